Source: an optimization exercise on an open RTL-to-GDS flow (aim: small area, a short achievable clock period and few clock cycles). Production flows keep margins and buffers that such runs may drop.
RTL that was checked went through simulation tests only; none was proved equivalent to the original.
Runs are listed by start time; runs that overlapped did not see each other's results, and the first one shown may already differ from the original design.
The series may have gaps, and a smaller design here may also do less where the tests do not look.
Function not checked in runs 1 and 2: the RTL went through the layout flow alone.
Power is estimated from default activity; no workload was simulated.

<file path="flow/config.mk">
export PLATFORM = sky130hd
export DESIGN_NAME = asmi_exec
export DESIGN_NICKNAME = asmi_exec
export VERILOG_FILES = /design/flow/design.v
export SDC_FILE = /design/flow/constraint.sdc
export NUM_CORES = 4
export LEC_CHECK = 0
export CAP_MARGIN = 20
export CORE_MARGIN = 2
export CORE_UTILIZATION = 30
export PLACE_DENSITY = 0.5
export SLEW_MARGIN = 20
</file>
<file path="flow/constraint.sdc">
create_clock -name core_clock -period 14.0 [get_ports {clk}]
set_input_delay 2.8000 -clock core_clock [delete_from_list [all_inputs] [get_ports {clk}]]
set_output_delay 2.8000 -clock core_clock [all_outputs]
set_load 0.01 [all_outputs]
</file>
<file path="flow/run.sh">
#!/bin/bash
# synth_recipe.tcl (not shown) runs the flow's synth.tcl, then flattens the netlist and writes it again
# the make line also repeats each setting of config.mk as NAME=value (left out here)
make -C /OpenROAD-flow-scripts/flow DESIGN_CONFIG=/design/flow/config.mk WORK_HOME=/design/flow/orfs CLKGATE_MAP_FILE= SYNTH_SCRIPT=/design/flow/synth_recipe.tcl finish
</file>
<file path="flow/design.v">
module asmi_exec (
    input  wire        clk,
    input  wire        rst,
    input  wire        policy,        
    input  wire        line_valid,
    output wire        line_ready,
    input  wire        line_eoi,      
    input  wire        line_lbl,      
    input  wire [3:0]  line_err,      
    input  wire [63:0] line_diw,
    output wire        mem_req,
    output wire        mem_we,
    output wire [9:0]  mem_addr,
    output wire [31:0] mem_wdata,
    input  wire [31:0] mem_rdata,
    output reg         print_valid,
    output reg  [3:0]  print_idx,
    output reg  [31:0] print_val,
    output reg         err_valid,
    output reg  [3:0]  err_code,
    output reg  [32:0] err_detail,
    output reg         lbl_valid,
    output reg  [9:0]  lbl_addr,
    output reg         done,
    output reg  [1:0]  outcome
);
    localparam OP_MOV   = 5'h01, OP_ADD = 5'h02, OP_SUB = 5'h03, OP_ADC = 5'h04,
               OP_SBC   = 5'h05, OP_LSL = 5'h06, OP_LSR = 5'h07, OP_ASR = 5'h08,
               OP_ROR   = 5'h09, OP_RRX = 5'h0A, OP_MUL = 5'h0B, OP_AND = 5'h0C,
               OP_ORR   = 5'h0D, OP_EOR = 5'h0E, OP_BIC = 5'h0F, OP_LDR = 5'h10,
               OP_STR   = 5'h11, OP_PRINT = 5'h12, OP_LABEL = 5'h1E, OP_EXIT = 5'h1F;
    localparam M_VREG = 3'b000, M_VIMM = 3'b001, M_AREG = 3'b100,
               M_AOFF = 3'b101, M_AABS = 3'b110, M_ALBL = 3'b111;
    localparam E_BOUNDS_ADDRESS = 4'h8, E_BOUNDS_LABEL = 4'h9,
               E_UNKNOWN_OPCODE = 4'hB, E_ILLEGAL_DIW  = 4'hF;
    localparam OUT_NONE = 2'd0, OUT_HALTED = 2'd1, OUT_UNKNOWN_ABORT = 2'd2,
               OUT_FATAL = 2'd3;
    localparam S_IDLE = 2'd0, S_EXEC = 2'd1, S_LOAD = 2'd2, S_HALT = 2'd3;
    reg [1:0]  state;
    reg        batch;
    reg        carry;
    reg [10:0] nla;                   
    reg [31:0] regs [0:15];
    reg        l_eoi;
    reg        l_lbl;
    reg [3:0]  l_err;
    reg [63:0] l_diw;
    reg [3:0]  ld_rd;                 
    assign line_ready = (state == S_IDLE);
    wire [4:0]  opc  = l_diw[63:59];
    wire [3:0]  rd   = l_diw[58:55];
    wire [3:0]  rn   = l_diw[54:51];
    wire [2:0]  mode = l_diw[50:48];
    wire [11:0] rsvd = l_diw[47:36];
    wire [3:0]  rm   = l_diw[35:32];
    wire [31:0] imm  = l_diw[31:0];
    wire [31:0] xn = regs[rn];
    wire [31:0] xm = regs[rm];
    wire [31:0] xd = regs[rd];
    wire [31:0] val = (mode == M_VIMM) ? imm : xm;
    wire is_mov   = (opc == OP_MOV);
    wire is_alu   = (opc >= OP_ADD) && (opc <= OP_BIC) && (opc != OP_RRX);
    wire is_rrx   = (opc == OP_RRX);
    wire is_mem   = (opc == OP_LDR) || (opc == OP_STR);
    wire is_print = (opc == OP_PRINT);
    wire is_label = (opc == OP_LABEL);
    wire is_exit  = (opc == OP_EXIT);
    wire value_mode_ok = (mode == M_VREG) ? (imm == 32'd0)
                       : (mode == M_VIMM) ? (rm == 4'd0)
                       : 1'b0;
    wire addr_mode_ok  = (mode == M_AREG) ? (imm == 32'd0)
                       : (mode == M_AOFF) ? 1'b1
                       : (mode == M_AABS) ? (rn == 4'd0)
                       : (mode == M_ALBL) ? (rn == 4'd0)
                       : 1'b0;
    wire bare_ok       = (mode == M_VREG) && (rm == 4'd0) && (imm == 32'd0);
    reg legal;
    always @(*) begin
        legal = 1'b0;
        if (rsvd == 12'd0) begin
            if (is_mov)
                legal = (rn == 4'd0) && value_mode_ok;
            else if (is_alu)
                legal = value_mode_ok;
            else if (is_rrx)
                legal = bare_ok;
            else if (is_mem)
                legal = (rm == 4'd0) && addr_mode_ok;
            else if (is_print)
                legal = (rn == 4'd0) && bare_ok;
            else if (is_label)
                legal = !l_lbl && (rd == 4'd0) && (rn == 4'd0) && (rm == 4'd0) &&
                        ((mode == M_VREG && imm == 32'd0) || mode == M_VIMM);
            else if (is_exit)
                legal = !l_lbl && (rd == 4'd0) && (rn == 4'd0) && bare_ok;
        end
    end
    wire [31:0] add_res = xn + val;
    wire [31:0] sub_res = xn - val;
    wire [32:0] adc_sum = {1'b0, xn} + {1'b0, val} + {32'd0, carry};
    wire [32:0] sbc_dif = {1'b0, xn} - {1'b0, val} - {32'd0, ~carry};
    wire [4:0]  shamt   = val[4:0];
    wire [31:0] lsl_res = xn << shamt;
    wire [31:0] lsr_res = xn >> shamt;
    wire [31:0] asr_res = $signed(xn) >>> shamt;
    wire [63:0] ror_dbl = {xn, xn} >> shamt;
    wire [31:0] ror_res = ror_dbl[31:0];
    wire [31:0] mul_res = xn * val;
    reg [31:0] alu_res;
    always @(*) begin
        case (opc)
            OP_MOV:  alu_res = val;
            OP_ADD:  alu_res = add_res;
            OP_SUB:  alu_res = sub_res;
            OP_ADC:  alu_res = adc_sum[31:0];
            OP_SBC:  alu_res = sbc_dif[31:0];
            OP_LSL:  alu_res = lsl_res;
            OP_LSR:  alu_res = lsr_res;
            OP_ASR:  alu_res = asr_res;
            OP_ROR:  alu_res = ror_res;
            OP_RRX:  alu_res = {1'b0, xn[31:1]};
            OP_MUL:  alu_res = mul_res;
            OP_AND:  alu_res = xn & val;
            OP_ORR:  alu_res = xn | val;
            OP_EOR:  alu_res = xn ^ val;
            OP_BIC:  alu_res = xn & ~val;
            default: alu_res = 32'd0;
        endcase
    end
    wire adc_c = adc_sum[32];
    wire sbc_c = ~sbc_dif[32];
    wire [31:0] off_mag = ~imm + 32'd1;             
    wire [32:0] off_pos = {1'b0, xn} + {1'b0, imm};
    wire [32:0] off_neg = (xn >= off_mag) ? {1'b0, xn - off_mag} : 33'd0;
    reg [32:0] ea;
    always @(*) begin
        case (mode)
            M_AREG:  ea = {1'b0, xn};
            M_AOFF:  ea = imm[31] ? off_neg : off_pos;
            default: ea = {1'b0, imm};                
        endcase
    end
    wire ea_oob = (ea >= 33'd1024);
    wire        lbl_def = l_lbl || is_label;
    reg  [3:0]  fault;
    wire        bounds_fault = (l_err == 4'd0) && legal && !(lbl_def && nla[10]) &&
                               is_mem && ea_oob;
    always @(*) begin
        if (l_err != 4'd0)
            fault = l_err;
        else if (!legal)
            fault = E_ILLEGAL_DIW;
        else if (lbl_def && nla[10])
            fault = E_BOUNDS_LABEL;
        else if (is_mem && ea_oob)
            fault = E_BOUNDS_ADDRESS;
        else
            fault = 4'd0;
    end
    wire exec_ok = (state == S_EXEC) && !l_eoi && (fault == 4'd0);
    wire do_str   = exec_ok && (opc == OP_STR);
    wire do_ldr   = exec_ok && (opc == OP_LDR);
    wire do_ldata = exec_ok && is_label && (mode == M_VIMM);
    assign mem_req   = do_str || do_ldr || do_ldata;
    assign mem_we    = do_str || do_ldata;
    assign mem_addr  = do_ldata ? nla[9:0] : ea[9:0];
    assign mem_wdata = do_ldata ? imm : xd;
    integer i;
    always @(posedge clk) begin
        print_valid <= 1'b0;
        err_valid   <= 1'b0;
        lbl_valid   <= 1'b0;
        if (rst) begin
            state      <= S_IDLE;
            batch      <= policy;
            carry      <= 1'b0;
            nla        <= 11'd0;
            done       <= 1'b0;
            outcome    <= OUT_NONE;
            print_idx  <= 4'd0;
            print_val  <= 32'd0;
            err_code   <= 4'd0;
            err_detail <= 33'd0;
            lbl_addr   <= 10'd0;
            l_eoi      <= 1'b0;
            l_lbl      <= 1'b0;
            l_err      <= 4'd0;
            l_diw      <= 64'd0;
            ld_rd      <= 4'd0;
            for (i = 0; i < 16; i = i + 1)
                regs[i] <= 32'd0;
        end else begin
            case (state)
                S_IDLE: begin
                    if (line_valid) begin
                        l_eoi <= line_eoi;
                        l_lbl <= line_lbl;
                        l_err <= line_err;
                        l_diw <= line_diw;
                        state <= S_EXEC;
                    end
                end
                S_EXEC: begin
                    state <= S_IDLE;
                    if (l_eoi) begin
                        done    <= 1'b1;
                        outcome <= OUT_HALTED;
                        state   <= S_HALT;
                    end else if (fault != 4'd0) begin
                        err_valid  <= 1'b1;
                        err_code   <= fault;
                        err_detail <= bounds_fault ? ea : 33'd0;
                        if (batch) begin
                            done    <= 1'b1;
                            outcome <= (fault == E_UNKNOWN_OPCODE) ? OUT_UNKNOWN_ABORT
                                                                   : OUT_FATAL;
                            state   <= S_HALT;
                        end
                    end else begin
                        if (lbl_def) begin
                            nla       <= nla + 11'd1;
                            lbl_valid <= 1'b1;
                            lbl_addr  <= nla[9:0];
                        end
                        if (is_mov || is_alu || is_rrx)
                            regs[rd] <= alu_res;
                        if (opc == OP_ADC)
                            carry <= adc_c;
                        if (opc == OP_SBC)
                            carry <= sbc_c;
                        if (is_print) begin
                            print_valid <= 1'b1;
                            print_idx   <= rd;
                            print_val   <= xd;
                        end
                        if (opc == OP_LDR) begin
                            ld_rd <= rd;
                            state <= S_LOAD;
                        end
                        if (is_exit) begin
                            done    <= 1'b1;
                            outcome <= OUT_HALTED;
                            state   <= S_HALT;
                        end
                    end
                end
                S_LOAD: begin
                    regs[ld_rd] <= mem_rdata;
                    state       <= S_IDLE;
                end
                default: ;                        
            endcase
        end
    end
endmodule
</file>
==> results of run 1 <==
## logic make-up after synthesis
| logic type | Yosys count |
|---|---|
| and+or+nand+nor | 2379 |
| AOI/OAI and AO/OA | 1482 |
| buffers and inverters | 1079 |
| adders and majority gates | 765 |
| DFF | 702 |
| muxes | 630 |
| xor gates and xnor gates | 251 |
## power by group through the flow
stage | Sequential, mW | Combinational, mW | Clock, mW
2_1_floorplan | 2.38 | 10.9 | 0
3_3_place_gp | 2.44 | 15.8 | 0
3_5_place_dp | 2.45 | 15.8 | 0
4_1_cts | 2.40 | 15.9 | 2.26
5_1_grt | 2.41 | 17.6 | 2.34
6_report | 2.41 | 16.2 | 2.25
## registers in the layout, summed over array words and instances (netlist names), 2 cells and up, named ones only
register    flops
print_val      32
outcome         2
lbl_addr       10
print_idx       4
ld_rd           4
state           2
regs          512
l_err           4
nla            11
l_diw          64
err_detail     33
err_code        4
## tightest hold or removal path, delay by kind of cell, from the launching register on
| kind | cells | cell delay [ns] |
|---|---|---|
| compound gates | 1 | 0.07 |
| simple gates | 1 | 0.05 |
| flops | 1 | 0.30 |
## path summary, 6_finish.rpt
kind / from / end / slack (ns) / cells past startpoint
max reg2reg: flop / regs[1][31] / 2.35 / 30
min: l_diw[52] / flop / 0.44 / 2
max: flop / mem_wdata[16] / 1.07 / 22
min reg2reg: l_diw[52] / flop / 0.44 / 2
## layout make-up
cell class,count,share of cell area (%)
Multi-Input combinational cell,5507,59.3
Sequential cell,702,24.1
Timing Repair Buffer,522,5.71
Tap cell,3150,4.93
Clock buffer,94,2.61
Inverter,531,2.49
Clock inverter,57,0.783
Antenna cell,23,0.0720
## cells in the final DEF, fill, tap and decap left out, types with 27 or more instances in the layout
cell,instances
ha_1,350
mux2_2,64
edfxtp_1,513
nand4_1,58
clkinv_1,28
o221ai_1,47
o22ai_1,42
nand2_1,576
nor2b_1,38
mux2_4,37
nor3_1,133
o31ai_1,42
mux4_2,417
nor2_1,1079
a21oi_1,429
mux2i_1,101
o21bai_1,27
fa_1,415
inv_1,511
and3_1,36
a21o_1,70
clkdlybuf4s50_1,238
nand3_1,188
a31oi_1,42
a211oi_1,55
a22o_1,33
clkbuf_16,81
buf_4,278
o211ai_1,55
xor2_1,80
dfxtp_1,177
a221oi_1,42
o21ai_0,303
xnor2_1,169
nand2b_1,44
nor4_1,28
o21a_1,42
## metal layers
| metal | vias up | wire length, µm | track usage [%] |
|---|---|---|---|
| met5 | - | 80 | 0 |
| met4 | 12 | 26900 | 18.8 |
| met3 | 901 | 33900 | 5.74 |
| met2 | 3938 | 167000 | 47.8 |
| met1 | 32984 | 144000 | 38.8 |
| li1 | 26414 | - | - |
==> impl_metrics.toml, run 1 <==
[outcome]
outcome = "timing/DRC/antenna clean"

[logic_synthesis]
synth_top_area_cell = "edfxtp_1"
synth.net_count = 8159
syn_area_mm2 = 0.0706
synth_flop_cell = "edfxtp_1"
synthAdderAreaFrac_pct = 18.0
synth.distinct_cells = 113
ys_seq_area_share_pct = 27.2
synthTopCellsByCount = "nor2_1, nand2_1, edfxtp_1, inv_1, a21oi_1"
synthArstFlopShare_pct = 0
synth_xor_xnor_area_share_pct = 3.15
synth_seq_cells = 702
synth_comb_area_leader = "adder cells"
synth_compound_area_share_pct = 13.9
ys_warn_count = 1
synth.most_common_cell = "nor2_1"
synth_top_area_share_pct = 21.8
synth_top_cells_by_area = "edfxtp_1, mux4_2, fa_1"
syn_avg_cell_area_um2 = 9.68
synth_cells = 7288
synth_edf_count = 513
synthSimpleGateAreaFrac_pct = 14.8
synth_mux_area_share_pct = 16.8

[power_and_ir_drop]
vdd_drop_max_mv = 0.906
p_leak_nw = 30.0
swShare_pct = 54.2
p_comb_share_pct = 77.7
finalPower_mw = 20.8
clock_power_share_pct = 10.8
internal_power_mw = 9.53
seqPwrFrac_pct = 11.6
p_switching_mw = 11.3
cellPowerDensity_mw_per_mm2 = 260

[cells_and_area]
nFillCells = 23837
stdcell_area_mm2 = 0.0799
multiInputGateArea_mm2 = 0.0474
layout.cells.non_filler = 10586
num-nets-final = 8216
area_growth_pct = 13.2
postLayoutCoreUtil_pct = 34.1
drive_above_1_share_pct = 14.9
seqCellArea_mm2 = 0.0192

[global_routing]
grt_max_degree = 69
antenna_found_initial = 26
grt_pass1_vias = 62740
grt_overflow = 0
grt_first_pass_wirelength_um = 511000
grt_usage_pct = 30.5

[placement]
dpl_cell_area_mm2 = 0.0771
gp_congestion = 1.03
dp_cells = 10410
dp_hpwl_um = 271000
io_buffers = 239
pre_cts_slack_ns = 2.03

[sta]
rsz0062_at_grt = "false"
worstMarginPinSlew_ns = 1.27
max_freq_mhz = 77.3
whs_ns = 0.438
skew_ns = 0.0514
hold_viol = 0
period_needed_ns = 12.93
setup_ws_ns = 1.07
drv_slew = 0
fin_setup_tns_ns = 0
fin_crit_sh_pct = 92.3
max-slew-margin-rel_pct = 15.0
setup_viol = 0

[clocking]
clk_latency_ns = 0.74
clk_pin_slew_ns = 0.06
cts_resized = 0
cts_htree_levels = 3
cts_made_buffers = 81
cts_max_path_buffers = 3
post_cts_buffers = 0
cts_tree = "done"
cts-root-buf = "clkbuf_16"
clock_sinks = 702
postCtsHoldBufs = 0

[worst_setup_path]
worst-path-buf-inv = 5
crit_top_cell = "buf_4"
start_kind = "flop"
slowest_delay_ns = 0.79
cp_slowest_cell = "dfxtp_4"
crit_fanout = 31
critPathTopFamily = "buffers and inverters"
arrival_ns = 10.13
required_ns = 11.20
critical_path_class = "flop to output pin"
end_kind = "output pin"
worstPathCellList = "buf_4, mux4_2, mux2_2, mux2i_4, buf_4, inv_1, ha_1, nand2_1, or3_1, o41ai_1, a211oi_1, nand3_1, a211oi_1, nand4_1, nor4_1, nand4_1, a2111oi_4, a41o_2, nand3_4, buf_4, mux2_4, clkdlybuf4s50_1"

[floorplanning]
io_pins = 240
die_h_um = 489
coreArea_mm2 = 0.235
fp-row-count = 178
start_util_pct = 30.1
die_width_um = 489
die-area_mm2 = 0.239

[drt]
antenna_left = 0
wl_um = 372000
drtPass1Iterations = 8
avgRoutedWirePerCell_um = 35.2
drtIter0Drc = 8379
drc_errors = 0
dr_total_vias = 64249
viasPerCell = 6.07

[job]
cap_violations = 0

[min_path]
min_path_type = "flop to flop"
==> run 2: changes to the inputs <==
==> flow/design.v (replaced) <==
module asmi_exec (
    input  wire        clk,
    input  wire        rst,
    input  wire        policy,        
    input  wire        line_valid,
    output wire        line_ready,
    input  wire        line_eoi,      
    input  wire        line_lbl,      
    input  wire [3:0]  line_err,      
    input  wire [63:0] line_diw,
    output wire        mem_req,
    output wire        mem_we,
    output wire [9:0]  mem_addr,
    output wire [31:0] mem_wdata,
    input  wire [31:0] mem_rdata,
    output wire        print_valid,
    output wire [3:0]  print_idx,
    output wire [31:0] print_val,
    output wire        err_valid,
    output wire [3:0]  err_code,
    output wire [32:0] err_detail,
    output wire        lbl_valid,
    output wire [9:0]  lbl_addr,
    output reg         done,
    output reg  [1:0]  outcome
);
    localparam OP_MOV   = 5'h01, OP_ADD = 5'h02, OP_SUB = 5'h03, OP_ADC = 5'h04,
               OP_SBC   = 5'h05, OP_LSL = 5'h06, OP_LSR = 5'h07, OP_ASR = 5'h08,
               OP_ROR   = 5'h09, OP_RRX = 5'h0A, OP_MUL = 5'h0B, OP_AND = 5'h0C,
               OP_ORR   = 5'h0D, OP_EOR = 5'h0E, OP_BIC = 5'h0F, OP_LDR = 5'h10,
               OP_STR   = 5'h11, OP_PRINT = 5'h12, OP_LABEL = 5'h1E, OP_EXIT = 5'h1F;
    localparam E_BOUNDS_ADDRESS = 4'h8, E_BOUNDS_LABEL = 4'h9,
               E_UNKNOWN_OPCODE = 4'hB, E_ILLEGAL_DIW  = 4'hF;
    integer i;
    genvar  g;
    reg        batch;
    reg        carry;
    reg [10:0] nla;                   
    reg        rst_r;                 
    reg        d_v;
    reg        d_eoi, d_lbl, d_rsvdz;
    reg [3:0]  d_err, d_rd, d_rn, d_rm;
    reg [4:0]  d_opc;
    reg [2:0]  d_mode;
    reg [31:0] d_imm;
    reg        e_v;
    reg [3:0]  e_rd;
    reg [31:0] opA, opB, opC;
    reg        e_pre_ok;              
    reg [3:0]  e_fcode;               
    reg        e_eoi, e_lbld, e_ldr, e_str, e_print, e_labd, e_exit, e_wop;
    reg        e_negoff, e_mul, e_ph2;
    reg        e_sadd, e_ssh, e_sand, e_sorr, e_seor, e_sbic, e_smov;
    reg        e_inv, e_cin1, e_cinc, e_setc;
    reg        e_shl, e_ror, e_asr;
    reg        ld1_v, ld2_v, buf_v;
    reg [3:0]  ld1_rd, ld2_rd, buf_rd;
    reg [31:0] ld_buf;
    reg        r_print_v, r_err_v, r_lbl_v, r_mreq, r_mwe;
    reg [3:0]  r_code;                
    reg [31:0] r_data;                
    reg        r_det32;
    reg [9:0]  r_maddr, r_laddr;
    assign print_valid = r_print_v;
    assign print_idx   = r_code;
    assign print_val   = r_data;
    assign err_valid   = r_err_v;
    assign err_code    = r_code;
    assign err_detail  = {r_det32, r_data};
    assign lbl_valid   = r_lbl_v;
    assign lbl_addr    = r_laddr;
    assign mem_req     = r_mreq;
    assign mem_we      = r_mwe;
    assign mem_addr    = r_maddr;
    assign mem_wdata   = r_data;
    wire [31:0] rf_wd;
    wire [3:0]  rf_wa;
    wire        rf_we;
    wire [31:0] rfv [0:15];
    wire [31:0] rf_wdr = rf_wd & {32{!rst_r}};
    generate
        for (g = 0; g < 16; g = g + 1) begin : g_rf
            reg [31:0] r;
            always @(posedge clk)
                if (rst_r || (rf_we && rf_wa == g))
                    r <= rf_wdr;
            assign rfv[g] = r;
        end
    endgenerate
    wire dc_mov   = (d_opc == OP_MOV);
    wire dc_alu   = (d_opc >= OP_ADD) && (d_opc <= OP_BIC) && (d_opc != OP_RRX);
    wire dc_rrx   = (d_opc == OP_RRX);
    wire dc_ldr   = (d_opc == OP_LDR);
    wire dc_str   = (d_opc == OP_STR);
    wire dc_mem   = dc_ldr || dc_str;
    wire dc_print = (d_opc == OP_PRINT);
    wire dc_label = (d_opc == OP_LABEL);
    wire dc_exit  = (d_opc == OP_EXIT);
    wire imm_z = (d_imm == 32'd0);
    wire rm_z  = (d_rm == 4'd0);
    wire rn_z  = (d_rn == 4'd0);
    wire rd_z  = (d_rd == 4'd0);
    wire value_mode_ok = (d_mode == 3'b000) ? imm_z
                       : (d_mode == 3'b001) ? rm_z
                       : 1'b0;
    wire addr_mode_ok  = (d_mode == 3'b100) ? imm_z
                       : (d_mode == 3'b101) ? 1'b1
                       : (d_mode == 3'b110) ? rn_z
                       : (d_mode == 3'b111) ? rn_z
                       : 1'b0;
    wire bare_ok       = (d_mode == 3'b000) && rm_z && imm_z;
    reg legal;
    always @(*) begin
        legal = 1'b0;
        if (d_rsvdz) begin
            if (dc_mov)
                legal = rn_z && value_mode_ok;
            else if (dc_alu)
                legal = value_mode_ok;
            else if (dc_rrx)
                legal = bare_ok;
            else if (dc_mem)
                legal = rm_z && addr_mode_ok;
            else if (dc_print)
                legal = rn_z && bare_ok;
            else if (dc_label)
                legal = !d_lbl && rd_z && rn_z && rm_z &&
                        ((d_mode == 3'b000 && imm_z) || d_mode == 3'b001);
            else if (dc_exit)
                legal = !d_lbl && rd_z && rn_z && bare_ok;
        end
    end
    wire d_pre_ok = !d_eoi && (d_err == 4'd0) && legal;
    wire [3:0] d_fcode = (d_err != 4'd0) ? d_err : E_ILLEGAL_DIW;
    wire d_zeroA  = dc_mem && d_mode[1];                  
    wire d_bimm   = (d_mode == 3'b001) || dc_mem;         
    wire uses_rn  = dc_alu || dc_rrx || (dc_mem && !d_mode[1]);
    wire uses_rd  = dc_str || dc_print;
    wire uses_rm  = (dc_mov || dc_alu) && (d_mode == 3'b000);
    wire uses_pb  = uses_rd || uses_rm;
    wire [3:0] pb = uses_rd ? d_rd : d_rm;
    wire        lblb    = e_lbld && nla[10];
    wire        ok_nb   = e_v && e_pre_ok && !lblb;
    wire        e_mem   = e_ldr || e_str;
    wire        mul_ph1 = e_v && e_mul && !e_ph2;
    wire        wants_wr = ok_nb && e_wop && !mul_ph1;
    wire        conflict = ld2_v && buf_v && wants_wr;
    wire        e_hold  = mul_ph1 || conflict;
    wire [31:0] bx  = opB ^ {32{e_inv}};
    wire        cin = e_cin1 || (e_cinc && carry);
    wire [32:0] sum = {1'b0, opA} + {1'b0, bx} + {32'd0, cin};
    wire        cout = sum[32];
    wire        ea_hinz = |sum[31:10];
    wire        oob     = e_negoff ? (cout && ea_hinz) : (cout || ea_hinz);
    wire        ea_keep = !e_negoff || cout;              
    wire        ea32    = !e_negoff && cout;
    wire commit  = ok_nb && !(e_mem && oob) && !e_hold;
    wire e_wr    = ok_nb && e_wop && !e_hold;              
    wire fault   = e_v && !e_eoi && !e_hold && !(ok_nb && !(e_mem && oob));
    wire bounds  = e_pre_ok && !lblb;                     
    wire [3:0] fcode = !e_pre_ok ? e_fcode : lblb ? E_BOUNDS_LABEL : E_BOUNDS_ADDRESS;
    wire finish_ok = e_v && !e_hold && (e_eoi || (commit && e_exit));
    wire [4:0]  sh   = opB[4:0];
    wire [31:0] x1   = e_shl ? {opA[0], opA[31:1]} : opA;
    wire [4:0]  rr   = e_shl ? ~sh : sh;
    wire [31:0] rt0  = rr[0] ? {x1[0],     x1[31:1]}   : x1;
    wire [31:0] rt1  = rr[1] ? {rt0[1:0],  rt0[31:2]}  : rt0;
    wire [31:0] rt2  = rr[2] ? {rt1[3:0],  rt1[31:4]}  : rt1;
    wire [31:0] rt3  = rr[3] ? {rt2[7:0],  rt2[31:8]}  : rt2;
    wire [31:0] rt4  = rr[4] ? {rt3[15:0], rt3[31:16]} : rt3;
    reg  [31:0] mrt;                                      
    always @(*)
        for (i = 0; i < 32; i = i + 1)
            mrt[i] = (sh <= (31 - i));
    reg  [31:0] mlt;                                      
    always @(*)
        for (i = 0; i < 32; i = i + 1)
            mlt[i] = mrt[31 - i];
    wire [31:0] keep = e_ror ? 32'hFFFFFFFF : e_shl ? mlt : mrt;
    wire        fill = e_asr && opA[31];
    wire [31:0] shres = (rt4 & keep) | ({32{fill}} & ~keep);
    wire [31:0] e_res = ({32{e_sadd}} & sum[31:0])
                      | ({32{e_ssh}}  & shres)
                      | ({32{e_sand}} & (opA & opB))
                      | ({32{e_sorr}} & (opA | opB))
                      | ({32{e_seor}} & (opA ^ opB))
                      | ({32{e_sbic}} & (opA & ~opB))
                      | ({32{e_smov}} & opB);
    wire [31:0] pp [0:16];
    generate
        for (g = 0; g < 16; g = g + 1) begin : g_booth
            wire b2 = opB[2*g+1];
            wire b1 = opB[2*g];
            wire b0 = (g == 0) ? 1'b0 : opB[2*g-1];
            wire one = b1 ^ b0;
            wire two = (b2 & ~b1 & ~b0) | (~b2 & b1 & b0);
            wire [31:0] m = ({32{one}} & opA) | ({32{two}} & {opA[30:0], 1'b0});
            wire [31:0] mn = m ^ {32{b2}};
            assign pp[g] = mn << (2*g);
        end
    endgenerate
    reg [31:0] negs;
    always @(*) begin
        negs = 32'd0;
        for (i = 0; i < 16; i = i + 1)
            negs[2*i] = opB[2*i+1];
    end
    assign pp[16] = negs;
    wire [31:0] t1 [0:11];
    wire [31:0] t2 [0:7];
    wire [31:0] t3 [0:5];
    wire [31:0] t4 [0:3];
    wire [31:0] t5 [0:2];
    wire [31:0] mS, mC;
    generate
        for (g = 0; g < 5; g = g + 1) begin : g_l1
            assign t1[2*g]   = pp[3*g] ^ pp[3*g+1] ^ pp[3*g+2];
            assign t1[2*g+1] = ((pp[3*g] & pp[3*g+1]) | (pp[3*g] & pp[3*g+2]) |
                                (pp[3*g+1] & pp[3*g+2])) << 1;
        end
        assign t1[10] = pp[15];
        assign t1[11] = pp[16];
        for (g = 0; g < 4; g = g + 1) begin : g_l2
            assign t2[2*g]   = t1[3*g] ^ t1[3*g+1] ^ t1[3*g+2];
            assign t2[2*g+1] = ((t1[3*g] & t1[3*g+1]) | (t1[3*g] & t1[3*g+2]) |
                                (t1[3*g+1] & t1[3*g+2])) << 1;
        end
        for (g = 0; g < 2; g = g + 1) begin : g_l3
            assign t3[2*g]   = t2[3*g] ^ t2[3*g+1] ^ t2[3*g+2];
            assign t3[2*g+1] = ((t2[3*g] & t2[3*g+1]) | (t2[3*g] & t2[3*g+2]) |
                                (t2[3*g+1] & t2[3*g+2])) << 1;
        end
        assign t3[4] = t2[6];
        assign t3[5] = t2[7];
        for (g = 0; g < 2; g = g + 1) begin : g_l4
            assign t4[2*g]   = t3[3*g] ^ t3[3*g+1] ^ t3[3*g+2];
            assign t4[2*g+1] = ((t3[3*g] & t3[3*g+1]) | (t3[3*g] & t3[3*g+2]) |
                                (t3[3*g+1] & t3[3*g+2])) << 1;
        end
        assign t5[0] = t4[0] ^ t4[1] ^ t4[2];
        assign t5[1] = ((t4[0] & t4[1]) | (t4[0] & t4[2]) | (t4[1] & t4[2])) << 1;
        assign t5[2] = t4[3];
        assign mS = t5[0] ^ t5[1] ^ t5[2];
        assign mC = ((t5[0] & t5[1]) | (t5[0] & t5[2]) | (t5[1] & t5[2])) << 1;
    endgenerate
    wire hA_e  = e_wr  && (e_rd  == d_rn);
    wire hA_1  = ld1_v && (ld1_rd == d_rn);
    wire hA_2  = ld2_v && (ld2_rd == d_rn);
    wire hA_b  = buf_v && (buf_rd == d_rn);
    wire hB_e  = e_wr  && (e_rd  == pb);
    wire hB_1  = ld1_v && (ld1_rd == pb);
    wire hB_2  = ld2_v && (ld2_rd == pb);
    wire hB_b  = buf_v && (buf_rd == pb);
    wire [31:0] portA = hA_2 ? mem_rdata : hA_b ? ld_buf : rfv[d_rn];
    wire [31:0] portB = hB_2 ? mem_rdata : hB_b ? ld_buf : rfv[pb];
    wire hA_0  = e_v && e_ldr && (e_rd == d_rn);            
    wire hB_0  = e_v && e_ldr && (e_rd == pb);
    wire d_hazard = (uses_rn && (hA_0 || (!hA_e && hA_1))) ||
                    (uses_pb && (hB_0 || (!hB_e && hB_1)));
    wire [31:0] nA = (hA_e && !d_zeroA) ? e_res : d_zeroA ? 32'd0 : portA;
    wire [31:0] nB = (hB_e && !d_bimm && !dc_rrx) ? e_res
                   : dc_rrx ? 32'd1 : d_bimm ? d_imm : portB;
    wire [31:0] nC = (hB_e && !dc_label) ? e_res : dc_label ? d_imm : portB;
    wire d_move = d_v && !d_hazard && !e_hold;
    assign line_ready = !done && (!d_v || d_move);
    wire drain = buf_v && !e_wr;
    assign rf_we = e_wr || drain;
    assign rf_wa = e_wr ? e_rd : buf_rd;
    assign rf_wd = e_wr ? e_res : ld_buf;
    wire ld2_live = ld2_v && !(e_wr && e_rd == ld2_rd);
    always @(posedge clk) begin
        rst_r <= rst;
        if (line_ready) begin
            d_eoi   <= line_eoi;
            d_lbl   <= line_lbl;
            d_err   <= line_err;
            d_opc   <= line_diw[63:59];
            d_rd    <= line_diw[58:55];
            d_rn    <= line_diw[54:51];
            d_mode  <= line_diw[50:48];
            d_rsvdz <= (line_diw[47:36] == 12'd0);
            d_rm    <= line_diw[35:32];
            d_imm   <= line_diw[31:0];
        end
        if (mul_ph1) begin
            opA   <= mS;
            opB   <= mC;
            e_ph2 <= 1'b1;
        end else if (!(e_v && conflict)) begin
            e_ph2 <= 1'b0;
            if (d_move) begin
                e_rd     <= d_rd;
                opA      <= nA;
                opB      <= nB;
                opC      <= nC;
                e_pre_ok <= d_pre_ok;
                e_fcode  <= d_fcode;
                e_eoi    <= d_eoi;
                e_lbld   <= d_lbl || dc_label;
                e_ldr    <= dc_ldr;
                e_str    <= dc_str;
                e_print  <= dc_print;
                e_labd   <= dc_label && (d_mode == 3'b001);
                e_exit   <= dc_exit;
                e_wop    <= dc_mov || dc_alu || dc_rrx;
                e_negoff <= (d_mode == 3'b101) && d_imm[31];
                e_mul    <= (d_opc == OP_MUL);
                e_sadd   <= (d_opc >= OP_ADD && d_opc <= OP_SBC) || d_opc == OP_MUL || dc_mem;
                e_ssh    <= (d_opc >= OP_LSL && d_opc <= OP_RRX);
                e_sand   <= (d_opc == OP_AND);
                e_sorr   <= (d_opc == OP_ORR);
                e_seor   <= (d_opc == OP_EOR);
                e_sbic   <= (d_opc == OP_BIC);
                e_smov   <= dc_mov;
                e_inv    <= (d_opc == OP_SUB) || (d_opc == OP_SBC);
                e_cin1   <= (d_opc == OP_SUB);
                e_cinc   <= (d_opc == OP_ADC) || (d_opc == OP_SBC);
                e_setc   <= (d_opc == OP_ADC) || (d_opc == OP_SBC);
                e_shl    <= (d_opc == OP_LSL);
                e_ror    <= (d_opc == OP_ROR);
                e_asr    <= (d_opc == OP_ASR);
            end
        end
        r_print_v <= commit && e_print;
        r_lbl_v   <= commit && e_lbld;
        r_err_v   <= fault;
        r_mreq    <= commit && (e_mem || e_labd);
        r_mwe     <= e_str || e_labd;
        r_maddr   <= e_labd ? nla[9:0] : sum[9:0] & {10{ea_keep}};
        r_laddr   <= nla[9:0];
        r_code    <= fault ? fcode : e_rd;
        r_data    <= !fault ? opC : bounds ? (sum[31:0] & {32{ea_keep}}) : 32'd0;
        r_det32   <= fault && bounds && ea32;
        if (commit && e_lbld)
            nla <= nla + 11'd1;
        if (commit && e_setc)
            carry <= cout;
        ld1_v  <= commit && e_ldr;
        ld1_rd <= e_rd;
        ld2_v  <= ld1_v && !(e_wr && e_rd == ld1_rd);
        ld2_rd <= ld1_rd;
        if (ld2_live) begin
            ld_buf <= mem_rdata;
            buf_rd <= ld2_rd;
            buf_v  <= 1'b1;
        end else if (drain || (e_wr && e_rd == buf_rd))
            buf_v  <= 1'b0;
        if (!e_hold)
            e_v <= d_move;
        if (line_ready)
            d_v <= line_valid;
        else if (d_move)
            d_v <= 1'b0;
        if (finish_ok) begin
            done    <= 1'b1;
            outcome <= 2'd1;
        end else if (fault && batch) begin
            done    <= 1'b1;
            outcome <= (fcode == E_UNKNOWN_OPCODE) ? 2'd2 : 2'd3;
        end
        if (finish_ok || (fault && batch)) begin
            d_v <= 1'b0;
            e_v <= 1'b0;
        end
        if (rst) begin
            batch     <= policy;
            carry     <= 1'b0;
            nla       <= 11'd0;
            done      <= 1'b0;
            outcome   <= 2'd0;
            d_v       <= 1'b0;
            e_v       <= 1'b0;
            e_ph2     <= 1'b0;
            ld1_v     <= 1'b0;
            ld2_v     <= 1'b0;
            buf_v     <= 1'b0;
            r_print_v <= 1'b0;
            r_err_v   <= 1'b0;
            r_lbl_v   <= 1'b0;
            r_mreq    <= 1'b0;
        end
    end
endmodule
==> run 2 against run 1 <==
Net effect: still clean on timing, DRC and antenna; area after synthesis shrank 15%; cell area down 15%; cell count decreased by 18%; clock skew down 0.016 ns; non-clock buffer count is 53 lower; worst hold slack lost 0.0023 ns; die area is 15% lower; synthesized cell count down 18%; utilization rose by 0.27 points.
==> impl_metrics.toml, run 2 <==
[sta]
setup_ws_ns = 6.43
fin_setup_tns_ns = 0
skew_ns = 0.0349
setup_viol = 0
max-slew-margin-rel_pct = 10.3
rsz0062_at_grt = "false"
worstMarginPinSlew_ns = 1.33
hold_viol = 0
max_freq_mhz = 132
drv_slew = 0
period_needed_ns = 7.57
fin_crit_sh_pct = 54.1

[cells_and_area]
layout_commonest_cell = "edfxtp_1"
mostFrequentLayoutCells = "edfxtp_1, a21oi_1, a22oi_1"
largest_register_ffs = 512
area_growth_pct = 13.6
largest-register = "g_rf.r"
stdcell_area_mm2 = 0.0680
num-nets-final = 6430
drive_above_1_share_pct = 10.1

[clocking]
cts_max_path_buffers = 3
clk_latency_ns = 0.72
clk_pin_slew_ns = 0.07
postCtsHoldBufs = 0
cts_made_buffers = 88
cts-root-buf = "clkbuf_16"
cts_htree_levels = 3
cts_tree = "done"
cts_resized = 0
post_cts_buffers = 0
clock_sinks = 828

[logic_synthesis]
synth_edf_count = 735
synth_top_area_share_pct = 36.9
syn_avg_cell_area_um2 = 9.97
synth.net_count = 6516
ys_warn_count = 1
synth_top_cells_by_area = "edfxtp_1, fa_1, a22oi_1"
synth.distinct_cells = 101
synth_top_area_cell = "edfxtp_1"
synth_flop_cell = "edfxtp_1"
synth.most_common_cell = "edfxtp_1"
syn_area_mm2 = 0.0598
synth_cells = 5999
ys_seq_area_share_pct = 40.0
synth_seq_cells = 828
synthArstFlopShare_pct = 0
synthTopCellsByCount = "edfxtp_1, a21oi_1, a22oi_1, nand2_1, clkbuf_1"

[worst_setup_path]
critical_path_class = "flop to output pin"
r2r_slack_ns = 7.33
start_kind = "flop"
arrival_ns = 4.77
end_kind = "output pin"
r2r_end = "opA[31]"
r2r-start = "opB[3]"
crit_fanout = 33
worst_r2r_path_depth = 20
required_ns = 11.20

[drt]
dr_total_vias = 53807
avgRoutedWirePerCell_um = 32.4
drtIter0Drc = 8304
drc_errors = 0
antenna_left = 0
wl_um = 280000
drtPass1Iterations = 10
viasPerCell = 6.23

[floorplanning]
start_util_pct = 30.2
io_pins = 240
die_width_um = 451
die_h_um = 451
die-area_mm2 = 0.203
coreArea_mm2 = 0.198
fp-row-count = 163

[min_path]
hold_end = "ld2_rd[0]"
hold_path_startpoint = "ld1_rd[0]"
min_path_type = "flop to flop"
whs_path_depth = 0

[placement]
io_buffers = 239
dp_hpwl_um = 185000
pre_cts_slack_ns = 7.04
dpl_cell_area_mm2 = 0.0651
gp_congestion = 0.960

[outcome]
outcome = "timing/DRC/antenna clean"

[global_routing]
antenna_found_initial = 18
grt_first_pass_wirelength_um = 391000
grt_max_degree = 72
grt_overflow = 0
grt_usage_pct = 26.5
grt_pass1_vias = 50783

[job]
cap_violations = 0
[run 2: area by class of cell]
class,count,area [µm²]
clock inverters,51,504
flip-flops and latches,828,23900
repair buffers,469,4120
fillers,19896,130000
clock buffers,109,2340
diodes,7,17.5
multi-input cells,4225,32600
well taps,2640,3300
inverters,301,1130
[run 2: routing by layer]
metal	track usage [%]	wire length (µm)	share of wire (%)	up-vias
met5	0.284	92	0.033	-
met1	34.9	109000	39	26869
met4	12.8	15700	5.6	4
li1	-	-	-	22496
met2	41.2	125000	45	3664
met3	5.71	29900	11	774
[run 2: worst max-delay path: stages, from the launching register on]
cell and delay (ns):
edfxtp_1 0.79, xor2_2 0.66, nand3_1 0.23, and3_1 0.22
nor4b_1 0.44, nand3_1 0.13, buf_4 0.30, a32oi_1 0.37
o21a_4 0.17, nor2b_1 0.08, nor2_4 0.10, clkdlybuf4s50_1 0.55
[run 2: logic make-up after synthesis]
group	synth area share [%]
buffers and inverters	6.55
flip-flops	40.0
multiplexers	5.24
AO/OA/AOI/OAI	24.5
XOR/XNOR	3.92
adder cells (fa/ha/maj)	11.1
AND/OR/NAND/NOR	8.67
[run 2: worst max path at each step]
stage | from | to | cells after the start
after global routing | d_opc[1] | line_ready | 11
final | d_opc[1] | line_ready | 11
after CTS | d_opc[4] | line_ready | 11
after global placement | d_opc[4] | line_ready | 11
after detailed placement | d_opc[4] | line_ready | 11
after floorplan | d_opc[2] | line_ready | 10
[run 2: per-stage QoR]
stage | instances | util [%] | hold slack, ns
global route | 8626 | 34.3 | 0.451
finish | 8630 | 34.3 | 0.436
CTS | 8622 | 34.3 | 0.436
floorplan | 5999 | - | 0.346
global placement | 8462 | 32.9 | 0.426
detailed placement | 8462 | 32.9 | 0.424
Power of run 2 is left out: the tool's default activity adds up to more than one toggle a clock period on the data nets, which glitch-free logic cannot reach.
==> run 3: changes to the inputs <==
--- a/flow/design.v
+++ b/flow/design.v
@@ -58,14 +58,17 @@
     reg [31:0] ld_buf;
     reg        r_print_v, r_err_v, r_lbl_v, r_mreq, r_mwe;
-    reg [3:0]  r_code;                
+    reg [3:0]  r_pidx, r_ecode;
     reg [31:0] r_data;                
-    reg        r_det32;
+    reg [32:0] r_det;                 
+    reg        rdy_r;                 
+    reg        stall_r;               
+    reg        conflict_r;            
     reg [9:0]  r_maddr, r_laddr;
     assign print_valid = r_print_v;
-    assign print_idx   = r_code;
+    assign print_idx   = r_pidx;
     assign print_val   = r_data;
     assign err_valid   = r_err_v;
-    assign err_code    = r_code;
-    assign err_detail  = {r_det32, r_data};
+    assign err_code    = r_ecode;
+    assign err_detail  = r_det;
     assign lbl_valid   = r_lbl_v;
     assign lbl_addr    = r_laddr;
@@ -145,9 +148,9 @@
     wire        mul_ph1 = e_v && e_mul && !e_ph2;
     wire        wants_wr = ok_nb && e_wop && !mul_ph1;
-    wire        conflict = ld2_v && buf_v && wants_wr;
-    wire        e_hold  = mul_ph1 || conflict;
+    wire        e_hold  = mul_ph1 || conflict_r;
     wire [31:0] bx  = opB ^ {32{e_inv}};
     wire        cin = e_cin1 || (e_cinc && carry);
-    wire [32:0] sum = {1'b0, opA} + {1'b0, bx} + {32'd0, cin};
+    wire [33:0] sum0 = {1'b0, opA, 1'b1} + {1'b0, bx, cin};
+    wire [32:0] sum  = sum0[33:1];
     wire        cout = sum[32];
     wire        ea_hinz = |sum[31:10];
@@ -187,5 +190,6 @@
                       | ({32{e_sbic}} & (opA & ~opB))
                       | ({32{e_smov}} & opB);
-    wire [31:0] pp [0:16];
+    wire [31:0] pp [0:15];
+    wire [15:0] bneg;
     generate
         for (g = 0; g < 16; g = g + 1) begin : g_booth
@@ -197,14 +201,13 @@
             wire [31:0] m = ({32{one}} & opA) | ({32{two}} & {opA[30:0], 1'b0});
             wire [31:0] mn = m ^ {32{b2}};
-            assign pp[g] = mn << (2*g);
+            assign bneg[g] = b2;
+            if (g == 0)
+                assign pp[g] = mn;
+            else if (g < 15)
+                assign pp[g] = {mn[31-2*g:0], 1'b0, bneg[g-1], {(2*g-2){1'b0}}};
+            else
+                assign pp[g] = {mn[1] ^ (mn[0] & bneg[g]), mn[0] ^ bneg[g], 1'b0, bneg[g-1], 28'd0};
         end
     endgenerate
-    reg [31:0] negs;
-    always @(*) begin
-        negs = 32'd0;
-        for (i = 0; i < 16; i = i + 1)
-            negs[2*i] = opB[2*i+1];
-    end
-    assign pp[16] = negs;
     wire [31:0] t1 [0:11];
     wire [31:0] t2 [0:7];
@@ -220,5 +223,5 @@
         end
         assign t1[10] = pp[15];
-        assign t1[11] = pp[16];
+        assign t1[11] = 32'd0;
         for (g = 0; g < 4; g = g + 1) begin : g_l2
             assign t2[2*g]   = t1[3*g] ^ t1[3*g+1] ^ t1[3*g+2];
@@ -256,12 +259,39 @@
     wire hA_0  = e_v && e_ldr && (e_rd == d_rn);            
     wire hB_0  = e_v && e_ldr && (e_rd == pb);
-    wire d_hazard = (uses_rn && (hA_0 || (!hA_e && hA_1))) ||
-                    (uses_pb && (hB_0 || (!hB_e && hB_1)));
     wire [31:0] nA = (hA_e && !d_zeroA) ? e_res : d_zeroA ? 32'd0 : portA;
     wire [31:0] nB = (hB_e && !d_bimm && !dc_rrx) ? e_res
                    : dc_rrx ? 32'd1 : d_bimm ? d_imm : portB;
     wire [31:0] nC = (hB_e && !dc_label) ? e_res : dc_label ? d_imm : portB;
-    wire d_move = d_v && !d_hazard && !e_hold;
-    assign line_ready = !done && (!d_v || d_move);
+    wire d_move = d_v && !stall_r;
+    assign line_ready = rdy_r;
+    wire       n_dv   = rdy_r ? line_valid : (d_v && !d_move);
+    wire [4:0] n_opc  = rdy_r ? line_diw[63:59] : d_opc;
+    wire [3:0] n_rd   = rdy_r ? line_diw[58:55] : d_rd;
+    wire [3:0] n_rn   = rdy_r ? line_diw[54:51] : d_rn;
+    wire [2:0] n_mode = rdy_r ? line_diw[50:48] : d_mode;
+    wire [3:0] n_rm   = rdy_r ? line_diw[35:32] : d_rm;
+    wire n_alu     = (n_opc >= OP_ADD) && (n_opc <= OP_BIC) && (n_opc != OP_RRX);
+    wire n_mem     = (n_opc == OP_LDR) || (n_opc == OP_STR);
+    wire n_uses_rn = n_alu || (n_opc == OP_RRX) || (n_mem && !n_mode[1]);
+    wire n_uses_rd = (n_opc == OP_STR) || (n_opc == OP_PRINT);
+    wire n_uses_rm = (n_alu || n_opc == OP_MOV) && (n_mode == 3'b000);
+    wire [3:0] n_pb = n_uses_rd ? n_rd : n_rm;
+    wire       n_ev   = e_hold ? e_v : d_move;
+    wire       n_eldr = e_hold ? e_ldr : dc_ldr;
+    wire       n_emul = e_hold ? e_mul : (d_opc == OP_MUL);
+    wire       n_ewop = e_hold ? e_wop : (dc_mov || dc_alu || dc_rrx);
+    wire [3:0] n_erd  = e_hold ? e_rd : d_rd;
+    wire       n_eph2 = mul_ph1 || (conflict_r && e_ph2);
+    wire       n_mph1 = n_ev && n_emul && !n_eph2;
+    wire       n_ld1  = e_v && e_ldr && !e_hold;
+    wire       n_ld2  = ld1_v;
+    wire       n_buf  = ld2_v || (buf_v && !drain);
+    wire       n_conf = n_ld2 && n_buf && n_ev && n_ewop && !n_mph1;
+    wire n_hz = (n_uses_rn && ((n_ev && n_eldr && n_erd == n_rn) || (n_ld1 && e_rd == n_rn))) ||
+                ((n_uses_rd || n_uses_rm) &&
+                 ((n_ev && n_eldr && n_erd == n_pb) || (n_ld1 && e_rd == n_pb)));
+    wire n_stall = n_hz || n_mph1 || n_conf;
+    wire n_done  = done || (e_v && !e_hold && (e_eoi || e_exit ||
+                            (batch && (!e_pre_ok || lblb || e_mem))));
     wire drain = buf_v && !e_wr;
     assign rf_we = e_wr || drain;
@@ -287,5 +317,5 @@
             opB   <= mC;
             e_ph2 <= 1'b1;
-        end else if (!(e_v && conflict)) begin
+        end else if (!conflict_r) begin
             e_ph2 <= 1'b0;
             if (d_move) begin
@@ -329,7 +359,8 @@
         r_maddr   <= e_labd ? nla[9:0] : sum[9:0] & {10{ea_keep}};
         r_laddr   <= nla[9:0];
-        r_code    <= fault ? fcode : e_rd;
-        r_data    <= !fault ? opC : bounds ? (sum[31:0] & {32{ea_keep}}) : 32'd0;
-        r_det32   <= fault && bounds && ea32;
+        r_pidx    <= e_rd;
+        r_ecode   <= fcode;
+        r_data    <= opC;
+        r_det     <= bounds ? {ea32, sum[31:0] & {32{ea_keep}}} : 33'd0;
         if (commit && e_lbld)
             nla <= nla + 11'd1;
@@ -348,4 +379,7 @@
         if (!e_hold)
             e_v <= d_move;
+        stall_r    <= n_stall;
+        conflict_r <= n_conf;
+        rdy_r      <= !n_done && (!n_dv || !n_stall);
         if (line_ready)
             d_v <= line_valid;
@@ -372,4 +406,7 @@
             e_v       <= 1'b0;
             e_ph2     <= 1'b0;
+            stall_r   <= 1'b0;
+            conflict_r <= 1'b0;
+            rdy_r     <= 1'b1;
             ld1_v     <= 1'b0;
             ld2_v     <= 1'b0;
==> run 3 against run 2 <==
Net effect: critical endpoint is now opA[31]; maximum frequency rose by 7.2%; critical path type is now flop to flop; die area rose by 0.60%; first-iteration DRC count fell by 14%; still clean; non-clock buffer count fell by 8; highest routed layer unchanged; via count fell by 1.2%.
==> impl_metrics.toml, run 3 <==
[outcome]
outcome = "timing/DRC/antenna clean"

[power_and_ir_drop]
p_leak_nw = 24.8
vdd_drop_max_mv = 0.460
cellPowerDensity_mw_per_mm2 = 218

[worst_setup_path]
slowest_delay_ns = 0.90
required_ns = 14.49
worst_r2r_path_depth = 21
crit_top_cell = "xnor2_1"
critical_path_class = "flop to flop"
start_kind = "flop"
r2r_end = "opA[31]"
cp_slowest_cell = "edfxtp_1"
crit_start = "opB[10]"
critPathTopFamily = "adder cells"
worst-path-buf-inv = 2
crit_cells = 21
arrival_ns = 7.56
crit_fanout = 25
r2r-start = "opB[10]"
end_kind = "flop"
r2r_slack_ns = 6.94
worstPathCellList = "inv_1, nor2_1, a221oi_1, o21ai_0, fa_1, fa_1, fa_1, fa_1, inv_1, fa_1, xor2_1, xnor2_1, xnor2_1, xnor2_1, xnor2_1, xnor2_1, xnor2_1, xnor2_1, xnor2_1, xnor2_1, a21oi_1"

[drt]
antenna_left = 0
avgRoutedWirePerCell_um = 31.6
wl_um = 276000
dr_total_vias = 53180
drc_errors = 0
viasPerCell = 6.08
drtIter0Drc = 7133
drtPass1Iterations = 9

[sta]
setup_viol = 0
max_freq_mhz = 142
fin_setup_tns_ns = 0
drv_slew = 0
worstMarginPinSlew_ns = 1.25
skew_ns = 0.0622
fin_crit_sh_pct = 50.4
hold_viol = 0
rsz0062_at_grt = "false"
max-slew-margin-rel_pct = 16.9
period_needed_ns = 7.06

[logic_synthesis]
syn_area_mm2 = 0.0602
ys_warn_count = 1
synthArstFlopShare_pct = 0
synth.net_count = 6555
synth_top_cells_by_area = "edfxtp_1, fa_1, a22oi_1"
synth_seq_cells = 863
synth_flop_cell = "edfxtp_1"
syn_avg_cell_area_um2 = 9.97
ys_seq_area_share_pct = 40.6
synth.most_common_cell = "edfxtp_1"
synth.distinct_cells = 105
synth_edf_count = 715
synth_cells = 6036
synth_top_area_share_pct = 35.7
synth_top_area_cell = "edfxtp_1"
synthTopCellsByCount = "edfxtp_1, nor2_1, a21oi_1, a22oi_1, clkbuf_1"

[clocking]
clk_latency_ns = 0.77
cts-root-buf = "clkbuf_16"
cts_htree_levels = 3
postCtsHoldBufs = 0
cts_tree = "done"
cts_made_buffers = 96
post_cts_buffers = 0
cts_max_path_buffers = 3
cts_resized = 0
clk_pin_slew_ns = 0.08
clock_sinks = 863

[floorplanning]
io_pins = 240
die_width_um = 452
die_h_um = 452
start_util_pct = 30.1
coreArea_mm2 = 0.200
fp-row-count = 164
die-area_mm2 = 0.204

[global_routing]
grt_overflow = 0
grt_first_pass_wirelength_um = 388000
antenna_found_initial = 12
grt_max_degree = 74
grt_pass1_vias = 51118
grt_usage_pct = 26.2

[cells_and_area]
reg_top3 = "g_rf.r: 512 flops, r_det: 33 flops"
mostFrequentLayoutCells = "edfxtp_1, nor2_1, a21oi_1"
area_growth_pct = 14.3
largest_register_ffs = 512
nFillCells = 20009
stdcell_area_mm2 = 0.0688
num-nets-final = 6516
largest-register = "g_rf.r"
layout_commonest_cell = "edfxtp_1"
drive_above_1_share_pct = 9.83

[min_path]
hold_path_startpoint = "opC[17]"
whs_path_depth = 0
min_path_type = "flop to flop"
hold_end = "r_data[17]"

[job]
cap_violations = 0

[placement]
gp_congestion = 0.977
dpl_cell_area_mm2 = 0.0655
io_buffers = 239
dp_hpwl_um = 183000
## run 3: cell count changes after synthesis, moves of 28 or more
| cell | before | now |
|---|---|---|
| nor2_1 | 328 | 511 |
| nand2_1 | 418 | 338 |
| buf_4 | 79 | 44 |
| a21oi_1 | 515 | 468 |
| o21ai_0 | 278 | 209 |
| buf_1 | 105 | 77 |
| o211ai_1 | 85 | 35 |
| o22ai_1 | 123 | 91 |
| a211oi_1 | 98 | 153 |
| a221oi_1 | 136 | 189 |
| dfxtp_1 | 93 | 148 |
## run 3: cell families (layout without fill, tap and decap cells)
| family | Yosys count | count (layout) | synth area share, % |
|---|---|---|---|
| muxes | 223 | 223 | 4.53 |
| xor gates and xnor gates | 280 | 280 | 4.10 |
| other | 0 | 14 | 0 |
| and+or+nand+nor | 1295 | 1295 | 9.86 |
| adders and majority gates | 418 | 418 | 11.1 |
| buffers and inverters | 911 | 950 | 6.20 |
| DFF | 863 | 863 | 40.6 |
| AOI/OAI and AO/OA | 2046 | 2046 | 23.6 |
## run 3: power breakdown
group	leakage [nW]	switching [mW]	internal, mW
clock	1.55	1.15	1.49
sequential	8.39	0.181	3.00
combinational	14.9	5.54	3.64
## run 3: worst max path at each step
stage,end
finish,opA[31]
floorplan,opA[31]
global route,opA[31]
global placement,opA[31]
CTS,opA[31]
detailed placement,opA[31]
## run 3: per-stage QoR
step | worst slack (ns) | std cells | total power, mW | hold slack, ns | util, %
floorplan | 7.78 | 6036 | 8.53 | 0.323 | -
global placement | 6.90 | 8548 | 12.2 | 0.328 | 32.8
detailed placement | 6.97 | 8553 | 12.2 | 0.330 | 32.8
CTS | 6.94 | 8729 | 14.9 | 0.345 | 34.4
global route | 6.49 | 8740 | 15.9 | 0.357 | 34.5
finish | 6.94 | 8745 | 15.0 | 0.339 | 34.5
## run 3: per-layer routing
metal | up-vias | wire (µm) | GRT usage [%]
met4 | 6 | 19700 | 16.5
met1 | 26337 | 105000 | 32.5
met5 | - | 31 | 0
li1 | 22721 | - | -
met2 | 3295 | 126000 | 41.5
met3 | 821 | 26200 | 5.53
## run 3: layout make-up
class	count	area [µm²]	share of cell area, %
tap	2656	3320	4.83
antenna	14	35.0	0.0509
sequential	863	24400	35.5
clock buffer	137	2760	4.02
multi-input combinational	4262	32600	47.3
clock inverter	39	425	0.618
inverter	313	1170	1.71
timing repair buffer	461	4060	5.90
## run 3: worst reg2reg max path: stages (launching register included)
cell and delay [ns]:
edfxtp_1 0.90, inv_1 0.48, nor2_1 0.74, a221oi_1 0.20, o21ai_0 0.32, fa_1 0.52, fa_1 0.47, fa_1 0.49
fa_1 0.50, inv_1 0.05, fa_1 0.39, xor2_1 0.17, xnor2_1 0.17, xnor2_1 0.21, xnor2_1 0.16, xnor2_1 0.15
xnor2_1 0.15, xnor2_1 0.15, xnor2_1 0.16, xnor2_1 0.18, xnor2_1 0.14, a21oi_1 0.08
Testbench counts for the RTL of run 3, summed over its fixed seeds: cycles 10,925.
==> run 4: changes to the inputs <==
--- a/flow/design.v
+++ b/flow/design.v
@@ -50,5 +50,10 @@
     reg [3:0]  e_fcode;               
     reg        e_eoi, e_lbld, e_ldr, e_str, e_print, e_labd, e_exit, e_wop;
-    reg        e_negoff, e_mul, e_ph2;
+    reg        e_negoff, e_mul;
+    reg [1:0]  e_ph;                  
+    reg [31:0] mX;                    
+    reg [4:0]  e_rr;                  
+    reg [3:0]  d_pb;
+    reg        d_zeroA, d_bimm, d_rrx, d_label;
     reg        e_sadd, e_ssh, e_sand, e_sorr, e_seor, e_sbic, e_smov;
     reg        e_inv, e_cin1, e_cinc, e_setc;
@@ -136,17 +141,12 @@
     wire d_pre_ok = !d_eoi && (d_err == 4'd0) && legal;
     wire [3:0] d_fcode = (d_err != 4'd0) ? d_err : E_ILLEGAL_DIW;
-    wire d_zeroA  = dc_mem && d_mode[1];                  
-    wire d_bimm   = (d_mode == 3'b001) || dc_mem;         
-    wire uses_rn  = dc_alu || dc_rrx || (dc_mem && !d_mode[1]);
-    wire uses_rd  = dc_str || dc_print;
-    wire uses_rm  = (dc_mov || dc_alu) && (d_mode == 3'b000);
-    wire uses_pb  = uses_rd || uses_rm;
-    wire [3:0] pb = uses_rd ? d_rd : d_rm;
+    wire [3:0] pb = d_pb;
+    wire        e_act   = e_v && !done;
     wire        lblb    = e_lbld && nla[10];
-    wire        ok_nb   = e_v && e_pre_ok && !lblb;
+    wire        ok_nb   = e_act && e_pre_ok && !lblb;
     wire        e_mem   = e_ldr || e_str;
-    wire        mul_ph1 = e_v && e_mul && !e_ph2;
-    wire        wants_wr = ok_nb && e_wop && !mul_ph1;
-    wire        e_hold  = mul_ph1 || conflict_r;
+    wire        mul_ph1 = e_act && e_mul && (e_ph == 2'd0);
+    wire        mul_ph2 = e_act && e_mul && (e_ph == 2'd1);
+    wire        e_hold  = mul_ph1 || mul_ph2 || conflict_r;
     wire [31:0] bx  = opB ^ {32{e_inv}};
     wire        cin = e_cin1 || (e_cinc && carry);
@@ -160,11 +160,11 @@
     wire commit  = ok_nb && !(e_mem && oob) && !e_hold;
     wire e_wr    = ok_nb && e_wop && !e_hold;              
-    wire fault   = e_v && !e_eoi && !e_hold && !(ok_nb && !(e_mem && oob));
+    wire fault   = e_act && !e_eoi && !e_hold && !(ok_nb && !(e_mem && oob));
     wire bounds  = e_pre_ok && !lblb;                     
     wire [3:0] fcode = !e_pre_ok ? e_fcode : lblb ? E_BOUNDS_LABEL : E_BOUNDS_ADDRESS;
-    wire finish_ok = e_v && !e_hold && (e_eoi || (commit && e_exit));
+    wire finish_ok = e_act && !e_hold && (e_eoi || (commit && e_exit));
     wire [4:0]  sh   = opB[4:0];
     wire [31:0] x1   = e_shl ? {opA[0], opA[31:1]} : opA;
-    wire [4:0]  rr   = e_shl ? ~sh : sh;
+    wire [4:0]  rr   = e_rr;
     wire [31:0] rt0  = rr[0] ? {x1[0],     x1[31:1]}   : x1;
     wire [31:0] rt1  = rr[1] ? {rt0[1:0],  rt0[31:2]}  : rt0;
@@ -210,57 +210,378 @@
         end
     endgenerate
-    wire [31:0] t1 [0:11];
-    wire [31:0] t2 [0:7];
-    wire [31:0] t3 [0:5];
-    wire [31:0] t4 [0:3];
+    wire [31:0] mr0, mr1, mr2, mr3;
+    wire hs0 = pp[0][6] ^ pp[1][6];
+    wire hc0 = pp[0][6] & pp[1][6];
+    wire hs1 = pp[0][7] ^ pp[1][7];
+    wire hc1 = pp[0][7] & pp[1][7];
+    wire fs2 = pp[0][8] ^ pp[1][8] ^ pp[2][8];
+    wire fc2 = (pp[0][8] & pp[1][8]) | (pp[0][8] & pp[2][8]) | (pp[1][8] & pp[2][8]);
+    wire hs3 = pp[3][8] ^ pp[4][8];
+    wire hc3 = pp[3][8] & pp[4][8];
+    wire fs4 = pp[0][9] ^ pp[1][9] ^ pp[2][9];
+    wire fc4 = (pp[0][9] & pp[1][9]) | (pp[0][9] & pp[2][9]) | (pp[1][9] & pp[2][9]);
+    wire hs5 = pp[3][9] ^ pp[4][9];
+    wire hc5 = pp[3][9] & pp[4][9];
+    wire fs6 = pp[0][10] ^ pp[1][10] ^ pp[2][10];
+    wire fc6 = (pp[0][10] & pp[1][10]) | (pp[0][10] & pp[2][10]) | (pp[1][10] & pp[2][10]);
+    wire fs7 = pp[3][10] ^ pp[4][10] ^ pp[5][10];
+    wire fc7 = (pp[3][10] & pp[4][10]) | (pp[3][10] & pp[5][10]) | (pp[4][10] & pp[5][10]);
+    wire hs8 = pp[6][10] ^ hc5;
+    wire hc8 = pp[6][10] & hc5;
+    wire fs9 = pp[0][11] ^ pp[1][11] ^ pp[2][11];
+    wire fc9 = (pp[0][11] & pp[1][11]) | (pp[0][11] & pp[2][11]) | (pp[1][11] & pp[2][11]);
+    wire fs10 = pp[3][11] ^ pp[4][11] ^ pp[5][11];
+    wire fc10 = (pp[3][11] & pp[4][11]) | (pp[3][11] & pp[5][11]) | (pp[4][11] & pp[5][11]);
+    wire hs11 = fc6 ^ fc7;
+    wire hc11 = fc6 & fc7;
+    wire fs12 = pp[0][12] ^ pp[1][12] ^ pp[2][12];
+    wire fc12 = (pp[0][12] & pp[1][12]) | (pp[0][12] & pp[2][12]) | (pp[1][12] & pp[2][12]);
+    wire fs13 = pp[3][12] ^ pp[4][12] ^ pp[5][12];
+    wire fc13 = (pp[3][12] & pp[4][12]) | (pp[3][12] & pp[5][12]) | (pp[4][12] & pp[5][12]);
+    wire fs14 = pp[6][12] ^ pp[7][12] ^ fc9;
+    wire fc14 = (pp[6][12] & pp[7][12]) | (pp[6][12] & fc9) | (pp[7][12] & fc9);
+    wire hs15 = fc10 ^ fs12;
+    wire hc15 = fc10 & fs12;
+    wire fs16 = pp[0][13] ^ pp[1][13] ^ pp[2][13];
+    wire fc16 = (pp[0][13] & pp[1][13]) | (pp[0][13] & pp[2][13]) | (pp[1][13] & pp[2][13]);
+    wire fs17 = pp[3][13] ^ pp[4][13] ^ pp[5][13];
+    wire fc17 = (pp[3][13] & pp[4][13]) | (pp[3][13] & pp[5][13]) | (pp[4][13] & pp[5][13]);
+    wire fs18 = pp[6][13] ^ fc12 ^ fc13;
+    wire fc18 = (pp[6][13] & fc12) | (pp[6][13] & fc13) | (fc12 & fc13);
+    wire hs19 = fs16 ^ fs17;
+    wire hc19 = fs16 & fs17;
+    wire fs20 = pp[0][14] ^ pp[1][14] ^ pp[2][14];
+    wire fc20 = (pp[0][14] & pp[1][14]) | (pp[0][14] & pp[2][14]) | (pp[1][14] & pp[2][14]);
+    wire fs21 = pp[3][14] ^ pp[4][14] ^ pp[5][14];
+    wire fc21 = (pp[3][14] & pp[4][14]) | (pp[3][14] & pp[5][14]) | (pp[4][14] & pp[5][14]);
+    wire fs22 = pp[6][14] ^ pp[7][14] ^ pp[8][14];
+    wire fc22 = (pp[6][14] & pp[7][14]) | (pp[6][14] & pp[8][14]) | (pp[7][14] & pp[8][14]);
+    wire fs23 = fc16 ^ fc17 ^ fs20;
+    wire fc23 = (fc16 & fc17) | (fc16 & fs20) | (fc17 & fs20);
+    wire hs24 = fs21 ^ fs22;
+    wire hc24 = fs21 & fs22;
+    wire fs25 = pp[0][15] ^ pp[1][15] ^ pp[2][15];
+    wire fc25 = (pp[0][15] & pp[1][15]) | (pp[0][15] & pp[2][15]) | (pp[1][15] & pp[2][15]);
+    wire fs26 = pp[3][15] ^ pp[4][15] ^ pp[5][15];
+    wire fc26 = (pp[3][15] & pp[4][15]) | (pp[3][15] & pp[5][15]) | (pp[4][15] & pp[5][15]);
+    wire fs27 = pp[6][15] ^ pp[7][15] ^ fc20;
+    wire fc27 = (pp[6][15] & pp[7][15]) | (pp[6][15] & fc20) | (pp[7][15] & fc20);
+    wire fs28 = fc21 ^ fc22 ^ fs25;
+    wire fc28 = (fc21 & fc22) | (fc21 & fs25) | (fc22 & fs25);
+    wire hs29 = fs26 ^ hc24;
+    wire hc29 = fs26 & hc24;
+    wire fs30 = pp[0][16] ^ pp[1][16] ^ pp[2][16];
+    wire fc30 = (pp[0][16] & pp[1][16]) | (pp[0][16] & pp[2][16]) | (pp[1][16] & pp[2][16]);
+    wire fs31 = pp[3][16] ^ pp[4][16] ^ pp[5][16];
+    wire fc31 = (pp[3][16] & pp[4][16]) | (pp[3][16] & pp[5][16]) | (pp[4][16] & pp[5][16]);
+    wire fs32 = pp[6][16] ^ pp[7][16] ^ pp[8][16];
+    wire fc32 = (pp[6][16] & pp[7][16]) | (pp[6][16] & pp[8][16]) | (pp[7][16] & pp[8][16]);
+    wire fs33 = pp[9][16] ^ fc25 ^ fc26;
+    wire fc33 = (pp[9][16] & fc25) | (pp[9][16] & fc26) | (fc25 & fc26);
+    wire fs34 = fs30 ^ fs31 ^ fs32;
+    wire fc34 = (fs30 & fs31) | (fs30 & fs32) | (fs31 & fs32);
+    wire hs35 = fc27 ^ fc28;
+    wire hc35 = fc27 & fc28;
+    wire fs36 = pp[0][17] ^ pp[1][17] ^ pp[2][17];
+    wire fc36 = (pp[0][17] & pp[1][17]) | (pp[0][17] & pp[2][17]) | (pp[1][17] & pp[2][17]);
+    wire fs37 = pp[3][17] ^ pp[4][17] ^ pp[5][17];
+    wire fc37 = (pp[3][17] & pp[4][17]) | (pp[3][17] & pp[5][17]) | (pp[4][17] & pp[5][17]);
+    wire fs38 = pp[6][17] ^ pp[7][17] ^ pp[8][17];
+    wire fc38 = (pp[6][17] & pp[7][17]) | (pp[6][17] & pp[8][17]) | (pp[7][17] & pp[8][17]);
+    wire fs39 = fc30 ^ fc31 ^ fc32;
+    wire fc39 = (fc30 & fc31) | (fc30 & fc32) | (fc31 & fc32);
+    wire fs40 = fs36 ^ fs37 ^ fs38;
+    wire fc40 = (fs36 & fs37) | (fs36 & fs38) | (fs37 & fs38);
+    wire hs41 = fc33 ^ fc34;
+    wire hc41 = fc33 & fc34;
+    wire fs42 = pp[0][18] ^ pp[1][18] ^ pp[2][18];
+    wire fc42 = (pp[0][18] & pp[1][18]) | (pp[0][18] & pp[2][18]) | (pp[1][18] & pp[2][18]);
+    wire fs43 = pp[3][18] ^ pp[4][18] ^ pp[5][18];
+    wire fc43 = (pp[3][18] & pp[4][18]) | (pp[3][18] & pp[5][18]) | (pp[4][18] & pp[5][18]);
+    wire fs44 = pp[6][18] ^ pp[7][18] ^ pp[8][18];
+    wire fc44 = (pp[6][18] & pp[7][18]) | (pp[6][18] & pp[8][18]) | (pp[7][18] & pp[8][18]);
+    wire fs45 = pp[9][18] ^ pp[10][18] ^ fc36;
+    wire fc45 = (pp[9][18] & pp[10][18]) | (pp[9][18] & fc36) | (pp[10][18] & fc36);
+    wire fs46 = fc37 ^ fc38 ^ fs42;
+    wire fc46 = (fc37 & fc38) | (fc37 & fs42) | (fc38 & fs42);
+    wire fs47 = fs43 ^ fs44 ^ fc39;
+    wire fc47 = (fs43 & fs44) | (fs43 & fc39) | (fs44 & fc39);
+    wire hs48 = fc40 ^ fs45;
+    wire hc48 = fc40 & fs45;
+    wire fs49 = pp[0][19] ^ pp[1][19] ^ pp[2][19];
+    wire fc49 = (pp[0][19] & pp[1][19]) | (pp[0][19] & pp[2][19]) | (pp[1][19] & pp[2][19]);
+    wire fs50 = pp[3][19] ^ pp[4][19] ^ pp[5][19];
+    wire fc50 = (pp[3][19] & pp[4][19]) | (pp[3][19] & pp[5][19]) | (pp[4][19] & pp[5][19]);
+    wire fs51 = pp[6][19] ^ pp[7][19] ^ pp[8][19];
+    wire fc51 = (pp[6][19] & pp[7][19]) | (pp[6][19] & pp[8][19]) | (pp[7][19] & pp[8][19]);
+    wire fs52 = pp[9][19] ^ fc42 ^ fc43;
+    wire fc52 = (pp[9][19] & fc42) | (pp[9][19] & fc43) | (fc42 & fc43);
+    wire fs53 = fc44 ^ fs49 ^ fs50;
+    wire fc53 = (fc44 & fs49) | (fc44 & fs50) | (fs49 & fs50);
+    wire fs54 = fs51 ^ fc45 ^ fc46;
+    wire fc54 = (fs51 & fc45) | (fs51 & fc46) | (fc45 & fc46);
+    wire hs55 = fs52 ^ fs53;
+    wire hc55 = fs52 & fs53;
+    wire fs56 = pp[0][20] ^ pp[1][20] ^ pp[2][20];
+    wire fc56 = (pp[0][20] & pp[1][20]) | (pp[0][20] & pp[2][20]) | (pp[1][20] & pp[2][20]);
+    wire fs57 = pp[3][20] ^ pp[4][20] ^ pp[5][20];
+    wire fc57 = (pp[3][20] & pp[4][20]) | (pp[3][20] & pp[5][20]) | (pp[4][20] & pp[5][20]);
+    wire fs58 = pp[6][20] ^ pp[7][20] ^ pp[8][20];
+    wire fc58 = (pp[6][20] & pp[7][20]) | (pp[6][20] & pp[8][20]) | (pp[7][20] & pp[8][20]);
+    wire fs59 = pp[9][20] ^ pp[10][20] ^ pp[11][20];
+    wire fc59 = (pp[9][20] & pp[10][20]) | (pp[9][20] & pp[11][20]) | (pp[10][20] & pp[11][20]);
+    wire fs60 = fc49 ^ fc50 ^ fc51;
+    wire fc60 = (fc49 & fc50) | (fc49 & fc51) | (fc50 & fc51);
+    wire fs61 = fs56 ^ fs57 ^ fs58;
+    wire fc61 = (fs56 & fs57) | (fs56 & fs58) | (fs57 & fs58);
+    wire fs62 = fs59 ^ fc52 ^ fc53;
+    wire fc62 = (fs59 & fc52) | (fs59 & fc53) | (fc52 & fc53);
+    wire hs63 = fs60 ^ fs61;
+    wire hc63 = fs60 & fs61;
+    wire fs64 = pp[0][21] ^ pp[1][21] ^ pp[2][21];
+    wire fc64 = (pp[0][21] & pp[1][21]) | (pp[0][21] & pp[2][21]) | (pp[1][21] & pp[2][21]);
+    wire fs65 = pp[3][21] ^ pp[4][21] ^ pp[5][21];
+    wire fc65 = (pp[3][21] & pp[4][21]) | (pp[3][21] & pp[5][21]) | (pp[4][21] & pp[5][21]);
+    wire fs66 = pp[6][21] ^ pp[7][21] ^ pp[8][21];
+    wire fc66 = (pp[6][21] & pp[7][21]) | (pp[6][21] & pp[8][21]) | (pp[7][21] & pp[8][21]);
+    wire fs67 = pp[9][21] ^ pp[10][21] ^ fc56;
+    wire fc67 = (pp[9][21] & pp[10][21]) | (pp[9][21] & fc56) | (pp[10][21] & fc56);
+    wire fs68 = fc57 ^ fc58 ^ fc59;
+    wire fc68 = (fc57 & fc58) | (fc57 & fc59) | (fc58 & fc59);
+    wire fs69 = fs64 ^ fs65 ^ fs66;
+    wire fc69 = (fs64 & fs65) | (fs64 & fs66) | (fs65 & fs66);
+    wire fs70 = fc60 ^ fc61 ^ fs67;
+    wire fc70 = (fc60 & fc61) | (fc60 & fs67) | (fc61 & fs67);
+    wire hs71 = fs68 ^ fs69;
+    wire hc71 = fs68 & fs69;
+    wire fs72 = pp[0][22] ^ pp[1][22] ^ pp[2][22];
+    wire fc72 = (pp[0][22] & pp[1][22]) | (pp[0][22] & pp[2][22]) | (pp[1][22] & pp[2][22]);
+    wire fs73 = pp[3][22] ^ pp[4][22] ^ pp[5][22];
+    wire fc73 = (pp[3][22] & pp[4][22]) | (pp[3][22] & pp[5][22]) | (pp[4][22] & pp[5][22]);
+    wire fs74 = pp[6][22] ^ pp[7][22] ^ pp[8][22];
+    wire fc74 = (pp[6][22] & pp[7][22]) | (pp[6][22] & pp[8][22]) | (pp[7][22] & pp[8][22]);
+    wire fs75 = pp[9][22] ^ pp[10][22] ^ pp[11][22];
+    wire fc75 = (pp[9][22] & pp[10][22]) | (pp[9][22] & pp[11][22]) | (pp[10][22] & pp[11][22]);
+    wire fs76 = pp[12][22] ^ fc64 ^ fc65;
+    wire fc76 = (pp[12][22] & fc64) | (pp[12][22] & fc65) | (fc64 & fc65);
+    wire fs77 = fc66 ^ fs72 ^ fs73;
+    wire fc77 = (fc66 & fs72) | (fc66 & fs73) | (fs72 & fs73);
+    wire fs78 = fs74 ^ fs75 ^ fc67;
+    wire fc78 = (fs74 & fs75) | (fs74 & fc67) | (fs75 & fc67);
+    wire fs79 = fc68 ^ fc69 ^ fs76;
+    wire fc79 = (fc68 & fc69) | (fc68 & fs76) | (fc69 & fs76);
+    wire hs80 = fs77 ^ fc70;
+    wire hc80 = fs77 & fc70;
+    wire fs81 = pp[0][23] ^ pp[1][23] ^ pp[2][23];
+    wire fc81 = (pp[0][23] & pp[1][23]) | (pp[0][23] & pp[2][23]) | (pp[1][23] & pp[2][23]);
+    wire fs82 = pp[3][23] ^ pp[4][23] ^ pp[5][23];
+    wire fc82 = (pp[3][23] & pp[4][23]) | (pp[3][23] & pp[5][23]) | (pp[4][23] & pp[5][23]);
+    wire fs83 = pp[6][23] ^ pp[7][23] ^ pp[8][23];
+    wire fc83 = (pp[6][23] & pp[7][23]) | (pp[6][23] & pp[8][23]) | (pp[7][23] & pp[8][23]);
+    wire fs84 = pp[9][23] ^ pp[10][23] ^ pp[11][23];
+    wire fc84 = (pp[9][23] & pp[10][23]) | (pp[9][23] & pp[11][23]) | (pp[10][23] & pp[11][23]);
+    wire fs85 = fc72 ^ fc73 ^ fc74;
+    wire fc85 = (fc72 & fc73) | (fc72 & fc74) | (fc73 & fc74);
+    wire fs86 = fc75 ^ fs81 ^ fs82;
+    wire fc86 = (fc75 & fs81) | (fc75 & fs82) | (fs81 & fs82);
+    wire fs87 = fs83 ^ fs84 ^ fc76;
+    wire fc87 = (fs83 & fs84) | (fs83 & fc76) | (fs84 & fc76);
+    wire fs88 = fc77 ^ fs85 ^ fs86;
+    wire fc88 = (fc77 & fs85) | (fc77 & fs86) | (fs85 & fs86);
+    wire hs89 = fc78 ^ fc79;
+    wire hc89 = fc78 & fc79;
+    wire fs90 = pp[0][24] ^ pp[1][24] ^ pp[2][24];
+    wire fc90 = (pp[0][24] & pp[1][24]) | (pp[0][24] & pp[2][24]) | (pp[1][24] & pp[2][24]);
+    wire fs91 = pp[3][24] ^ pp[4][24] ^ pp[5][24];
+    wire fc91 = (pp[3][24] & pp[4][24]) | (pp[3][24] & pp[5][24]) | (pp[4][24] & pp[5][24]);
+    wire fs92 = pp[6][24] ^ pp[7][24] ^ pp[8][24];
+    wire fc92 = (pp[6][24] & pp[7][24]) | (pp[6][24] & pp[8][24]) | (pp[7][24] & pp[8][24]);
+    wire fs93 = pp[9][24] ^ pp[10][24] ^ pp[11][24];
+    wire fc93 = (pp[9][24] & pp[10][24]) | (pp[9][24] & pp[11][24]) | (pp[10][24] & pp[11][24]);
+    wire fs94 = pp[12][24] ^ pp[13][24] ^ fc81;
+    wire fc94 = (pp[12][24] & pp[13][24]) | (pp[12][24] & fc81) | (pp[13][24] & fc81);
+    wire fs95 = fc82 ^ fc83 ^ fc84;
+    wire fc95 = (fc82 & fc83) | (fc82 & fc84) | (fc83 & fc84);
+    wire fs96 = fs90 ^ fs91 ^ fs92;
+    wire fc96 = (fs90 & fs91) | (fs90 & fs92) | (fs91 & fs92);
+    wire fs97 = fs93 ^ fc85 ^ fc86;
+    wire fc97 = (fs93 & fc85) | (fs93 & fc86) | (fc85 & fc86);
+    wire fs98 = fs94 ^ fs95 ^ fs96;
+    wire fc98 = (fs94 & fs95) | (fs94 & fs96) | (fs95 & fs96);
+    wire hs99 = fc87 ^ fc88;
+    wire hc99 = fc87 & fc88;
+    wire fs100 = pp[0][25] ^ pp[1][25] ^ pp[2][25];
+    wire fc100 = (pp[0][25] & pp[1][25]) | (pp[0][25] & pp[2][25]) | (pp[1][25] & pp[2][25]);
+    wire fs101 = pp[3][25] ^ pp[4][25] ^ pp[5][25];
+    wire fc101 = (pp[3][25] & pp[4][25]) | (pp[3][25] & pp[5][25]) | (pp[4][25] & pp[5][25]);
+    wire fs102 = pp[6][25] ^ pp[7][25] ^ pp[8][25];
+    wire fc102 = (pp[6][25] & pp[7][25]) | (pp[6][25] & pp[8][25]) | (pp[7][25] & pp[8][25]);
+    wire fs103 = pp[9][25] ^ pp[10][25] ^ pp[11][25];
+    wire fc103 = (pp[9][25] & pp[10][25]) | (pp[9][25] & pp[11][25]) | (pp[10][25] & pp[11][25]);
+    wire fs104 = pp[12][25] ^ fc90 ^ fc91;
+    wire fc104 = (pp[12][25] & fc90) | (pp[12][25] & fc91) | (fc90 & fc91);
+    wire fs105 = fc92 ^ fc93 ^ fs100;
+    wire fc105 = (fc92 & fc93) | (fc92 & fs100) | (fc93 & fs100);
+    wire fs106 = fs101 ^ fs102 ^ fs103;
+    wire fc106 = (fs101 & fs102) | (fs101 & fs103) | (fs102 & fs103);
+    wire fs107 = fc94 ^ fc95 ^ fc96;
+    wire fc107 = (fc94 & fc95) | (fc94 & fc96) | (fc95 & fc96);
+    wire fs108 = fs104 ^ fs105 ^ fs106;
+    wire fc108 = (fs104 & fs105) | (fs104 & fs106) | (fs105 & fs106);
+    wire hs109 = fc97 ^ fc98;
+    wire hc109 = fc97 & fc98;
+    wire fs110 = pp[0][26] ^ pp[1][26] ^ pp[2][26];
+    wire fc110 = (pp[0][26] & pp[1][26]) | (pp[0][26] & pp[2][26]) | (pp[1][26] & pp[2][26]);
+    wire fs111 = pp[3][26] ^ pp[4][26] ^ pp[5][26];
+    wire fc111 = (pp[3][26] & pp[4][26]) | (pp[3][26] & pp[5][26]) | (pp[4][26] & pp[5][26]);
+    wire fs112 = pp[6][26] ^ pp[7][26] ^ pp[8][26];
+    wire fc112 = (pp[6][26] & pp[7][26]) | (pp[6][26] & pp[8][26]) | (pp[7][26] & pp[8][26]);
+    wire fs113 = pp[9][26] ^ pp[10][26] ^ pp[11][26];
+    wire fc113 = (pp[9][26] & pp[10][26]) | (pp[9][26] & pp[11][26]) | (pp[10][26] & pp[11][26]);
+    wire fs114 = pp[12][26] ^ pp[13][26] ^ pp[14][26];
+    wire fc114 = (pp[12][26] & pp[13][26]) | (pp[12][26] & pp[14][26]) | (pp[13][26] & pp[14][26]);
+    wire fs115 = fc100 ^ fc101 ^ fc102;
+    wire fc115 = (fc100 & fc101) | (fc100 & fc102) | (fc101 & fc102);
+    wire fs116 = fc103 ^ fs110 ^ fs111;
+    wire fc116 = (fc103 & fs110) | (fc103 & fs111) | (fs110 & fs111);
+    wire fs117 = fs112 ^ fs113 ^ fs114;
+    wire fc117 = (fs112 & fs113) | (fs112 & fs114) | (fs113 & fs114);
+    wire fs118 = fc104 ^ fc105 ^ fc106;
+    wire fc118 = (fc104 & fc105) | (fc104 & fc106) | (fc105 & fc106);
+    wire fs119 = fs115 ^ fs116 ^ fs117;
+    wire fc119 = (fs115 & fs116) | (fs115 & fs117) | (fs116 & fs117);
+    wire hs120 = fc107 ^ fc108;
+    wire hc120 = fc107 & fc108;
+    wire fs121 = pp[0][27] ^ pp[1][27] ^ pp[2][27];
+    wire fc121 = (pp[0][27] & pp[1][27]) | (pp[0][27] & pp[2][27]) | (pp[1][27] & pp[2][27]);
+    wire fs122 = pp[3][27] ^ pp[4][27] ^ pp[5][27];
+    wire fc122 = (pp[3][27] & pp[4][27]) | (pp[3][27] & pp[5][27]) | (pp[4][27] & pp[5][27]);
+    wire fs123 = pp[6][27] ^ pp[7][27] ^ pp[8][27];
+    wire fc123 = (pp[6][27] & pp[7][27]) | (pp[6][27] & pp[8][27]) | (pp[7][27] & pp[8][27]);
+    wire fs124 = pp[9][27] ^ pp[10][27] ^ pp[11][27];
+    wire fc124 = (pp[9][27] & pp[10][27]) | (pp[9][27] & pp[11][27]) | (pp[10][27] & pp[11][27]);
+    wire fs125 = pp[12][27] ^ pp[13][27] ^ fc110;
+    wire fc125 = (pp[12][27] & pp[13][27]) | (pp[12][27] & fc110) | (pp[13][27] & fc110);
+    wire fs126 = fc111 ^ fc112 ^ fc113;
+    wire fc126 = (fc111 & fc112) | (fc111 & fc113) | (fc112 & fc113);
+    wire fs127 = fc114 ^ fs121 ^ fs122;
+    wire fc127 = (fc114 & fs121) | (fc114 & fs122) | (fs121 & fs122);
+    wire fs128 = fs123 ^ fs124 ^ fc115;
+    wire fc128 = (fs123 & fs124) | (fs123 & fc115) | (fs124 & fc115);
+    wire fs129 = fc116 ^ fc117 ^ fs125;
+    wire fc129 = (fc116 & fc117) | (fc116 & fs125) | (fc117 & fs125);
+    wire fs130 = fs126 ^ fs127 ^ fc118;
+    wire fc130 = (fs126 & fs127) | (fs126 & fc118) | (fs127 & fc118);
+    wire hs131 = fs128 ^ fc119;
+    wire hc131 = fs128 & fc119;
+    wire fs132 = pp[0][28] ^ pp[1][28] ^ pp[2][28];
+    wire fc132 = (pp[0][28] & pp[1][28]) | (pp[0][28] & pp[2][28]) | (pp[1][28] & pp[2][28]);
+    wire fs133 = pp[3][28] ^ pp[4][28] ^ pp[5][28];
+    wire fc133 = (pp[3][28] & pp[4][28]) | (pp[3][28] & pp[5][28]) | (pp[4][28] & pp[5][28]);
+    wire fs134 = pp[6][28] ^ pp[7][28] ^ pp[8][28];
+    wire fc134 = (pp[6][28] & pp[7][28]) | (pp[6][28] & pp[8][28]) | (pp[7][28] & pp[8][28]);
+    wire fs135 = pp[9][28] ^ pp[10][28] ^ pp[11][28];
+    wire fc135 = (pp[9][28] & pp[10][28]) | (pp[9][28] & pp[11][28]) | (pp[10][28] & pp[11][28]);
+    wire fs136 = pp[12][28] ^ pp[13][28] ^ pp[14][28];
+    wire fc136 = (pp[12][28] & pp[13][28]) | (pp[12][28] & pp[14][28]) | (pp[13][28] & pp[14][28]);
+    wire fs137 = pp[15][28] ^ fc121 ^ fc122;
+    wire fc137 = (pp[15][28] & fc121) | (pp[15][28] & fc122) | (fc121 & fc122);
+    wire fs138 = fc123 ^ fc124 ^ fs132;
+    wire fc138 = (fc123 & fc124) | (fc123 & fs132) | (fc124 & fs132);
+    wire fs139 = fs133 ^ fs134 ^ fs135;
+    wire fc139 = (fs133 & fs134) | (fs133 & fs135) | (fs134 & fs135);
+    wire fs140 = fs136 ^ fc125 ^ fc126;
+    wire fc140 = (fs136 & fc125) | (fs136 & fc126) | (fc125 & fc126);
+    wire fs141 = fc127 ^ fs137 ^ fs138;
+    wire fc141 = (fc127 & fs137) | (fc127 & fs138) | (fs137 & fs138);
+    wire fs142 = fs139 ^ fc128 ^ fc129;
+    wire fc142 = (fs139 & fc128) | (fs139 & fc129) | (fc128 & fc129);
+    wire hs143 = fs140 ^ fs141;
+    wire hc143 = fs140 & fs141;
+    wire fs144 = pp[0][29] ^ pp[1][29] ^ pp[2][29];
+    wire fc144 = (pp[0][29] & pp[1][29]) | (pp[0][29] & pp[2][29]) | (pp[1][29] & pp[2][29]);
+    wire fs145 = pp[3][29] ^ pp[4][29] ^ pp[5][29];
+    wire fc145 = (pp[3][29] & pp[4][29]) | (pp[3][29] & pp[5][29]) | (pp[4][29] & pp[5][29]);
+    wire fs146 = pp[6][29] ^ pp[7][29] ^ pp[8][29];
+    wire fc146 = (pp[6][29] & pp[7][29]) | (pp[6][29] & pp[8][29]) | (pp[7][29] & pp[8][29]);
+    wire fs147 = pp[9][29] ^ pp[10][29] ^ pp[11][29];
+    wire fc147 = (pp[9][29] & pp[10][29]) | (pp[9][29] & pp[11][29]) | (pp[10][29] & pp[11][29]);
+    wire fs148 = pp[12][29] ^ pp[13][29] ^ pp[14][29];
+    wire fc148 = (pp[12][29] & pp[13][29]) | (pp[12][29] & pp[14][29]) | (pp[13][29] & pp[14][29]);
+    wire fs149 = fc132 ^ fc133 ^ fc134;
+    wire fc149 = (fc132 & fc133) | (fc132 & fc134) | (fc133 & fc134);
+    wire fs150 = fc135 ^ fc136 ^ fs144;
+    wire fc150 = (fc135 & fc136) | (fc135 & fs144) | (fc136 & fs144);
+    wire fs151 = fs145 ^ fs146 ^ fs147;
+    wire fc151 = (fs145 & fs146) | (fs145 & fs147) | (fs146 & fs147);
+    wire fs152 = fs148 ^ fc137 ^ fc138;
+    wire fc152 = (fs148 & fc137) | (fs148 & fc138) | (fc137 & fc138);
+    wire fs153 = fc139 ^ fs149 ^ fs150;
+    wire fc153 = (fc139 & fs149) | (fc139 & fs150) | (fs149 & fs150);
+    wire fs154 = fs151 ^ fc140 ^ fc141;
+    wire fc154 = (fs151 & fc140) | (fs151 & fc141) | (fc140 & fc141);
+    wire hs155 = fs152 ^ fs153;
+    wire hc155 = fs152 & fs153;
+    wire fs156 = pp[0][30] ^ pp[1][30] ^ pp[2][30];
+    wire fc156 = (pp[0][30] & pp[1][30]) | (pp[0][30] & pp[2][30]) | (pp[1][30] & pp[2][30]);
+    wire fs157 = pp[3][30] ^ pp[4][30] ^ pp[5][30];
+    wire fc157 = (pp[3][30] & pp[4][30]) | (pp[3][30] & pp[5][30]) | (pp[4][30] & pp[5][30]);
+    wire fs158 = pp[6][30] ^ pp[7][30] ^ pp[8][30];
+    wire fc158 = (pp[6][30] & pp[7][30]) | (pp[6][30] & pp[8][30]) | (pp[7][30] & pp[8][30]);
+    wire fs159 = pp[9][30] ^ pp[10][30] ^ pp[11][30];
+    wire fc159 = (pp[9][30] & pp[10][30]) | (pp[9][30] & pp[11][30]) | (pp[10][30] & pp[11][30]);
+    wire fs160 = pp[12][30] ^ pp[13][30] ^ pp[14][30];
+    wire fc160 = (pp[12][30] & pp[13][30]) | (pp[12][30] & pp[14][30]) | (pp[13][30] & pp[14][30]);
+    wire fs161 = pp[15][30] ^ fc144 ^ fc145;
+    wire fc161 = (pp[15][30] & fc144) | (pp[15][30] & fc145) | (fc144 & fc145);
+    wire fs162 = fc146 ^ fc147 ^ fc148;
+    wire fc162 = (fc146 & fc147) | (fc146 & fc148) | (fc147 & fc148);
+    wire fs163 = fs156 ^ fs157 ^ fs158;
+    wire fc163 = (fs156 & fs157) | (fs156 & fs158) | (fs157 & fs158);
+    wire fs164 = fs159 ^ fs160 ^ fc149;
+    wire fc164 = (fs159 & fs160) | (fs159 & fc149) | (fs160 & fc149);
+    wire fs165 = fc150 ^ fc151 ^ fs161;
+    wire fc165 = (fc150 & fc151) | (fc150 & fs161) | (fc151 & fs161);
+    wire fs166 = fs162 ^ fs163 ^ fc152;
+    wire fc166 = (fs162 & fs163) | (fs162 & fc152) | (fs163 & fc152);
+    wire fs167 = fs164 ^ fc153 ^ fs165;
+    wire fc167 = (fs164 & fc153) | (fs164 & fs165) | (fc153 & fs165);
+    wire fs168 = pp[0][31] ^ pp[1][31] ^ pp[2][31];
+    wire fs169 = pp[3][31] ^ pp[4][31] ^ pp[5][31];
+    wire fs170 = pp[6][31] ^ pp[7][31] ^ pp[8][31];
+    wire fs171 = pp[9][31] ^ pp[10][31] ^ pp[11][31];
+    wire fs172 = pp[12][31] ^ pp[13][31] ^ pp[14][31];
+    wire fs173 = pp[15][31] ^ fc156 ^ fc157;
+    wire fs174 = fc158 ^ fc159 ^ fc160;
+    wire fs175 = fs168 ^ fs169 ^ fs170;
+    wire fs176 = fs171 ^ fs172 ^ fc161;
+    wire fs177 = fc162 ^ fc163 ^ fs173;
+    wire fs178 = fs174 ^ fs175 ^ fc164;
+    wire fs179 = fc165 ^ fs176 ^ fs177;
+    assign mr0 = {fc166, fc154, fc142, fc130, fs129, fs118, fs107, fs97, fs87, hc71, fc62, fc54, fc47, fs46, fs39, fs33, fc23, fc18, fc14, fs13, hc8, fc4, hc3, pp[5][8], pp[2][7], pp[2][6], pp[0][5], pp[0][4], pp[0][3], pp[0][2], pp[0][1], pp[0][0]};
+    assign mr1 = {fs178, hc155, hc143, hc131, hc120, fs119, fs108, hc89, hc80, fs78, hc63, hc55, hc48, hc41, fs40, hc29, fs27, hc19, hc15, hc11, fs9, fs6, hs5, hc1, pp[3][7], pp[3][6], pp[1][5], pp[1][4], pp[1][3], pp[1][2], 1'b0, pp[1][0]};
+    assign mr2 = {fc167, fs166, hs155, fs142, hs131, hc109, hc99, fs98, fs88, fs79, hs71, hs63, hs55, hs48, hc35, fs34, fs28, hs24, hs19, hs15, fs10, fs7, fc2, hs3, hc0, pp[4][6], pp[2][5], pp[2][4], 1'b0, pp[2][2], 1'b0, 1'b0};
+    assign mr3 = {fs179, fs167, fs154, hs143, fs130, hs120, hs109, hs99, hs89, hs80, fs70, fs62, fs54, fs47, hs41, hs35, hs29, fs23, fs18, fs14, hs11, hs8, fs4, fs2, hs1, hs0, 1'b0, pp[3][4], 1'b0, 1'b0, 1'b0, 1'b0};
     wire [31:0] t5 [0:2];
     wire [31:0] mS, mC;
     generate
-        for (g = 0; g < 5; g = g + 1) begin : g_l1
-            assign t1[2*g]   = pp[3*g] ^ pp[3*g+1] ^ pp[3*g+2];
-            assign t1[2*g+1] = ((pp[3*g] & pp[3*g+1]) | (pp[3*g] & pp[3*g+2]) |
-                                (pp[3*g+1] & pp[3*g+2])) << 1;
-        end
-        assign t1[10] = pp[15];
-        assign t1[11] = 32'd0;
-        for (g = 0; g < 4; g = g + 1) begin : g_l2
-            assign t2[2*g]   = t1[3*g] ^ t1[3*g+1] ^ t1[3*g+2];
-            assign t2[2*g+1] = ((t1[3*g] & t1[3*g+1]) | (t1[3*g] & t1[3*g+2]) |
-                                (t1[3*g+1] & t1[3*g+2])) << 1;
-        end
-        for (g = 0; g < 2; g = g + 1) begin : g_l3
-            assign t3[2*g]   = t2[3*g] ^ t2[3*g+1] ^ t2[3*g+2];
-            assign t3[2*g+1] = ((t2[3*g] & t2[3*g+1]) | (t2[3*g] & t2[3*g+2]) |
-                                (t2[3*g+1] & t2[3*g+2])) << 1;
-        end
-        assign t3[4] = t2[6];
-        assign t3[5] = t2[7];
-        for (g = 0; g < 2; g = g + 1) begin : g_l4
-            assign t4[2*g]   = t3[3*g] ^ t3[3*g+1] ^ t3[3*g+2];
-            assign t4[2*g+1] = ((t3[3*g] & t3[3*g+1]) | (t3[3*g] & t3[3*g+2]) |
-                                (t3[3*g+1] & t3[3*g+2])) << 1;
-        end
-        assign t5[0] = t4[0] ^ t4[1] ^ t4[2];
-        assign t5[1] = ((t4[0] & t4[1]) | (t4[0] & t4[2]) | (t4[1] & t4[2])) << 1;
-        assign t5[2] = t4[3];
+        assign t5[0] = opA ^ opB ^ opC;
+        assign t5[1] = ((opA & opB) | (opA & opC) | (opB & opC)) << 1;
+        assign t5[2] = mX;
         assign mS = t5[0] ^ t5[1] ^ t5[2];
         assign mC = ((t5[0] & t5[1]) | (t5[0] & t5[2]) | (t5[1] & t5[2])) << 1;
     endgenerate
     wire hA_e  = e_wr  && (e_rd  == d_rn);
-    wire hA_1  = ld1_v && (ld1_rd == d_rn);
     wire hA_2  = ld2_v && (ld2_rd == d_rn);
     wire hA_b  = buf_v && (buf_rd == d_rn);
     wire hB_e  = e_wr  && (e_rd  == pb);
-    wire hB_1  = ld1_v && (ld1_rd == pb);
     wire hB_2  = ld2_v && (ld2_rd == pb);
     wire hB_b  = buf_v && (buf_rd == pb);
     wire [31:0] portA = hA_2 ? mem_rdata : hA_b ? ld_buf : rfv[d_rn];
     wire [31:0] portB = hB_2 ? mem_rdata : hB_b ? ld_buf : rfv[pb];
-    wire hA_0  = e_v && e_ldr && (e_rd == d_rn);            
-    wire hB_0  = e_v && e_ldr && (e_rd == pb);
     wire [31:0] nA = (hA_e && !d_zeroA) ? e_res : d_zeroA ? 32'd0 : portA;
-    wire [31:0] nB = (hB_e && !d_bimm && !dc_rrx) ? e_res
-                   : dc_rrx ? 32'd1 : d_bimm ? d_imm : portB;
-    wire [31:0] nC = (hB_e && !dc_label) ? e_res : dc_label ? d_imm : portB;
+    wire [31:0] nB = (hB_e && !d_bimm && !d_rrx) ? e_res
+                   : d_rrx ? 32'd1 : d_bimm ? d_imm : portB;
+    wire [31:0] nC = (hB_e && !d_label) ? e_res : d_label ? d_imm : portB;
     wire d_move = d_v && !stall_r;
     assign line_ready = rdy_r;
@@ -282,6 +603,6 @@
     wire       n_ewop = e_hold ? e_wop : (dc_mov || dc_alu || dc_rrx);
     wire [3:0] n_erd  = e_hold ? e_rd : d_rd;
-    wire       n_eph2 = mul_ph1 || (conflict_r && e_ph2);
-    wire       n_mph1 = n_ev && n_emul && !n_eph2;
+    wire [1:0] n_eph  = mul_ph1 ? 2'd1 : mul_ph2 ? 2'd2 : conflict_r ? e_ph : 2'd0;
+    wire       n_mph1 = n_ev && n_emul && (n_eph != 2'd2);
     wire       n_ld1  = e_v && e_ldr && !e_hold;
     wire       n_ld2  = ld1_v;
@@ -313,11 +634,23 @@
             d_imm   <= line_diw[31:0];
         end
+        d_pb    <= n_pb;
+        d_zeroA <= n_mem && n_mode[1];
+        d_bimm  <= n_mem || (n_mode == 3'b001);
+        d_rrx   <= (n_opc == OP_RRX);
+        d_label <= (n_opc == OP_LABEL);
         if (mul_ph1) begin
-            opA   <= mS;
-            opB   <= mC;
-            e_ph2 <= 1'b1;
+            opA  <= mr0;
+            opB  <= mr1;
+            opC  <= mr2;
+            mX   <= mr3;
+            e_ph <= 2'd1;
+        end else if (mul_ph2) begin
+            opA  <= mS;
+            opB  <= mC;
+            e_ph <= 2'd2;
         end else if (!conflict_r) begin
-            e_ph2 <= 1'b0;
+            e_ph <= 2'd0;
             if (d_move) begin
+                e_rr     <= (d_opc == OP_LSL) ? ~nB[4:0] : nB[4:0];
                 e_rd     <= d_rd;
                 opA      <= nA;
@@ -352,5 +685,5 @@
             end
         end
-        r_print_v <= commit && e_print;
+        r_print_v <= ok_nb && !e_hold && e_print;
         r_lbl_v   <= commit && e_lbld;
         r_err_v   <= fault;
@@ -365,5 +698,5 @@
         if (commit && e_lbld)
             nla <= nla + 11'd1;
-        if (commit && e_setc)
+        if (ok_nb && !e_hold && e_setc)
             carry <= cout;
         ld1_v  <= commit && e_ldr;
@@ -393,8 +726,4 @@
             outcome <= (fcode == E_UNKNOWN_OPCODE) ? 2'd2 : 2'd3;
         end
-        if (finish_ok || (fault && batch)) begin
-            d_v <= 1'b0;
-            e_v <= 1'b0;
-        end
         if (rst) begin
             batch     <= policy;
@@ -405,5 +734,5 @@
             d_v       <= 1'b0;
             e_v       <= 1'b0;
-            e_ph2     <= 1'b0;
+            e_ph      <= 2'd0;
             stall_r   <= 1'b0;
             conflict_r <= 1'b0;
==> flow/flow/run.sh (new file) <==
#!/bin/bash
# The standard layout (standard synthesis unchanged), with timing repair asked
# to leave a setup margin so that the layout runs well below the 14 ns clock.
set -euo pipefail
bash standard.sh SETUP_SLACK_MARGIN=10 finish > standard_flow.log 2>&1
==> flow/standard.sh (new file) <==
#!/bin/bash
# synth_recipe.tcl (not shown) runs the flow's synth.tcl, then flattens the netlist and writes it again
# the make line also repeats each setting of config.mk as NAME=value (left out here)
make -C /OpenROAD-flow-scripts/flow DESIGN_CONFIG=/design/flow/config.mk WORK_HOME=/design/flow/orfs CLKGATE_MAP_FILE= SYNTH_SCRIPT=/design/flow/synth_recipe.tcl "${@:-finish}"
removed: flow/run.sh
==> run 4 against run 3 <==
Net effect: area after synthesis increased by 2.2%; sequential cell count increased by 41; via count increased by 7.7%; register-to-register slack improved by 2.8 ns; cell count increased by 5.7%; cell area increased by 14%; clock-buffer cell count decreased by 7; critical path depth decreased by 8; clock power increased by 6%; sequential power increased by 6.6%; maximum frequency increased by 64%; largest cell class unchanged; synthesized cell count increased by 2.8%.
==> impl_metrics.toml, run 4 <==
[worst_setup_path]
arrival_ns = 5.00
worstPathCellList = "buf_6, mux2_4, xor2_2, nor4_4, buf_6, mux2_4, xor2_1, nand3_1, nor4_2, o22ai_1, o221ai_1, a211o_1, nand2_1"
slowest_delay_ns = 0.33
start_kind = "input port"
end_kind = "flop"
crit_fanout = 5
cp_slowest_cell = "mux2_4"
required_ns = 14.68
critical_path_class = "input port to flop"

[placement]
dp_hpwl_um = 191000
io_buffers = 239
gp_congestion = 0.983
pre_cts_slack_ns = 8.44

[clocking]
clock_sinks = 904
cts_tree = "done"
clk_latency_ns = 0.79
cts_max_path_buffers = 3
cts-root-buf = "clkbuf_16"
clk_pin_slew_ns = 0.06
cts_made_buffers = 100
cts_htree_levels = 3

[floorplanning]
die-area_mm2 = 0.209
start_util_pct = 30.1
die_width_um = 457
io_pins = 240
coreArea_mm2 = 0.204
fp-row-count = 166
die_h_um = 457

[cells_and_area]
layout_commonest_cell = "edfxtp_1"
reg_top3 = "g_rf.r: 512 flops, r_det: 33 flops"
seqCellArea_mm2 = 0.0257
num-nets-final = 6927
largest_register_ffs = 512
nFillCells = 19778
multiInputGateArea_mm2 = 0.0359
drive_above_1_share_pct = 23.9
postLayoutCoreUtil_pct = 38.3
area_growth_pct = 27.0
largest-register = "g_rf.r"
mostFrequentLayoutCells = "edfxtp_1, a22oi_1, a21oi_1"

[power_and_ir_drop]
vdd_drop_max_mv = 0.177
p_leak_nw = 27.7
finalPower_mw = 12.7
cellPowerDensity_mw_per_mm2 = 163

[drt]
viasPerCell = 6.20
antenna_left = 0
drc_errors = 0
drtIter0Drc = 7418
wl_um = 300000
dr_total_vias = 57297
avgRoutedWirePerCell_um = 32.4
drtPass1Iterations = 11

[global_routing]
grt_pass1_vias = 54579
grt_max_degree = 68
antenna_found_initial = 15
grt_first_pass_wirelength_um = 415000
grt_usage_pct = 27.4
grt_overflow = 0

[logic_synthesis]
synthArstFlopShare_pct = 0
synth_top_area_share_pct = 36.3
synth_top_cells_by_area = "edfxtp_1, a22oi_1, fa_1"
synth_top_area_cell = "edfxtp_1"
ys_seq_area_share_pct = 41.5
ys_warn_count = 1
syn_area_mm2 = 0.0615
synth.most_common_cell = "edfxtp_1"
synth.distinct_cells = 98
synth_edf_count = 744
synth.net_count = 6675
synth_flop_cell = "edfxtp_1"
synthTopCellsByCount = "edfxtp_1, a22oi_1, clkbuf_1, a21oi_1, nand2_1"
synth_cells = 6205
synth_seq_cells = 904
syn_avg_cell_area_um2 = 9.91

[min_path]
min_path_type = "flop to flop"

[job]
cap_violations = 0

[sta]
max-slew-margin-rel_pct = 19.0
drv_slew = 0
setup_viol = 0
setup_ws_ns = 9.68
skew_ns = 0.0618
rsz0062_at_grt = "true"
worstMarginPinSlew_ns = 1.20
fin_setup_tns_ns = 0
hold_viol = 0
fin_crit_sh_pct = 30.8
period_needed_ns = 4.32
max_freq_mhz = 232

[outcome]
outcome = "timing/DRC/antenna clean"
-- run 4: changes by cell type in the layout (fill, tap and decap cells not counted), moves of 72 or more --
| cell | before | now |
|---|---|---|
| nor2_1 | 496 | 359 |
| buf_12 | 0 | 72 |
| buf_6 | 1 | 193 |
| inv_1 | 295 | 176 |
| mux2i_1 | 125 | 198 |
| o22ai_1 | 91 | 171 |
| dfxtp_1 | 145 | 70 |
| a221oi_1 | 189 | 83 |
| clkdlybuf4s50_1 | 239 | 100 |
| o21ai_0 | 209 | 282 |
| ha_1 | 216 | 139 |
| buf_4 | 221 | 356 |
-- run 4: what timing repair did --
action,CTS,global route
endpoints found under the hold margin,0,0
endpoints found under the setup margin,995,497
cloned,23,8
gates resized for setup,1250,387
hold buffers,0,0
setup buffers,219,80
pin swaps,144,181
-- run 4: power by group --
group | internal [mW] | switching, mW | leakage (nW) | total [mW]
registers | 3.21 | 0.173 | 8.79 | 3.39
logic | 2.60 | 3.91 | 17.3 | 6.50
clock network | 1.59 | 1.21 | 1.66 | 2.80
-- run 4: cells by family (layout without fill, tap and decap cells) --
kind of cell / count (synthesis) / count (layout) / share of synthesized area (%)
adder cells (fa/ha/maj): 370 / 370 / 9.90
other: 0 / 14 / 0
XOR/XNOR: 251 / 251 / 3.57
multiplexers: 289 / 289 / 5.46
AO/OA/AOI/OAI: 2180 / 2180 / 23.7
AND/OR/NAND/NOR: 1338 / 1338 / 10.2
flip-flops: 904 / 904 / 41.5
buffers and inverters: 873 / 1206 / 5.62
-- run 4: per-layer routing --
layer | track usage (%) | part of all wire (%) | up-vias
met2 | 43.1 | 45 | 3868
met4 | 17.1 | 7.5 | 4
met5 | 0 | 0.0090 | -
met1 | 33.7 | 37 | 28421
met3 | 6.63 | 11 | 1051
li1 | - | - | 23953
-- run 4: path summary, 6_finish.rpt --
| path | start | end | slack [ns] | cells past startpoint |
|---|---|---|---|---|
| setup / recovery | line_diw[60] | rdy_r | 9.68 | 13 |
| hold / removal | opC[0] | r_data[0] | 0.34 | 0 |
| setup reg to reg | opA[15] | opB[31] | 9.77 | 18 |
| hold reg to reg | opC[0] | r_data[0] | 0.34 | 0 |
-- run 4: critical path: cells and delay by family --
kind | cells | cell delay, ns
AOI/OAI and AO/OA | 3 | 0.64
muxes | 2 | 0.60
and+or+nand+nor | 4 | 0.38
xor gates and xnor gates | 2 | 0.32
buffers and inverters | 2 | 0.26
-- run 4: area by class of cell --
cell class              instances  area share [%]
diodes                         14          0.0449
clock buffers                 130            3.59
clock inverters                53           0.787
inverters                     225            1.19
multi-input cells            4428            46.0
flip-flops and latches        904            32.9
well taps                    2688            4.31
repair buffers                798            11.2
-- run 4: metrics by stage --
stage          cells  hold WS, ns  cell area, µm²
2_1_floorplan   6205        0.331           62100
3_3_place_gp    8712        0.341           67100
3_5_place_dp    8713        0.343           67100
4_1_cts         9138        0.347           75600
5_1_grt         9236        0.356           78100
6_report        9240        0.344           78100
Testbench counts for the RTL of run 4, summed over its fixed seeds: cycles 11,458.
==> run 5: changes to the inputs <==
--- a/flow/design.v
+++ b/flow/design.v
@@ -55,4 +55,5 @@
     reg [4:0]  e_rr;                  
     reg [3:0]  d_pb;
+    reg        d_urn, d_upb;
     reg        d_zeroA, d_bimm, d_rrx, d_label;
     reg        e_sadd, e_ssh, e_sand, e_sorr, e_seor, e_sbic, e_smov;
@@ -154,6 +155,10 @@
     wire [32:0] sum  = sum0[33:1];
     wire        cout = sum[32];
-    wire        ea_hinz = |sum[31:10];
-    wire        oob     = e_negoff ? (cout && ea_hinz) : (cout || ea_hinz);
+    wire [10:0] lo10    = {1'b0, opA[9:0]} + {1'b0, opB[9:0]};
+    wire [21:0] hx      = opA[31:10] ^ opB[31:10];
+    wire [21:0] ho      = opA[31:10] | opB[31:10];
+    wire        hi_zero = (hx[21:1] == ho[20:0]) && (hx[0] == lo10[10]);
+    wire        ea_hinz = !hi_zero;
+    wire        oob     = e_negoff ? (cout && ea_hinz) : (ea_hinz || opA[31] || opB[31]);
     wire        ea_keep = !e_negoff || cout;              
     wire        ea32    = !e_negoff && cout;
@@ -609,7 +614,19 @@
     wire       n_buf  = ld2_v || (buf_v && !drain);
     wire       n_conf = n_ld2 && n_buf && n_ev && n_ewop && !n_mph1;
-    wire n_hz = (n_uses_rn && ((n_ev && n_eldr && n_erd == n_rn) || (n_ld1 && e_rd == n_rn))) ||
-                ((n_uses_rd || n_uses_rm) &&
-                 ((n_ev && n_eldr && n_erd == n_pb) || (n_ld1 && e_rd == n_pb)));
+    wire l_alu     = (line_diw[63:59] >= OP_ADD) && (line_diw[63:59] <= OP_BIC) &&
+                     (line_diw[63:59] != OP_RRX);
+    wire l_mem     = (line_diw[63:59] == OP_LDR) || (line_diw[63:59] == OP_STR);
+    wire l_uses_rn = l_alu || (line_diw[63:59] == OP_RRX) || (l_mem && !line_diw[49]);
+    wire l_uses_rd = (line_diw[63:59] == OP_STR) || (line_diw[63:59] == OP_PRINT);
+    wire l_uses_rm = (l_alu || line_diw[63:59] == OP_MOV) && (line_diw[50:48] == 3'b000);
+    wire hz_l = (l_uses_rn && ((n_ev && n_eldr && n_erd == line_diw[54:51]) ||
+                               (n_ld1 && e_rd == line_diw[54:51]))) ||
+                (l_uses_rd && ((n_ev && n_eldr && n_erd == line_diw[58:55]) ||
+                               (n_ld1 && e_rd == line_diw[58:55]))) ||
+                (l_uses_rm && ((n_ev && n_eldr && n_erd == line_diw[35:32]) ||
+                               (n_ld1 && e_rd == line_diw[35:32])));
+    wire hz_d = (d_urn && ((n_ev && n_eldr && n_erd == d_rn) || (n_ld1 && e_rd == d_rn))) ||
+                (d_upb && ((n_ev && n_eldr && n_erd == d_pb) || (n_ld1 && e_rd == d_pb)));
+    wire n_hz = rdy_r ? (line_valid && hz_l) : (n_dv && hz_d);
     wire n_stall = n_hz || n_mph1 || n_conf;
     wire n_done  = done || (e_v && !e_hold && (e_eoi || e_exit ||
@@ -635,4 +652,6 @@
         end
         d_pb    <= n_pb;
+        d_urn   <= n_uses_rn;
+        d_upb   <= n_uses_rd || n_uses_rm;
         d_zeroA <= n_mem && n_mode[1];
         d_bimm  <= n_mem || (n_mode == 3'b001);
==> run 5 against run 4 <==
Net effect: area after synthesis is 2.8% higher; via count grew 5.4%; still clean on timing, DRC and antenna; clock power is 3% higher; utilization fell by 0.32 points; largest cell class unchanged; die area up 2.8%; sequential cell count is 2 higher; cell area rose by 1.8%; critical path type is now flop to output pin.
==> impl_metrics.toml, run 5 <==
[logic_synthesis]
synth_cells = 6348
ys_seq_area_share_pct = 40.5
ys_warn_count = 1
synthTopCellsByCount = "edfxtp_1, clkbuf_1, nor2_1, a22oi_1, a21oi_1"
synth_top_area_cell = "edfxtp_1"
synth_top_cells_by_area = "edfxtp_1, fa_1, a22oi_1"
synth.most_common_cell = "edfxtp_1"
synth_seq_cells = 906
synth.net_count = 6817
synth_edf_count = 748
synth_top_area_share_pct = 35.5
synth.distinct_cells = 92
synth_flop_cell = "edfxtp_1"
synthArstFlopShare_pct = 0
syn_area_mm2 = 0.0632
syn_avg_cell_area_um2 = 9.96

[drt]
antenna_left = 0
drtPass1Iterations = 10
viasPerCell = 6.39
wl_um = 333000
drtIter0Drc = 9321
dr_total_vias = 60392
avgRoutedWirePerCell_um = 35.2
drc_errors = 0

[placement]
dp_hpwl_um = 212000
io_buffers = 239
pre_cts_slack_ns = 8.58
gp_congestion = 0.996
dp_cells = 8971

[floorplanning]
die_h_um = 463
die-area_mm2 = 0.214
die_width_um = 463
start_util_pct = 30.2
coreArea_mm2 = 0.210
io_pins = 240
fp-row-count = 168

[sta]
max-slew-margin-rel_pct = 23.7
period_needed_ns = 4.25
drv_slew = 0
fin_crit_sh_pct = 30.3
hold_viol = 0
skew_ns = 0.0554
whs_ns = 0.369
worstMarginPinSlew_ns = 1.14
rsz0062_at_grt = "true"
max_freq_mhz = 235
setup_viol = 0
fin_setup_tns_ns = 0
setup_ws_ns = 9.75

[global_routing]
grt_max_degree = 82
grt_first_pass_wirelength_um = 455000
grt_usage_pct = 29.4
antenna_found_initial = 18
grt_pass1_vias = 56736
grt_overflow = 0

[clocking]
cts_tree = "done"
cts_max_path_buffers = 3
cts_htree_levels = 3
clk_latency_ns = 0.80
clock_sinks = 906
cts-root-buf = "clkbuf_16"
cts_made_buffers = 103
clk_pin_slew_ns = 0.06

[cells_and_area]
layout.cells.non_filler = 9455
area_growth_pct = 25.7
drive_above_1_share_pct = 23.3
num-nets-final = 7014
largest-register = "g_rf.r"
mostFrequentLayoutCells = "edfxtp_1, nor2_1, a22oi_1"
largest_register_ffs = 512
layout_commonest_cell = "edfxtp_1"
reg_top3 = "g_rf.r: 512 flops, r_det: 33 flops"
postLayoutCoreUtil_pct = 37.9

[power_and_ir_drop]
vdd_drop_max_mv = 0.110
p_switching_mw = 5.31
swShare_pct = 42.0
p_comb_share_pct = 50.8
seqPwrFrac_pct = 26.6
p_leak_nw = 28.5
cellPowerDensity_mw_per_mm2 = 159
internal_power_mw = 7.34
clock_power_share_pct = 22.7

[worst_setup_path]
cp_slowest_cell = "dfxtp_4"
crit_top_cell = "buf_6"
required_ns = 11.20
crit_fanout = 2
slowest_delay_ns = 0.40
critPathTopFamily = "flip-flops"
worst-path-buf-inv = 2
end_kind = "output pin"
start_kind = "flop"
worstPathCellList = "buf_6, buf_6"
critical_path_class = "flop to output pin"
arrival_ns = 1.45

[job]
cap_violations = 0

[min_path]
min_path_type = "flop to flop"

[outcome]
outcome = "timing/DRC/antenna clean"
run 5: kinds of logic after synthesis:
group                    after synthesis  synth area share (%)
AO/OA/AOI/OAI                       2252                  24.5
AND/OR/NAND/NOR                     1375                  10.3
flip-flops                           906                  40.5
buffers and inverters                905                  5.63
adder cells (fa/ha/maj)              369                  9.60
XOR/XNOR                             280                  3.88
multiplexers                         261                  5.62
run 5: power by group through the flow:
| stage | clock network (mW) | logic [mW] | registers (mW) |
|---|---|---|---|
| CTS | 2.90 | 5.72 | 3.35 |
| finish | 2.87 | 6.42 | 3.36 |
| floorplan | 0 | 2.94 | 3.37 |
| global placement | 0 | 5.19 | 3.40 |
| global route | 3.00 | 6.66 | 3.37 |
| detailed placement | 0 | 5.17 | 3.40 |
run 5: worst paths after layout:
check | startpoint | endpoint | slack, ns | depth (start not counted)
setup / recovery | r_data[7] | mem_wdata[7] | 9.75 | 2
hold reg to reg | nla[5] | r_laddr[5] | 0.37 | 0
hold / removal | nla[5] | r_laddr[5] | 0.37 | 0
setup reg to reg | opB[3] | opA[29] | 9.77 | 16
run 5: routing by layer:
metal	track usage [%]	share of wire, %	vias to the layer above
met5	0.0668	0.0090	-
met1	36.1	36	29832
li1	-	-	24750
met2	45.3	44	4621
met4	19.3	8.2	4
met3	8.12	12	1185
run 5: final cells by class:
cell class,instances,area (µm²)
antenna,14,35.0
clock buffer,121,2710
clock inverter,75,828
fill,20516,130000
inverter,242,1020
multi-input combinational,4537,37000
sequential,906,25800
tap,2805,3510
timing repair buffer,753,8640
timing repair inverter,2,16.3
run 5: per-stage QoR:
stage                     area, µm²  power (mW)
after floorplan               63700        6.31
after global placement        69000        8.59
after detailed placement      69100        8.57
after CTS                     76700        12.0
after global routing          79500        13.0
final                         79500        12.6
run 5: what timing repair did:
item | CTS | global route
resized for setup | 1174 | 351
setup endpoints to repair | 799 | 824
pin swaps | 72 | 149
setup buffers | 135 | 101
hold buffers | 0 | 0
hold endpoints to repair | 0 | 0
gates cloned | 27 | 11
Testbench counts for the RTL of run 5, summed over its fixed seeds: cycles 11,458.
==> run 6: changes to the inputs <==
--- a/flow/config.mk
+++ b/flow/config.mk
@@ -8,5 +8,5 @@
 export CAP_MARGIN = 20
 export CORE_MARGIN = 2
-export CORE_UTILIZATION = 30
-export PLACE_DENSITY = 0.5
+export CORE_UTILIZATION = 50
+export PLACE_DENSITY = 0.65
 export SLEW_MARGIN = 20
==> run 6 against run 5 <==
Net effect: routed wire length decreased by 8.6%; utilization increased by 22 points; clock power decreased by 4%; synthesized cell count unchanged; die area decreased by 40%; area after synthesis unchanged; critical path type unchanged; clock skew increased by 0.021 ns; cell area decreased by 4.6%; worst hold slack improved by 0.018 ns; still clean on timing, DRC and antenna.
==> impl_metrics.toml, run 6 <==
[global_routing]
grt_max_degree = 96
grt_overflow = 0
grt_first_pass_wirelength_um = 418000
grt_pass1_vias = 55943
antenna_found_initial = 18
grt_usage_pct = 44.4

[drt]
avgRoutedWirePerCell_um = 36.9
wl_um = 304000
drtPass1Iterations = 9
drtIter0Drc = 12040
viasPerCell = 7.46
dr_total_vias = 61470
drc_errors = 0
antenna_left = 0

[clocking]
cts_htree_levels = 3
clock_sinks = 906
cts-root-buf = "clkbuf_16"
clk_pin_slew_ns = 0.06
cts_max_path_buffers = 3
clk_latency_ns = 0.76
cts_tree = "done"
postCtsHoldBufs = 0
cts_made_buffers = 99

[floorplanning]
fp-row-count = 130
io_pins = 240
die_h_um = 360
die_width_um = 360
coreArea_mm2 = 0.126
die-area_mm2 = 0.129
start_util_pct = 50.4

[cells_and_area]
area_growth_pct = 20.0
mostFrequentLayoutCells = "edfxtp_1, nor2_1, a22oi_1"
largest_register_ffs = 512
seqCellArea_mm2 = 0.0257
num-nets-final = 6958
drive_above_1_share_pct = 20.3
layout.cells.non_filler = 8240
multiInputGateArea_mm2 = 0.0362
layout_commonest_cell = "edfxtp_1"
largest-register = "g_rf.r"
nFillCells = 10402
reg_top3 = "g_rf.r: 512 flops, r_det: 33 flops"

[sta]
hold_viol = 0
worstMarginPinSlew_ns = 1.15
max_freq_mhz = 234
drv_slew = 0
whs_ns = 0.387
period_needed_ns = 4.26
max-slew-margin-rel_pct = 22.7
setup_viol = 0
skew_ns = 0.0766
rsz0062_at_grt = "true"
fin_crit_sh_pct = 30.5
fin_setup_tns_ns = 0

[worst_setup_path]
crit_fanout = 2
r2r_end = "opB[31]"
worst_r2r_path_depth = 15
critical_path_class = "flop to output pin"
cp-endpoint = "mem_wdata[27]"
arrival_ns = 1.46
crit_start = "r_data[27]"
start_kind = "flop"
r2r_slack_ns = 9.81
end_kind = "output pin"
r2r-start = "opA[6]"
required_ns = 11.20

[logic_synthesis]
ys_seq_area_share_pct = 40.5
synth_edf_count = 748
synthArstFlopShare_pct = 0
synth_seq_cells = 906
ys_warn_count = 1
syn_avg_cell_area_um2 = 9.96
synth.most_common_cell = "edfxtp_1"
synth_top_area_cell = "edfxtp_1"
synthTopCellsByCount = "edfxtp_1, clkbuf_1, nor2_1, a22oi_1, a21oi_1"
synth_flop_cell = "edfxtp_1"
synth.net_count = 6817
synth_cells = 6348
synth_top_cells_by_area = "edfxtp_1, fa_1, a22oi_1"
syn_area_mm2 = 0.0632
synth_top_area_share_pct = 35.5
synth.distinct_cells = 92

[placement]
dp_hpwl_um = 193000
dp_cells = 7803
io_buffers = 239
gp_congestion = 1.04

[job]
cap_violations = 0

[outcome]
outcome = "timing/DRC/antenna clean"

[power_and_ir_drop]
p_leak_nw = 27.7
cellPowerDensity_mw_per_mm2 = 159
vdd_drop_max_mv = 0.160

[min_path]
min_path_type = "flop to flop"
==> run 6: cell counts after synthesis <==
Identical to the previous run, type by type.
==> run 6: worst min-delay path by stage <==
stage	from	endpoint	slack, ns	cells after the start
global placement	opC[0]	r_data[0]	0.37	0
floorplan	opC[0]	r_data[0]	0.35	0
detailed placement	ld1_rd[1]	ld2_rd[1]	0.37	0
CTS	opC[0]	r_data[0]	0.37	0
finish	opC[0]	r_data[0]	0.39	0
global route	opC[0]	r_data[0]	0.38	0
==> run 6: layer usage <==
metal  GRT usage, %  up-vias  part of all wire, %
li1               -    24593                    -
met3           15.8     1515                   15
met4           28.9        6                  9.0
met1           55.6    29638                   34
met2           64.7     5718                   42
met5              0        -                0.016
==> run 6: layout make-up <==
| cell class | count | area share, % |
|---|---|---|
| Timing Repair inverter | 1 | 0.00660 |
| Sequential cell | 906 | 33.9 |
| Multi-Input combinational cell | 4538 | 47.7 |
| Clock buffer | 138 | 3.68 |
| Clock inverter | 48 | 0.787 |
| Tap cell | 1650 | 2.72 |
| Timing Repair Buffer | 701 | 9.83 |
| Antenna cell | 16 | 0.0528 |
| Inverter | 242 | 1.35 |
==> run 6: kinds of logic (layout without fill, tap and decap cells) <==
family | count (synthesis) | in the layout | synth area share, %
mux | 261 | 261 | 5.62
buf+inv | 905 | 1130 | 5.63
other cells | 0 | 16 | 0
flops | 906 | 906 | 40.5
compound gates | 2252 | 2252 | 24.5
xor+xnor | 280 | 280 | 3.88
fa+ha+maj | 369 | 369 | 9.60
simple gates | 1375 | 1376 | 10.3
==> run 6: metrics by stage <==
stage	area, µm²	setup slack (ns)	util (%)	power [mW]
floorplan	63700	9.82	-	6.31
global placement	67400	8.72	53.7	8.34
detailed placement	67500	8.66	53.7	8.34
CTS	73400	9.71	58.5	11.4
global route	75800	9.72	60.4	12.3
finish	75900	9.74	60.4	12.0
==> run 6: critical path, cell delays in order (launching register included) <==
cell	delay, ns
dfxtp_4	0.35
buf_6	0.11
buf_8	0.13
buf_6	0.12
==> run 6: power by group <==
group          switching, mW  total, mW  internal, mW
sequential             0.160       3.36          3.20
clock                   1.19       2.75          1.56
combinational           3.68       5.92          2.25
total                   5.03       12.0          7.00
==> run 6: what timing repair did <==
item	4_1_cts	5_1_grt
setup endpoints to repair	803	515
setup buffers	117	86
cloned	14	17
pin swaps	37	72
resized for setup	939	298
==> run 7: changes to the inputs <==
==> flow/design.v: back to that of run 4 <==
==> run 7 against run 6 <==
Net effect: maximum frequency fell by 3.6%; worst setup slack got worse by 0.16 ns; clock skew rose by 0.023 ns; still clean; sequential cell count fell by 2; synthesized cell count fell by 2.3%; area after synthesis fell by 2.7%; total power rose by 2.2%; cell count fell by 1.5%; utilization rose by 1.5 points; via count fell by 5.8%; critical path depth rose by 15.
==> impl_metrics.toml, run 7 <==
[outcome]
outcome = "timing/DRC/antenna clean"

[drt]
avgRoutedWirePerCell_um = 33.5
drtIter0Drc = 10596
highest_layer = "met5"
antenna_left = 0
wl_met1_um = 95000
met3WireLength_um = 42100
drc_errors = 0
dr_total_vias = 57914
viasPerCell = 7.13
drtPass1Iterations = 13
wl_um = 272000
dr_wl_met2_um = 113000

[worst_setup_path]
arrival_ns = 4.84
r2r_end = "opA[17]"
crit_fanout = 5
slowest_delay_ns = 0.54
worst_r2r_path_depth = 18
critical_path_class = "flop to flop"
required_ns = 14.41
crit_top_cell = "buf_4"
worst-path-buf-inv = 6
worstPathCellList = "buf_6, buf_12, buf_16, xor2_4, ha_4, nand2_4, or4_4, o21ai_4, buf_4, o2111ai_2, o311ai_4, buf_4, o221ai_2, a31oi_1, buf_4, o22ai_1, nor2_1, a21oi_1"
critPathTopFamily = "compound AO/OA/AOI/OAI gates"
r2r-start = "e_inv"
end_kind = "flop"
cp_slowest_cell = "or4_4"
start_kind = "flop"
r2r_slack_ns = 9.57

[sta]
setup_viol = 0
max-slew-margin-rel_pct = 13.1
period_needed_ns = 4.43
worstMarginPinSlew_ns = 1.29
skew_ns = 0.0994
drv_slew = 0
rsz0062_at_grt = "true"
hold_viol = 0
fin_setup_tns_ns = 0
max_freq_mhz = 226
whs_ns = 0.405
fin_crit_sh_pct = 31.6

[cells_and_area]
drive_above_1_share_pct = 22.0
reg_top3 = "g_rf.r: 512 flops, r_det: 33 flops"
mostFrequentLayoutCells = "edfxtp_1, a22oi_1, a21oi_1"
nFillCells = 9792
stdcell_area_mm2 = 0.0755
seqCellArea_mm2 = 0.0256
largest-register = "g_rf.r"
area_growth_pct = 22.7
layout_commonest_cell = "edfxtp_1"
multiInputGateArea_mm2 = 0.0356
largest_register_ffs = 512
num-nets-final = 6881

[global_routing]
antenna_found_initial = 12
grt_overflow = 0
grt_first_pass_wirelength_um = 382000
grt_pass1_vias = 53805
grt_usage_pct = 41.5
grt_max_degree = 73

[floorplanning]
io_pins = 240
die_h_um = 355
fp-row-count = 128
die_width_um = 355
coreArea_mm2 = 0.122
start_util_pct = 50.5
die-area_mm2 = 0.126

[logic_synthesis]
ys_seq_area_share_pct = 41.5
synth_top_area_cell = "edfxtp_1"
syn_avg_cell_area_um2 = 9.91
synth_cells = 6205
synth_top_area_share_pct = 36.3
synth.distinct_cells = 98
synth_seq_cells = 904
synthTopCellsByCount = "edfxtp_1, a22oi_1, clkbuf_1, a21oi_1, nand2_1"
synth.net_count = 6675
synthArstFlopShare_pct = 0
synth_flop_cell = "edfxtp_1"
syn_area_mm2 = 0.0615
synth_top_cells_by_area = "edfxtp_1, a22oi_1, fa_1"
ys_warn_count = 1
synth_edf_count = 744
synth.most_common_cell = "edfxtp_1"

[min_path]
hold_end = "r_data[3]"
hold_path_startpoint = "opC[3]"
min_path_type = "flop to flop"
whs_path_depth = 0

[job]
cap_violations = 0

[placement]
dp_hpwl_um = 167000
gp_congestion = 1.03
io_buffers = 239
dpl_cell_area_mm2 = 0.0656

[clocking]
clk_pin_slew_ns = 0.08
postCtsHoldBufs = 0
cts-root-buf = "clkbuf_16"
clk_latency_ns = 0.76
cts_htree_levels = 3
clock_sinks = 904
cts_tree = "done"
cts_max_path_buffers = 3
cts_made_buffers = 95

[power_and_ir_drop]
finalPower_mw = 12.3
internal_power_mw = 7.19
clock_power_share_pct = 21.8
p_leak_nw = 27.3
vdd_drop_max_mv = 0.146
p_switching_mw = 5.10
seqPwrFrac_pct = 27.5
cellPowerDensity_mw_per_mm2 = 163
swShare_pct = 41.5
p_comb_share_pct = 50.7
-- run 7: layer usage --
metal,track usage (%),vias to the layer above
met2,59.7,4958
met5,0,-
met1,53.0,27766
met4,24.9,16
met3,15.6,1309
li1,-,23865
-- run 7: worst max path at each step --
stage,start,to,cells past startpoint
2_1_floorplan,line_diw[60],rdy_r,11
3_3_place_gp,line_diw[59],rdy_r,12
3_5_place_dp,line_diw[59],rdy_r,12
4_1_cts,line_diw[60],rdy_r,13
5_1_grt,e_inv,nla[1],20
6_report,e_inv,opA[17],18
-- run 7: final cells by class --
type / instances / share of cell area, %
Clock buffer: 122 / 3.48
Sequential cell: 904 / 34.0
Clock inverter: 57 / 0.893
Inverter: 225 / 1.22
Tap cell: 1625 / 2.69
Multi-Input combinational cell: 4429 / 47.1
Timing Repair inverter: 1 / 0.00663
Timing Repair Buffer: 755 / 10.6
Antenna cell: 2 / 0.00663
-- run 7: what timing repair did --
action	CTS	global route
gates cloned	21	9
setup buffers	174	105
pin swaps	105	122
gates resized for setup	1084	384
setup endpoints to repair	1298	1113
-- run 7: through the flow --
step	util, %	setup WS, ns	cells
after global placement	53.8	8.44	7630
after detailed placement	53.8	8.41	7630
after global routing	61.9	9.43	8118
after floorplan	-	9.13	6205
final	61.9	9.57	8120
after CTS	59.8	9.58	8004
-- run 7: logic make-up (layout without fill, tap and decap cells) --
kind of cell               Yosys count  in the layout  synth area share [%]
other                                0              2                     0
buffers and inverters              873           1160                  5.62
xor gates and xnor gates           251            251                  3.57
adders and majority gates          370            370                  9.90
DFF                                904            904                  41.5
and+or+nand+nor                   1338           1339                  10.2
muxes                              289            289                  5.46
AOI/OAI and AO/OA                 2180           2180                  23.7
-- run 7: power by group through the flow --
stage	registers, mW	logic [mW]	clock network [mW]
after floorplan	3.39	2.99	0
after global placement	3.43	4.93	0
after detailed placement	3.43	4.94	0
after CTS	3.37	5.50	2.68
after global routing	3.39	6.49	2.79
final	3.38	6.24	2.68
-- run 7: worst reg2reg max path: stages, from the launching register on --
cell and delay, ns:
edfxtp_1 0.47, buf_6 0.16, buf_12 0.13, buf_16 0.15
xor2_4 0.16, ha_4 0.31, nand2_4 0.07, or4_4 0.54
o21ai_4 0.30, buf_4 0.17, o2111ai_2 0.13, o311ai_4 0.14
buf_4 0.20, o221ai_2 0.09, a31oi_1 0.19, buf_4 0.26
o22ai_1 0.12, nor2_1 0.30, a21oi_1 0.23
Testbench counts for the RTL of run 7, summed over its fixed seeds: cycles 11,458.

re-timing with driven ports:
The results above use ideal ports. As a check the final layouts listed here were re-extracted and re-timed, cells and wires unchanged. Step 1: set_driving_cell puts a clkbuf_16 on clk and a buf_2 on each other input, an assumption about the parent block. Step 2 adds t to the input delays and takes it off the output delays; t is the mean of the earliest and latest rising clock arrival at the registers after step 1. Input paths then give back, and output paths get back, about the clock's delay inside the block. a / b / c = no drivers / after step 1 / after step 2; a / b = the first two.
run	t (ns)	slack for setup (ns)	cell pins on the clock port's net
run 1	0.797	1.071 / 0.988 / 1.786	1
run 2	0.787	6.432 / 6.348 / 7.135	1
run 3	0.825	6.938 / 6.938 / 6.938	1
run 4	0.850	9.684 / 9.736 / 8.886	1
run 5	0.861	9.753 / 9.666 / 9.205	1
run 6	0.803	9.735 / 9.658 / 9.232	1
run 7	0.787	9.574 / 9.574 / 8.883	1
After both steps every run listed still meets setup and hold. For run 4, which loses most, drivers alone change the setup slack by +0.052 ns; drivers and shift together by -0.798 ns.
